This design comes from an exercise in tuning for small area, a short achievable clock period and few clock cycles on the open sky130 flow, not from production work.
At most, simulation tests tie the RTL to the original design; equivalence was not proved.
The runs stand in the order in which they began. Some may have run side by side, so a run need not build on the results above it, and the first need not be the original design.
Some runs may be left out. An edit can pass the tests and still lose a function that they never use.
No functional check of the RTL was part of runs 1 to 3.
Power figures rest on the tool's default switching activity, not on a simulated workload.

<file path="flow/run.sh">
#!/bin/bash
# synth_recipe.tcl (not shown) runs the flow's synth.tcl, then flattens the netlist and writes it again
# the make line also repeats each setting of config.mk as NAME=value (left out here)
make -C /OpenROAD-flow-scripts/flow DESIGN_CONFIG=/design/flow/config.mk WORK_HOME=/design/flow/orfs CLKGATE_MAP_FILE= SYNTH_SCRIPT=/design/flow/synth_recipe.tcl finish
</file>
<file path="flow/design.v">
module b62_core (
    input  wire         clk,
    input  wire         rst,       
    input  wire         start,     
    input  wire         dec,       
    input  wire [1:0]   sel,       
    input  wire [5:0]   len,       
    input  wire [343:0] din,
    output reg          ready,
    output reg          done,
    output reg  [1:0]   err,       
    output reg  [5:0]   err_idx,   
    output reg  [5:0]   out_len,
    output wire [343:0] dout
);
    localparam NB = 4;             
    localparam ERR_NONE  = 2'd0;
    localparam ERR_ALPHA = 2'd1;
    localparam ERR_FRAME = 2'd2;
    localparam ERR_OVF   = 2'd3;
    localparam S_IDLE = 3'd0;
    localparam S_ENC  = 3'd1;    
    localparam S_EMAP = 3'd2;    
    localparam S_DMAP = 3'd3;    
    localparam S_HALF = 3'd4;    
    localparam S_CLR  = 3'd5;    
    function [5:0] digits_of;
        input [5:0] n;
        case (n)
            6'd1:  digits_of = 6'd2;   6'd2:  digits_of = 6'd3;
            6'd3:  digits_of = 6'd5;   6'd4:  digits_of = 6'd6;
            6'd5:  digits_of = 6'd7;   6'd6:  digits_of = 6'd9;
            6'd7:  digits_of = 6'd10;  6'd8:  digits_of = 6'd11;
            6'd9:  digits_of = 6'd13;  6'd10: digits_of = 6'd14;
            6'd11: digits_of = 6'd15;  6'd12: digits_of = 6'd17;
            6'd13: digits_of = 6'd18;  6'd14: digits_of = 6'd19;
            6'd15: digits_of = 6'd21;  6'd16: digits_of = 6'd22;
            6'd17: digits_of = 6'd23;  6'd18: digits_of = 6'd25;
            6'd19: digits_of = 6'd26;  6'd20: digits_of = 6'd27;
            6'd21: digits_of = 6'd29;  6'd22: digits_of = 6'd30;
            6'd23: digits_of = 6'd31;  6'd24: digits_of = 6'd33;
            6'd25: digits_of = 6'd34;  6'd26: digits_of = 6'd35;
            6'd27: digits_of = 6'd37;  6'd28: digits_of = 6'd38;
            6'd29: digits_of = 6'd39;  6'd30: digits_of = 6'd41;
            6'd31: digits_of = 6'd42;  6'd32: digits_of = 6'd43;
            default: digits_of = 6'd0;
        endcase
    endfunction
    function [5:0] bytes_of;
        input [5:0] k;
        case (k)
            6'd2:  bytes_of = 6'd1;   6'd3:  bytes_of = 6'd2;
            6'd5:  bytes_of = 6'd3;   6'd6:  bytes_of = 6'd4;
            6'd7:  bytes_of = 6'd5;   6'd9:  bytes_of = 6'd6;
            6'd10: bytes_of = 6'd7;   6'd11: bytes_of = 6'd8;
            6'd13: bytes_of = 6'd9;   6'd14: bytes_of = 6'd10;
            6'd15: bytes_of = 6'd11;  6'd17: bytes_of = 6'd12;
            6'd18: bytes_of = 6'd13;  6'd19: bytes_of = 6'd14;
            6'd21: bytes_of = 6'd15;  6'd22: bytes_of = 6'd16;
            6'd23: bytes_of = 6'd17;  6'd25: bytes_of = 6'd18;
            6'd26: bytes_of = 6'd19;  6'd27: bytes_of = 6'd20;
            6'd29: bytes_of = 6'd21;  6'd30: bytes_of = 6'd22;
            6'd31: bytes_of = 6'd23;  6'd33: bytes_of = 6'd24;
            6'd34: bytes_of = 6'd25;  6'd35: bytes_of = 6'd26;
            6'd37: bytes_of = 6'd27;  6'd38: bytes_of = 6'd28;
            6'd39: bytes_of = 6'd29;  6'd41: bytes_of = 6'd30;
            6'd42: bytes_of = 6'd31;  6'd43: bytes_of = 6'd32;
            default: bytes_of = 6'd0;
        endcase
    endfunction
    function [7:0] alpha;
        input [1:0] s;
        input [5:0] d;
        case ({s, d})
            8'd0: alpha = 8'h30;
            8'd1: alpha = 8'h31;
            8'd2: alpha = 8'h32;
            8'd3: alpha = 8'h33;
            8'd4: alpha = 8'h34;
            8'd5: alpha = 8'h35;
            8'd6: alpha = 8'h36;
            8'd7: alpha = 8'h37;
            8'd8: alpha = 8'h38;
            8'd9: alpha = 8'h39;
            8'd10: alpha = 8'h41;
            8'd11: alpha = 8'h42;
            8'd12: alpha = 8'h43;
            8'd13: alpha = 8'h44;
            8'd14: alpha = 8'h45;
            8'd15: alpha = 8'h46;
            8'd16: alpha = 8'h47;
            8'd17: alpha = 8'h48;
            8'd18: alpha = 8'h49;
            8'd19: alpha = 8'h4a;
            8'd20: alpha = 8'h4b;
            8'd21: alpha = 8'h4c;
            8'd22: alpha = 8'h4d;
            8'd23: alpha = 8'h4e;
            8'd24: alpha = 8'h4f;
            8'd25: alpha = 8'h50;
            8'd26: alpha = 8'h51;
            8'd27: alpha = 8'h52;
            8'd28: alpha = 8'h53;
            8'd29: alpha = 8'h54;
            8'd30: alpha = 8'h55;
            8'd31: alpha = 8'h56;
            8'd32: alpha = 8'h57;
            8'd33: alpha = 8'h58;
            8'd34: alpha = 8'h59;
            8'd35: alpha = 8'h5a;
            8'd36: alpha = 8'h61;
            8'd37: alpha = 8'h62;
            8'd38: alpha = 8'h63;
            8'd39: alpha = 8'h64;
            8'd40: alpha = 8'h65;
            8'd41: alpha = 8'h66;
            8'd42: alpha = 8'h67;
            8'd43: alpha = 8'h68;
            8'd44: alpha = 8'h69;
            8'd45: alpha = 8'h6a;
            8'd46: alpha = 8'h6b;
            8'd47: alpha = 8'h6c;
            8'd48: alpha = 8'h6d;
            8'd49: alpha = 8'h6e;
            8'd50: alpha = 8'h6f;
            8'd51: alpha = 8'h70;
            8'd52: alpha = 8'h71;
            8'd53: alpha = 8'h72;
            8'd54: alpha = 8'h73;
            8'd55: alpha = 8'h74;
            8'd56: alpha = 8'h75;
            8'd57: alpha = 8'h76;
            8'd58: alpha = 8'h77;
            8'd59: alpha = 8'h78;
            8'd60: alpha = 8'h79;
            8'd61: alpha = 8'h7a;
            8'd64: alpha = 8'h41;
            8'd65: alpha = 8'h42;
            8'd66: alpha = 8'h43;
            8'd67: alpha = 8'h44;
            8'd68: alpha = 8'h45;
            8'd69: alpha = 8'h46;
            8'd70: alpha = 8'h47;
            8'd71: alpha = 8'h48;
            8'd72: alpha = 8'h49;
            8'd73: alpha = 8'h4a;
            8'd74: alpha = 8'h4b;
            8'd75: alpha = 8'h4c;
            8'd76: alpha = 8'h4d;
            8'd77: alpha = 8'h4e;
            8'd78: alpha = 8'h4f;
            8'd79: alpha = 8'h50;
            8'd80: alpha = 8'h51;
            8'd81: alpha = 8'h52;
            8'd82: alpha = 8'h53;
            8'd83: alpha = 8'h54;
            8'd84: alpha = 8'h55;
            8'd85: alpha = 8'h56;
            8'd86: alpha = 8'h57;
            8'd87: alpha = 8'h58;
            8'd88: alpha = 8'h59;
            8'd89: alpha = 8'h5a;
            8'd90: alpha = 8'h61;
            8'd91: alpha = 8'h62;
            8'd92: alpha = 8'h63;
            8'd93: alpha = 8'h64;
            8'd94: alpha = 8'h65;
            8'd95: alpha = 8'h66;
            8'd96: alpha = 8'h67;
            8'd97: alpha = 8'h68;
            8'd98: alpha = 8'h69;
            8'd99: alpha = 8'h6a;
            8'd100: alpha = 8'h6b;
            8'd101: alpha = 8'h6c;
            8'd102: alpha = 8'h6d;
            8'd103: alpha = 8'h6e;
            8'd104: alpha = 8'h6f;
            8'd105: alpha = 8'h70;
            8'd106: alpha = 8'h71;
            8'd107: alpha = 8'h72;
            8'd108: alpha = 8'h73;
            8'd109: alpha = 8'h74;
            8'd110: alpha = 8'h75;
            8'd111: alpha = 8'h76;
            8'd112: alpha = 8'h77;
            8'd113: alpha = 8'h78;
            8'd114: alpha = 8'h79;
            8'd115: alpha = 8'h7a;
            8'd116: alpha = 8'h30;
            8'd117: alpha = 8'h31;
            8'd118: alpha = 8'h32;
            8'd119: alpha = 8'h33;
            8'd120: alpha = 8'h34;
            8'd121: alpha = 8'h35;
            8'd122: alpha = 8'h36;
            8'd123: alpha = 8'h37;
            8'd124: alpha = 8'h38;
            8'd125: alpha = 8'h39;
            8'd128: alpha = 8'h30;
            8'd129: alpha = 8'h31;
            8'd130: alpha = 8'h32;
            8'd131: alpha = 8'h33;
            8'd132: alpha = 8'h34;
            8'd133: alpha = 8'h35;
            8'd134: alpha = 8'h36;
            8'd135: alpha = 8'h37;
            8'd136: alpha = 8'h38;
            8'd137: alpha = 8'h39;
            8'd138: alpha = 8'h61;
            8'd139: alpha = 8'h62;
            8'd140: alpha = 8'h63;
            8'd141: alpha = 8'h64;
            8'd142: alpha = 8'h65;
            8'd143: alpha = 8'h66;
            8'd144: alpha = 8'h67;
            8'd145: alpha = 8'h68;
            8'd146: alpha = 8'h69;
            8'd147: alpha = 8'h6a;
            8'd148: alpha = 8'h6b;
            8'd149: alpha = 8'h6c;
            8'd150: alpha = 8'h6d;
            8'd151: alpha = 8'h6e;
            8'd152: alpha = 8'h6f;
            8'd153: alpha = 8'h70;
            8'd154: alpha = 8'h71;
            8'd155: alpha = 8'h72;
            8'd156: alpha = 8'h73;
            8'd157: alpha = 8'h74;
            8'd158: alpha = 8'h75;
            8'd159: alpha = 8'h76;
            8'd160: alpha = 8'h77;
            8'd161: alpha = 8'h78;
            8'd162: alpha = 8'h79;
            8'd163: alpha = 8'h7a;
            8'd164: alpha = 8'h41;
            8'd165: alpha = 8'h42;
            8'd166: alpha = 8'h43;
            8'd167: alpha = 8'h44;
            8'd168: alpha = 8'h45;
            8'd169: alpha = 8'h46;
            8'd170: alpha = 8'h47;
            8'd171: alpha = 8'h48;
            8'd172: alpha = 8'h49;
            8'd173: alpha = 8'h4a;
            8'd174: alpha = 8'h4b;
            8'd175: alpha = 8'h4c;
            8'd176: alpha = 8'h4d;
            8'd177: alpha = 8'h4e;
            8'd178: alpha = 8'h4f;
            8'd179: alpha = 8'h50;
            8'd180: alpha = 8'h51;
            8'd181: alpha = 8'h52;
            8'd182: alpha = 8'h53;
            8'd183: alpha = 8'h54;
            8'd184: alpha = 8'h55;
            8'd185: alpha = 8'h56;
            8'd186: alpha = 8'h57;
            8'd187: alpha = 8'h58;
            8'd188: alpha = 8'h59;
            8'd189: alpha = 8'h5a;
            8'd192: alpha = 8'h30;
            8'd193: alpha = 8'h31;
            8'd194: alpha = 8'h32;
            8'd195: alpha = 8'h33;
            8'd196: alpha = 8'h34;
            8'd197: alpha = 8'h35;
            8'd198: alpha = 8'h36;
            8'd199: alpha = 8'h37;
            8'd200: alpha = 8'h38;
            8'd201: alpha = 8'h39;
            8'd202: alpha = 8'h41;
            8'd203: alpha = 8'h42;
            8'd204: alpha = 8'h43;
            8'd205: alpha = 8'h44;
            8'd206: alpha = 8'h45;
            8'd207: alpha = 8'h46;
            8'd208: alpha = 8'h47;
            8'd209: alpha = 8'h48;
            8'd210: alpha = 8'h49;
            8'd211: alpha = 8'h4a;
            8'd212: alpha = 8'h4b;
            8'd213: alpha = 8'h4c;
            8'd214: alpha = 8'h4d;
            8'd215: alpha = 8'h4e;
            8'd216: alpha = 8'h4f;
            8'd217: alpha = 8'h50;
            8'd218: alpha = 8'h51;
            8'd219: alpha = 8'h52;
            8'd220: alpha = 8'h53;
            8'd221: alpha = 8'h54;
            8'd222: alpha = 8'h55;
            8'd223: alpha = 8'h56;
            8'd224: alpha = 8'h57;
            8'd225: alpha = 8'h58;
            8'd226: alpha = 8'h59;
            8'd227: alpha = 8'h5a;
            8'd228: alpha = 8'h61;
            8'd229: alpha = 8'h62;
            8'd230: alpha = 8'h63;
            8'd231: alpha = 8'h64;
            8'd232: alpha = 8'h65;
            8'd233: alpha = 8'h66;
            8'd234: alpha = 8'h67;
            8'd235: alpha = 8'h68;
            8'd236: alpha = 8'h69;
            8'd237: alpha = 8'h6a;
            8'd238: alpha = 8'h6b;
            8'd239: alpha = 8'h6c;
            8'd240: alpha = 8'h6d;
            8'd241: alpha = 8'h6e;
            8'd242: alpha = 8'h6f;
            8'd243: alpha = 8'h70;
            8'd244: alpha = 8'h71;
            8'd245: alpha = 8'h72;
            8'd246: alpha = 8'h73;
            8'd247: alpha = 8'h74;
            8'd248: alpha = 8'h75;
            8'd249: alpha = 8'h76;
            8'd250: alpha = 8'h77;
            8'd251: alpha = 8'h78;
            8'd252: alpha = 8'h79;
            8'd253: alpha = 8'h7a;
            default: alpha = 8'h00;
        endcase
    endfunction
    function [6:0] sym;
        input [1:0] s;
        input [7:0] c;
        case ({s, c})
            10'd48: sym = {1'b1, 6'd0};
            10'd49: sym = {1'b1, 6'd1};
            10'd50: sym = {1'b1, 6'd2};
            10'd51: sym = {1'b1, 6'd3};
            10'd52: sym = {1'b1, 6'd4};
            10'd53: sym = {1'b1, 6'd5};
            10'd54: sym = {1'b1, 6'd6};
            10'd55: sym = {1'b1, 6'd7};
            10'd56: sym = {1'b1, 6'd8};
            10'd57: sym = {1'b1, 6'd9};
            10'd65: sym = {1'b1, 6'd10};
            10'd66: sym = {1'b1, 6'd11};
            10'd67: sym = {1'b1, 6'd12};
            10'd68: sym = {1'b1, 6'd13};
            10'd69: sym = {1'b1, 6'd14};
            10'd70: sym = {1'b1, 6'd15};
            10'd71: sym = {1'b1, 6'd16};
            10'd72: sym = {1'b1, 6'd17};
            10'd73: sym = {1'b1, 6'd18};
            10'd74: sym = {1'b1, 6'd19};
            10'd75: sym = {1'b1, 6'd20};
            10'd76: sym = {1'b1, 6'd21};
            10'd77: sym = {1'b1, 6'd22};
            10'd78: sym = {1'b1, 6'd23};
            10'd79: sym = {1'b1, 6'd24};
            10'd80: sym = {1'b1, 6'd25};
            10'd81: sym = {1'b1, 6'd26};
            10'd82: sym = {1'b1, 6'd27};
            10'd83: sym = {1'b1, 6'd28};
            10'd84: sym = {1'b1, 6'd29};
            10'd85: sym = {1'b1, 6'd30};
            10'd86: sym = {1'b1, 6'd31};
            10'd87: sym = {1'b1, 6'd32};
            10'd88: sym = {1'b1, 6'd33};
            10'd89: sym = {1'b1, 6'd34};
            10'd90: sym = {1'b1, 6'd35};
            10'd97: sym = {1'b1, 6'd36};
            10'd98: sym = {1'b1, 6'd37};
            10'd99: sym = {1'b1, 6'd38};
            10'd100: sym = {1'b1, 6'd39};
            10'd101: sym = {1'b1, 6'd40};
            10'd102: sym = {1'b1, 6'd41};
            10'd103: sym = {1'b1, 6'd42};
            10'd104: sym = {1'b1, 6'd43};
            10'd105: sym = {1'b1, 6'd44};
            10'd106: sym = {1'b1, 6'd45};
            10'd107: sym = {1'b1, 6'd46};
            10'd108: sym = {1'b1, 6'd47};
            10'd109: sym = {1'b1, 6'd48};
            10'd110: sym = {1'b1, 6'd49};
            10'd111: sym = {1'b1, 6'd50};
            10'd112: sym = {1'b1, 6'd51};
            10'd113: sym = {1'b1, 6'd52};
            10'd114: sym = {1'b1, 6'd53};
            10'd115: sym = {1'b1, 6'd54};
            10'd116: sym = {1'b1, 6'd55};
            10'd117: sym = {1'b1, 6'd56};
            10'd118: sym = {1'b1, 6'd57};
            10'd119: sym = {1'b1, 6'd58};
            10'd120: sym = {1'b1, 6'd59};
            10'd121: sym = {1'b1, 6'd60};
            10'd122: sym = {1'b1, 6'd61};
            10'd304: sym = {1'b1, 6'd52};
            10'd305: sym = {1'b1, 6'd53};
            10'd306: sym = {1'b1, 6'd54};
            10'd307: sym = {1'b1, 6'd55};
            10'd308: sym = {1'b1, 6'd56};
            10'd309: sym = {1'b1, 6'd57};
            10'd310: sym = {1'b1, 6'd58};
            10'd311: sym = {1'b1, 6'd59};
            10'd312: sym = {1'b1, 6'd60};
            10'd313: sym = {1'b1, 6'd61};
            10'd321: sym = {1'b1, 6'd0};
            10'd322: sym = {1'b1, 6'd1};
            10'd323: sym = {1'b1, 6'd2};
            10'd324: sym = {1'b1, 6'd3};
            10'd325: sym = {1'b1, 6'd4};
            10'd326: sym = {1'b1, 6'd5};
            10'd327: sym = {1'b1, 6'd6};
            10'd328: sym = {1'b1, 6'd7};
            10'd329: sym = {1'b1, 6'd8};
            10'd330: sym = {1'b1, 6'd9};
            10'd331: sym = {1'b1, 6'd10};
            10'd332: sym = {1'b1, 6'd11};
            10'd333: sym = {1'b1, 6'd12};
            10'd334: sym = {1'b1, 6'd13};
            10'd335: sym = {1'b1, 6'd14};
            10'd336: sym = {1'b1, 6'd15};
            10'd337: sym = {1'b1, 6'd16};
            10'd338: sym = {1'b1, 6'd17};
            10'd339: sym = {1'b1, 6'd18};
            10'd340: sym = {1'b1, 6'd19};
            10'd341: sym = {1'b1, 6'd20};
            10'd342: sym = {1'b1, 6'd21};
            10'd343: sym = {1'b1, 6'd22};
            10'd344: sym = {1'b1, 6'd23};
            10'd345: sym = {1'b1, 6'd24};
            10'd346: sym = {1'b1, 6'd25};
            10'd353: sym = {1'b1, 6'd26};
            10'd354: sym = {1'b1, 6'd27};
            10'd355: sym = {1'b1, 6'd28};
            10'd356: sym = {1'b1, 6'd29};
            10'd357: sym = {1'b1, 6'd30};
            10'd358: sym = {1'b1, 6'd31};
            10'd359: sym = {1'b1, 6'd32};
            10'd360: sym = {1'b1, 6'd33};
            10'd361: sym = {1'b1, 6'd34};
            10'd362: sym = {1'b1, 6'd35};
            10'd363: sym = {1'b1, 6'd36};
            10'd364: sym = {1'b1, 6'd37};
            10'd365: sym = {1'b1, 6'd38};
            10'd366: sym = {1'b1, 6'd39};
            10'd367: sym = {1'b1, 6'd40};
            10'd368: sym = {1'b1, 6'd41};
            10'd369: sym = {1'b1, 6'd42};
            10'd370: sym = {1'b1, 6'd43};
            10'd371: sym = {1'b1, 6'd44};
            10'd372: sym = {1'b1, 6'd45};
            10'd373: sym = {1'b1, 6'd46};
            10'd374: sym = {1'b1, 6'd47};
            10'd375: sym = {1'b1, 6'd48};
            10'd376: sym = {1'b1, 6'd49};
            10'd377: sym = {1'b1, 6'd50};
            10'd378: sym = {1'b1, 6'd51};
            10'd560: sym = {1'b1, 6'd0};
            10'd561: sym = {1'b1, 6'd1};
            10'd562: sym = {1'b1, 6'd2};
            10'd563: sym = {1'b1, 6'd3};
            10'd564: sym = {1'b1, 6'd4};
            10'd565: sym = {1'b1, 6'd5};
            10'd566: sym = {1'b1, 6'd6};
            10'd567: sym = {1'b1, 6'd7};
            10'd568: sym = {1'b1, 6'd8};
            10'd569: sym = {1'b1, 6'd9};
            10'd577: sym = {1'b1, 6'd36};
            10'd578: sym = {1'b1, 6'd37};
            10'd579: sym = {1'b1, 6'd38};
            10'd580: sym = {1'b1, 6'd39};
            10'd581: sym = {1'b1, 6'd40};
            10'd582: sym = {1'b1, 6'd41};
            10'd583: sym = {1'b1, 6'd42};
            10'd584: sym = {1'b1, 6'd43};
            10'd585: sym = {1'b1, 6'd44};
            10'd586: sym = {1'b1, 6'd45};
            10'd587: sym = {1'b1, 6'd46};
            10'd588: sym = {1'b1, 6'd47};
            10'd589: sym = {1'b1, 6'd48};
            10'd590: sym = {1'b1, 6'd49};
            10'd591: sym = {1'b1, 6'd50};
            10'd592: sym = {1'b1, 6'd51};
            10'd593: sym = {1'b1, 6'd52};
            10'd594: sym = {1'b1, 6'd53};
            10'd595: sym = {1'b1, 6'd54};
            10'd596: sym = {1'b1, 6'd55};
            10'd597: sym = {1'b1, 6'd56};
            10'd598: sym = {1'b1, 6'd57};
            10'd599: sym = {1'b1, 6'd58};
            10'd600: sym = {1'b1, 6'd59};
            10'd601: sym = {1'b1, 6'd60};
            10'd602: sym = {1'b1, 6'd61};
            10'd609: sym = {1'b1, 6'd10};
            10'd610: sym = {1'b1, 6'd11};
            10'd611: sym = {1'b1, 6'd12};
            10'd612: sym = {1'b1, 6'd13};
            10'd613: sym = {1'b1, 6'd14};
            10'd614: sym = {1'b1, 6'd15};
            10'd615: sym = {1'b1, 6'd16};
            10'd616: sym = {1'b1, 6'd17};
            10'd617: sym = {1'b1, 6'd18};
            10'd618: sym = {1'b1, 6'd19};
            10'd619: sym = {1'b1, 6'd20};
            10'd620: sym = {1'b1, 6'd21};
            10'd621: sym = {1'b1, 6'd22};
            10'd622: sym = {1'b1, 6'd23};
            10'd623: sym = {1'b1, 6'd24};
            10'd624: sym = {1'b1, 6'd25};
            10'd625: sym = {1'b1, 6'd26};
            10'd626: sym = {1'b1, 6'd27};
            10'd627: sym = {1'b1, 6'd28};
            10'd628: sym = {1'b1, 6'd29};
            10'd629: sym = {1'b1, 6'd30};
            10'd630: sym = {1'b1, 6'd31};
            10'd631: sym = {1'b1, 6'd32};
            10'd632: sym = {1'b1, 6'd33};
            10'd633: sym = {1'b1, 6'd34};
            10'd634: sym = {1'b1, 6'd35};
            10'd816: sym = {1'b1, 6'd0};
            10'd817: sym = {1'b1, 6'd1};
            10'd818: sym = {1'b1, 6'd2};
            10'd819: sym = {1'b1, 6'd3};
            10'd820: sym = {1'b1, 6'd4};
            10'd821: sym = {1'b1, 6'd5};
            10'd822: sym = {1'b1, 6'd6};
            10'd823: sym = {1'b1, 6'd7};
            10'd824: sym = {1'b1, 6'd8};
            10'd825: sym = {1'b1, 6'd9};
            10'd833: sym = {1'b1, 6'd10};
            10'd834: sym = {1'b1, 6'd11};
            10'd835: sym = {1'b1, 6'd12};
            10'd836: sym = {1'b1, 6'd13};
            10'd837: sym = {1'b1, 6'd14};
            10'd838: sym = {1'b1, 6'd15};
            10'd839: sym = {1'b1, 6'd16};
            10'd840: sym = {1'b1, 6'd17};
            10'd841: sym = {1'b1, 6'd18};
            10'd842: sym = {1'b1, 6'd19};
            10'd843: sym = {1'b1, 6'd20};
            10'd844: sym = {1'b1, 6'd21};
            10'd845: sym = {1'b1, 6'd22};
            10'd846: sym = {1'b1, 6'd23};
            10'd847: sym = {1'b1, 6'd24};
            10'd848: sym = {1'b1, 6'd25};
            10'd849: sym = {1'b1, 6'd26};
            10'd850: sym = {1'b1, 6'd27};
            10'd851: sym = {1'b1, 6'd28};
            10'd852: sym = {1'b1, 6'd29};
            10'd853: sym = {1'b1, 6'd30};
            10'd854: sym = {1'b1, 6'd31};
            10'd855: sym = {1'b1, 6'd32};
            10'd856: sym = {1'b1, 6'd33};
            10'd857: sym = {1'b1, 6'd34};
            10'd858: sym = {1'b1, 6'd35};
            10'd865: sym = {1'b1, 6'd36};
            10'd866: sym = {1'b1, 6'd37};
            10'd867: sym = {1'b1, 6'd38};
            10'd868: sym = {1'b1, 6'd39};
            10'd869: sym = {1'b1, 6'd40};
            10'd870: sym = {1'b1, 6'd41};
            10'd871: sym = {1'b1, 6'd42};
            10'd872: sym = {1'b1, 6'd43};
            10'd873: sym = {1'b1, 6'd44};
            10'd874: sym = {1'b1, 6'd45};
            10'd875: sym = {1'b1, 6'd46};
            10'd876: sym = {1'b1, 6'd47};
            10'd877: sym = {1'b1, 6'd48};
            10'd878: sym = {1'b1, 6'd49};
            10'd879: sym = {1'b1, 6'd50};
            10'd880: sym = {1'b1, 6'd51};
            10'd881: sym = {1'b1, 6'd52};
            10'd882: sym = {1'b1, 6'd53};
            10'd883: sym = {1'b1, 6'd54};
            10'd884: sym = {1'b1, 6'd55};
            10'd885: sym = {1'b1, 6'd56};
            10'd886: sym = {1'b1, 6'd57};
            10'd887: sym = {1'b1, 6'd58};
            10'd888: sym = {1'b1, 6'd59};
            10'd889: sym = {1'b1, 6'd60};
            10'd890: sym = {1'b1, 6'd61};
            default: sym = 7'd0;
        endcase
    endfunction
    reg  [2:0]   state;
    reg          dec_r;
    reg  [1:0]   sel_r;
    reg  [5:0]   len_r;       
    reg  [7:0]   cnt;         
    reg  [6:0]   gap;         
    reg  [5:0]   nbyt_r;
    reg  [351:0] r;
    reg  [263:0] dg;          
    reg          bad;         
    reg  [5:0]   bad_idx;
    reg          ovf;
    assign dout = r[343:0];
    wire [5:0] ndig = digits_of(len_r);
    wire [5:0] nbyt = bytes_of(len_r);
    wire          skip  = {1'b0, cnt[7:3]} >= len_r + 6'd3;
    wire          above = {1'b0, cnt[7:3]} >= len_r;
    wire [NB-1:0] ebits = above ? {NB{1'b0}} : r[255 -: NB];
    reg  [263:0] dg_dbl;
    reg  [263:0] t;
    reg  [5:0]   d;
    reg          cy, c;
    integer i, j;
    always @* begin
        t = dg;
        for (j = 0; j < NB; j = j + 1) begin
            cy = ebits[NB-1-j];
            for (i = 0; i < 43; i = i + 1) begin
                d = t[6*i +: 6];
                c = d[5] | (&d[4:0]);
                t[6*i +: 6] = {d[4] ^ (&d[3:0] & c), d[3] ^ (&d[2:0] & c),
                               d[2] ^ (&d[1:0] & c), d[1] ^ (d[0] & c),
                               d[0] ^ c, cy};
                cy = c;
            end
            t[263:258] = 6'd0;
        end
        dg_dbl = t;
    end
    reg  [263:0] dg_half;
    reg  [263:0] h, hn;
    reg  [4:0]   x;
    reg          l;
    reg  [NB-1:0] hbits;
    always @* begin
        h = dg;
        for (j = 0; j < NB; j = j + 1) begin
            hbits[j] = h[0];
            for (i = 0; i < 44; i = i + 1) begin
                x = h[6*i+1 +: 5];
                l = (i < 43) ? h[6*(i+1)] : 1'b0;
                hn[6*i +: 6] = {l & (|x),
                                x[4] ^ (l & ~x[3] & ~x[2] & ~x[1] & ~x[0]),
                                x[3] ^ (l & ~x[2] & ~x[1] & ~x[0]),
                                x[2] ^ (l & ~x[1] & ~x[0]),
                                x[1] ^ (l & ~x[0]),
                                x[0] ^ l};
            end
            h = hn;
        end
        dg_half = h;
    end
    reg  [31:0]  syms;        
    reg  [23:0]  digs;        
    reg  [3:0]   foreign;
    reg  [6:0]   sv;
    always @* begin
        for (j = 0; j < 4; j = j + 1) begin
            sv = sym(sel_r, r[351-8*j -: 8]);
            if ($signed(gap) <= j) begin
                syms[31-8*j -: 8] = dec_r ? 8'd0 : alpha(sel_r, dg[263-6*j -: 6]);
                digs[23-6*j -: 6] = sv[5:0];
                foreign[j]        = !sv[6];
            end else begin
                syms[31-8*j -: 8] = 8'd0;
                digs[23-6*j -: 6] = 6'd0;
                foreign[j]        = 1'b0;
            end
        end
    end
    wire [5:0] first_bad = foreign[0] ? 6'd0 - gap[5:0] :
                           foreign[1] ? 6'd1 - gap[5:0] :
                           foreign[2] ? 6'd2 - gap[5:0] :
                                        6'd3 - gap[5:0];
    wire       alpha_err = bad | (|foreign);
    wire       hovf = ({1'b0, cnt[7:3]} >= nbyt_r) && (|hbits);
    wire       last_map = (cnt == 8'd3);
    always @(posedge clk) begin
        done    <= 1'b0;
        err     <= ERR_NONE;
        err_idx <= 6'd0;
        out_len <= 6'd0;
        case (state)
            S_ENC: begin
                dg <= dg_dbl;    
                if (skip) begin
                    r   <= {r[319:0], syms};
                    cnt <= cnt - 8'd32;
                end else begin
                    r   <= {r[351-NB:0], {NB{1'b0}}};
                    cnt <= cnt - NB;
                    if (cnt == NB - 1) begin
                        cnt   <= 8'd43;
                        gap   <= 7'd44 - {1'b0, ndig};
                        state <= S_EMAP;
                    end
                end
            end
            S_EMAP, S_DMAP, S_CLR: begin
                r   <= {r[319:0], syms};
                dg  <= {dg[239:0], digs};
                cnt <= cnt - 8'd4;
                gap <= gap - 7'd4;
                nbyt_r <= nbyt;
                if (state == S_DMAP && |foreign && !bad) begin
                    bad     <= 1'b1;
                    bad_idx <= first_bad;
                end
                if (state == S_EMAP)
                    out_len <= ndig;
                if (state == S_DMAP) begin
                    err     <= alpha_err ? ERR_ALPHA : ERR_FRAME;
                    err_idx <= bad ? bad_idx : alpha_err ? first_bad : 6'd0;
                end
                if (state == S_CLR)
                    err <= ERR_OVF;
                if (last_map) begin
                    if (state == S_DMAP && !alpha_err && nbyt != 6'd0) begin
                        cnt   <= 8'd0;
                        state <= S_HALF;
                    end else begin
                        state <= S_IDLE;
                        ready <= 1'b1;
                        done  <= 1'b1;
                    end
                end
            end
            S_HALF: begin
                r   <= {96'd0, hbits, r[255:NB]};
                dg  <= dg_half;
                cnt <= cnt + NB;
                ovf <= ovf | hovf;
                out_len <= nbyt_r;
                if (cnt == 8'd255 - (NB - 1)) begin
                    if (ovf || hovf || dg_half[0]) begin
                        cnt   <= 8'd43;
                        gap   <= 7'd0;
                        state <= S_CLR;
                    end else begin
                        state <= S_IDLE;
                        ready <= 1'b1;
                        done  <= 1'b1;
                    end
                end
            end
            default: begin       
                r     <= {8'd0, din};
                dg    <= 264'd0;
                dec_r <= dec;
                sel_r <= sel;
                len_r <= len;
                gap   <= 7'd44 - {1'b0, len};
                bad   <= 1'b0;
                ovf   <= 1'b0;
                cnt   <= dec ? 8'd43 : 8'd255;
                ready <= 1'b1;
                state <= S_IDLE;
                if (start) begin
                    ready <= 1'b0;
                    state <= dec ? S_DMAP : S_ENC;
                end
            end
        endcase
        if (rst) begin
            state <= S_IDLE;
            ready <= 1'b1;
            done  <= 1'b0;
        end
    end
endmodule
</file>
<file path="flow/constraint.sdc">
create_clock -name core_clock -period 5.5 [get_ports {clk}]
set_input_delay 1.1000 -clock core_clock [delete_from_list [all_inputs] [get_ports {clk}]]
set_output_delay 1.1000 -clock core_clock [all_outputs]
set_load 0.01 [all_outputs]
</file>
<file path="flow/config.mk">
export PLATFORM = sky130hd
export DESIGN_NAME = b62_core
export DESIGN_NICKNAME = b62_core
export VERILOG_FILES = /design/flow/design.v
export SDC_FILE = /design/flow/constraint.sdc
export NUM_CORES = 4
export LEC_CHECK = 0
export CAP_MARGIN = 20
export CORE_MARGIN = 2
export CORE_UTILIZATION = 40
export SLEW_MARGIN = 20
</file>
==> impl_metrics.env, run 1 <==
export IMPL_error="ERROR: TCL interpreter returned an error: Source files actually used in the design:"
export IMPL_status="did not finish"
export IMPL_ys_warn_count=1
export IMPL_last_stage_reached="synthesis"
==> run 2: changes to the inputs <==
--- a/flow/design.v
+++ b/flow/design.v
@@ -13,7 +13,7 @@
     output reg  [5:0]   out_len,
     output wire [343:0] dout
 );
-    localparam NB = 4;             
+    localparam NB = 2;             
     localparam ERR_NONE  = 2'd0;
     localparam ERR_ALPHA = 2'd1;
     localparam ERR_FRAME = 2'd2;
==> impl_metrics.env, run 2 <==
export IMPL_status="did not finish"
export IMPL_last_stage_reached="synthesis"
export IMPL_error="ERROR: TCL interpreter returned an error: Source files actually used in the design:"
export IMPL_ys_warn_count=1
==> run 3: changes to the inputs <==
==> flow/design.v (replaced) <==
module b62_core (
    input  wire         clk,
    input  wire         rst,       
    input  wire         start,     
    input  wire         dec,       
    input  wire [1:0]   sel,       
    input  wire [5:0]   len,       
    input  wire [343:0] din,
    output reg          ready,
    output reg          done,
    output reg  [1:0]   err,       
    output reg  [5:0]   err_idx,   
    output reg  [5:0]   out_len,
    output wire [343:0] dout
);
    localparam NB = 2;             
    localparam ERR_NONE  = 2'd0;
    localparam ERR_ALPHA = 2'd1;
    localparam ERR_FRAME = 2'd2;
    localparam ERR_OVF   = 2'd3;
    localparam I_IDLE = 0;
    localparam I_ENC  = 1;    
    localparam I_EMAP = 2;    
    localparam I_DMAP = 3;    
    localparam I_HALF = 4;    
    localparam I_CLR  = 5;    
    localparam I_ALGN = 6;    
    function [5:0] digits_of;
        input [5:0] n;
        case (n)
            6'd1:  digits_of = 6'd2;   6'd2:  digits_of = 6'd3;
            6'd3:  digits_of = 6'd5;   6'd4:  digits_of = 6'd6;
            6'd5:  digits_of = 6'd7;   6'd6:  digits_of = 6'd9;
            6'd7:  digits_of = 6'd10;  6'd8:  digits_of = 6'd11;
            6'd9:  digits_of = 6'd13;  6'd10: digits_of = 6'd14;
            6'd11: digits_of = 6'd15;  6'd12: digits_of = 6'd17;
            6'd13: digits_of = 6'd18;  6'd14: digits_of = 6'd19;
            6'd15: digits_of = 6'd21;  6'd16: digits_of = 6'd22;
            6'd17: digits_of = 6'd23;  6'd18: digits_of = 6'd25;
            6'd19: digits_of = 6'd26;  6'd20: digits_of = 6'd27;
            6'd21: digits_of = 6'd29;  6'd22: digits_of = 6'd30;
            6'd23: digits_of = 6'd31;  6'd24: digits_of = 6'd33;
            6'd25: digits_of = 6'd34;  6'd26: digits_of = 6'd35;
            6'd27: digits_of = 6'd37;  6'd28: digits_of = 6'd38;
            6'd29: digits_of = 6'd39;  6'd30: digits_of = 6'd41;
            6'd31: digits_of = 6'd42;  6'd32: digits_of = 6'd43;
            default: digits_of = 6'd0;
        endcase
    endfunction
    function [5:0] bytes_of;
        input [5:0] k;
        case (k)
            6'd2:  bytes_of = 6'd1;   6'd3:  bytes_of = 6'd2;
            6'd5:  bytes_of = 6'd3;   6'd6:  bytes_of = 6'd4;
            6'd7:  bytes_of = 6'd5;   6'd9:  bytes_of = 6'd6;
            6'd10: bytes_of = 6'd7;   6'd11: bytes_of = 6'd8;
            6'd13: bytes_of = 6'd9;   6'd14: bytes_of = 6'd10;
            6'd15: bytes_of = 6'd11;  6'd17: bytes_of = 6'd12;
            6'd18: bytes_of = 6'd13;  6'd19: bytes_of = 6'd14;
            6'd21: bytes_of = 6'd15;  6'd22: bytes_of = 6'd16;
            6'd23: bytes_of = 6'd17;  6'd25: bytes_of = 6'd18;
            6'd26: bytes_of = 6'd19;  6'd27: bytes_of = 6'd20;
            6'd29: bytes_of = 6'd21;  6'd30: bytes_of = 6'd22;
            6'd31: bytes_of = 6'd23;  6'd33: bytes_of = 6'd24;
            6'd34: bytes_of = 6'd25;  6'd35: bytes_of = 6'd26;
            6'd37: bytes_of = 6'd27;  6'd38: bytes_of = 6'd28;
            6'd39: bytes_of = 6'd29;  6'd41: bytes_of = 6'd30;
            6'd42: bytes_of = 6'd31;  6'd43: bytes_of = 6'd32;
            default: bytes_of = 6'd0;
        endcase
    endfunction
    localparam [2047:0] ALPHA_T = 2048'h00007a797877767574737271706f6e6d6c6b6a6968676665646362615a595857565554535251504f4e4d4c4b4a4948474645444342413938373635343332313000005a595857565554535251504f4e4d4c4b4a4948474645444342417a797877767574737271706f6e6d6c6b6a696867666564636261393837363534333231300000393837363534333231307a797877767574737271706f6e6d6c6b6a6968676665646362615a595857565554535251504f4e4d4c4b4a49484746454443424100007a797877767574737271706f6e6d6c6b6a6968676665646362615a595857565554535251504f4e4d4c4b4a49484746454443424139383736353433323130;
    function [7:0] alpha;
        input [1:0] s;
        input [5:0] d;
        alpha = ALPHA_T[{s, d, 3'b000} +: 8];
    endfunction
    localparam [8191:0] SYM_T = 8192'h000000000000000000000000000000000000000000000000000000000000000000000000000000000000000000000000000000000000000000000000000000000000000000000000000000000000000000000000000000000000000000000000000000000000000000000000000000000000000000000000000000000000000000000000007d7c7b7a797877767574737271706f6e6d6c6b6a696867666564000000000000636261605f5e5d5c5b5a595857565554535251504f4e4d4c4b4a000000000000004948474645444342414000000000000000000000000000000000000000000000000000000000000000000000000000000000000000000000000000000000000000000000000000000000000000000000000000000000000000000000000000000000000000000000000000000000000000000000000000000000000000000000000000000000000000000000000000000000000000000000000000000000000000000000000000000000000000000000000000000000000000000000000000636261605f5e5d5c5b5a595857565554535251504f4e4d4c4b4a0000000000007d7c7b7a797877767574737271706f6e6d6c6b6a696867666564000000000000004948474645444342414000000000000000000000000000000000000000000000000000000000000000000000000000000000000000000000000000000000000000000000000000000000000000000000000000000000000000000000000000000000000000000000000000000000000000000000000000000000000000000000000000000000000000000000000000000000000000000000000000000000000000000000000000000000000000000000000000000000000000000000000000737271706f6e6d6c6b6a696867666564636261605f5e5d5c5b5a000000000000595857565554535251504f4e4d4c4b4a49484746454443424140000000000000007d7c7b7a797877767574000000000000000000000000000000000000000000000000000000000000000000000000000000000000000000000000000000000000000000000000000000000000000000000000000000000000000000000000000000000000000000000000000000000000000000000000000000000000000000000000000000000000000000000000000000000000000000000000000000000000000000000000000000000000000000000000000000000000000000000000007d7c7b7a797877767574737271706f6e6d6c6b6a696867666564000000000000636261605f5e5d5c5b5a595857565554535251504f4e4d4c4b4a0000000000000049484746454443424140000000000000000000000000000000000000000000000000000000000000000000000000000000000000000000000000;
    function [6:0] sym;
        input [1:0] s;
        input [7:0] c;
        sym = SYM_T[{s, c, 3'b000} +: 7];
    endfunction
    reg  [6:0]   st;
    reg          dec_r;
    reg  [1:0]   sel_r;
    reg  [5:0]   len_r;       
    reg  [7:0]   cnt;         
    reg  [6:0]   gap;         
    reg  [5:0]   nbyt_r;
    reg  [2:0]   hq;          
    reg  [351:0] r;
    reg  [263:0] dg;          
    reg          bad;         
    reg  [5:0]   bad_idx;
    reg          ovf;
    reg          skip;        
    reg          above;       
    reg          sel_nb;      
    reg          sel_shr;     
    assign dout = r[343:0];
    wire [5:0] ndig = digits_of(len_r);
    wire [5:0] nbyt = bytes_of(len_r);
    integer i, j;
    reg  [343:0] din_rev;
    always @* for (i = 0; i < 344; i = i + 1) din_rev[i] = din[343 - i];
    reg  [NB-1:0] ebits;      
    always @* for (j = 0; j < NB; j = j + 1) ebits[NB-1-j] = above ? 1'b0 : r[96 + j];
    reg  [263:0] dg_dbl;
    reg  [263:0] t;
    reg  [5:0]   d;
    reg          cy, c;
    always @* begin
        t = dg;
        for (j = 0; j < NB; j = j + 1) begin
            cy = ebits[NB-1-j];
            for (i = 0; i < 43; i = i + 1) begin
                d = t[6*i +: 6];
                c = d[5] | (&d[4:0]);
                t[6*i +: 6] = {d[4] ^ (&d[3:0] & c), d[3] ^ (&d[2:0] & c),
                               d[2] ^ (&d[1:0] & c), d[1] ^ (d[0] & c),
                               d[0] ^ c, cy};
                cy = c;
            end
            t[263:258] = 6'd0;
        end
        dg_dbl = t;
    end
    reg  [263:0] dg_half;
    reg  [263:0] h, hn;
    reg  [4:0]   x;
    reg          l;
    reg  [NB-1:0] hbits;
    always @* begin
        h = dg;
        for (j = 0; j < NB; j = j + 1) begin
            hbits[j] = h[0];
            for (i = 0; i < 44; i = i + 1) begin
                x = h[6*i+1 +: 5];
                l = (i < 43) ? h[6*(i+1)] : 1'b0;
                hn[6*i +: 6] = {l & (|x),
                                x[4] ^ (l & ~x[3] & ~x[2] & ~x[1] & ~x[0]),
                                x[3] ^ (l & ~x[2] & ~x[1] & ~x[0]),
                                x[2] ^ (l & ~x[1] & ~x[0]),
                                x[1] ^ (l & ~x[0]),
                                x[0] ^ l};
            end
            h = hn;
        end
        dg_half = h;
    end
    reg  [31:0]  syms;
    reg  [23:0]  digs;
    reg  [3:0]   foreign;
    reg  [6:0]   sv;
    reg  [7:0]   ch;
    always @* begin
        for (j = 0; j < 4; j = j + 1) begin
            syms[8*j +: 8] = (!dec_r && $signed(gap) > j) ? alpha(sel_r, dg[6*j +: 6]) : 8'd0;
            for (i = 0; i < 8; i = i + 1) ch[i] = r[8*j + 7 - i];
            sv = sym(sel_r, ch);
            if ($signed(gap) <= j) begin
                digs[23-6*j -: 6] = sv[5:0];
                foreign[j]        = !sv[6];
            end else begin
                digs[23-6*j -: 6] = 6'd0;
                foreign[j]        = 1'b0;
            end
        end
    end
    wire [5:0] first_bad = foreign[0] ? 6'd0 - gap[5:0] :
                           foreign[1] ? 6'd1 - gap[5:0] :
                           foreign[2] ? 6'd2 - gap[5:0] :
                                        6'd3 - gap[5:0];
    wire       alpha_err = bad | (|foreign);
    wire       hovf = ({1'b0, cnt[7:3]} >= nbyt_r) && (|hbits);
    wire       last_map = (cnt == 8'd10);
    wire       last_half = (cnt[7:5] == hq) && (cnt[4:0] == 5'd31 - (NB - 1));
    wire [351:0] r_nb = {{NB{1'b0}}, r[351:256 + NB],
                         dec_r ? hbits : r[255 + NB -: NB], r[255:NB]};
    wire [351:0] r_w32 = {syms, r[351:32]};
    reg  [6:0]   st_n;
    reg  [7:0]   cnt_n;
    reg  [6:0]   gap_n;
    reg          fin;         
    reg          skip_n, above_n;
    always @* begin
        st_n  = st;
        cnt_n = cnt;
        gap_n = gap;
        fin   = 1'b0;
        if (st[I_IDLE]) begin
            cnt_n = dec ? 8'd0 : 8'd255;
            gap_n = 7'd44 - {1'b0, len};
            if (start) st_n = dec ? 7'd1 << I_DMAP : 7'd1 << I_ENC;
        end
        if (st[I_ENC]) begin
            if (skip)
                cnt_n = cnt - 8'd32;
            else if (cnt == NB - 1) begin
                cnt_n = 8'd0;
                gap_n = {1'b0, ndig};
                st_n  = 7'd1 << I_EMAP;
            end else
                cnt_n = cnt - NB;
        end
        if (st[I_EMAP] | st[I_DMAP] | st[I_CLR]) begin
            cnt_n = cnt + 8'd1;
            gap_n = gap - 7'd4;
            if (last_map) begin
                if (st[I_DMAP] && !alpha_err && nbyt != 6'd0) begin
                    cnt_n = 8'd0;
                    st_n  = 7'd1 << I_HALF;
                end else begin
                    st_n = 7'd1 << I_IDLE;
                    fin  = 1'b1;
                end
            end
        end
        if (st[I_HALF]) begin
            cnt_n = cnt + NB;
            if (last_half) begin
                if (ovf || hovf || (|dg_half[5:0])) begin
                    cnt_n = 8'd0;
                    st_n  = 7'd1 << I_CLR;
                end else if (hq == 3'd7) begin
                    st_n = 7'd1 << I_IDLE;
                    fin  = 1'b1;
                end else
                    st_n = 7'd1 << I_ALGN;
            end
        end
        if (st[I_ALGN]) begin
            cnt_n = cnt + 8'd32;
            if (cnt[7:5] == 3'd7) begin
                st_n = 7'd1 << I_IDLE;
                fin  = 1'b1;
            end
        end
        if (rst) begin
            st_n = 7'd1 << I_IDLE;
            fin  = 1'b0;
        end
    end
    wire [4:0] cw_32 = cnt[7:3] - 5'd4;
    wire [4:0] cw_nb = (cnt - NB) >> 3;
    always @* begin
        if (st[I_IDLE]) begin
            skip_n  = len <= 6'd28;
            above_n = len <= 6'd31;
        end else if (skip) begin
            skip_n  = {1'b0, cw_32} >= len_r + 6'd3;
            above_n = {1'b0, cw_32} >= len_r;
        end else begin
            skip_n  = {1'b0, cw_nb} >= len_r + 6'd3;
            above_n = {1'b0, cw_nb} >= len_r;
        end
    end
    wire enc_end = !skip && cnt == NB - 1;
    wire sel_nb_n  = (st[I_IDLE] & !dec & !skip_n) | (st[I_ENC] & !enc_end & !skip_n) |
                     (st[I_DMAP] & last_map) | (st[I_HALF] & !last_half);
    wire sel_shr_n = (st[I_ENC] & enc_end) | st[I_EMAP] | st[I_CLR] | st[I_ALGN] |
                     (st[I_HALF] & last_half);
    always @(posedge clk) begin
        st      <= st_n;
        cnt     <= cnt_n;
        gap     <= gap_n;
        skip    <= skip_n;
        above   <= above_n;
        sel_nb  <= sel_nb_n;
        sel_shr <= sel_shr_n;
        ready   <= st_n[I_IDLE];
        done    <= fin;
        r  <= st[I_IDLE] ? {din_rev, 8'd0} : sel_nb ? r_nb : r_w32;
        dg <= st[I_IDLE] ? 264'd0 :
              (({264{st[I_ENC]}}  & dg_dbl) |
               ({264{st[I_HALF]}} & dg_half) |
               ({264{st[I_DMAP]}} & {dg[239:0], digs}) |
               ({264{sel_shr}}    & {24'd0, dg[263:24]}));
        if (st[I_IDLE]) begin
            dec_r <= dec;
            sel_r <= sel;
            len_r <= len;
        end
        bad <= st[I_DMAP] & alpha_err;
        if (st[I_DMAP] && |foreign && !bad)
            bad_idx <= first_bad;
        ovf <= st[I_HALF] & (ovf | hovf);
        nbyt_r <= nbyt;
        hq     <= (nbyt[4:0] + 5'd3 >> 2) - 3'd1;
        err     <= st[I_DMAP] ? (alpha_err ? ERR_ALPHA : ERR_FRAME) :
                   st[I_CLR]  ? ERR_OVF : ERR_NONE;
        err_idx <= (st[I_DMAP] && alpha_err) ? (bad ? bad_idx : first_bad) : 6'd0;
        out_len <= st[I_EMAP] ? ndig :
                   (st[I_HALF] | st[I_ALGN]) ? nbyt_r : 6'd0;
    end
endmodule
--- a/flow/config.mk
+++ b/flow/config.mk
@@ -5,7 +5,8 @@
 export SDC_FILE = /design/flow/constraint.sdc
 export NUM_CORES = 4
 export LEC_CHECK = 0
+export ABC_AREA = 1
 export CAP_MARGIN = 20
 export CORE_MARGIN = 2
-export CORE_UTILIZATION = 40
+export CORE_UTILIZATION = 55
 export SLEW_MARGIN = 20
==> impl_metrics.env, run 3 <==
export IMPL_worst_r2r_cell_count=13
export IMPL_drtIter0Drc=9408
export IMPL_synthCells=8364
export IMPL_rsz0062_at_grt="no"
export IMPL_tightest_slew_ps=1093
export IMPL_drv_slew=0
export IMPL_fill_cells=9074
export IMPL_pin_count=716
export IMPL_grt_overflow_total=0
export IMPL_cellPowerDensity_mw_per_mm2=263.2
export IMPL_synth_edf_count=25
export IMPL_final_period_utilization=0.6090
export IMPL_place_congestion=1.135
export IMPL_vdd_ir_drop_max_mv=0.2240
export IMPL_via_per_inst=6.271
export IMPL_synthTopCellsByArea="dfxtp_1 25%, nand2_1 14%, a21oi_1 9.6%"
export IMPL_h_tree_depth=3
export IMPL_timing_rr_end="dg[7]"
export IMPL_yosys_area_top_type="dfxtp_1"
export IMPL_relSlewSlack=0.2713
export IMPL_ant_nets=0
export IMPL_placed_area_mm2=0.05879
export IMPL_finClkSkew_ps=26.45
export IMPL_num_rows=114
export IMPL_grt_pass1_wl_um=354500
export IMPL_die_area_mm2=0.1004
export IMPL_hold_path_endpoint="nbyt_r[1]"
export IMPL_setup_violations=0
export IMPL_numPortBuffers=715
export IMPL_critPathRequiredTime_ps=4400
export IMPL_cts_hold_buf=0
export IMPL_syn2layout_area_growth_pct=15.04
export IMPL_layout_common_cells="1944 x nand2_1, 1033 x a21oi_1, 732 x nor2_1, 715 x clkdlybuf4s50_1, 664 x dfxtp_1"
export IMPL_insertion_delay_ps=700
export IMPL_worstPathCellList="clkdlybuf4s50_1"
export IMPL_yosysMostFrequentCell="nand2_1"
export IMPL_p_leak_nw=27.33
export IMPL_status="no timing/DRC/antenna violations"
export IMPL_max_cap_viol_count=0
export IMPL_largest_reg_flops=352
export IMPL_drive_gt1_frac=0.07215
export IMPL_synth_cell_types=74
export IMPL_max_stage_delay_ps=890
export IMPL_cp_arrival_ps=2250
export IMPL_pre_cts_ws_ps=2147
export IMPL_critPathTopFamily="buffers and inverters"
export IMPL_path_class="flop to output pin"
export IMPL_ys_ff_latch=695
export IMPL_die_h_um=316.9
export IMPL_synth_main_ff_cell="dfxtp_1"
export IMPL_postCtsSetupBuffers=0
export IMPL_syn_avg_cell_area_um2=6.436
export IMPL_path_max_fanout=15
export IMPL_path_buf_inv=1
export IMPL_synthesis_nets=9001
export IMPL_post_cts_resized=0
export IMPL_clock_sinks=695
export IMPL_layout_commonest_cell="nand2_1"
export IMPL_coreArea_mm2=0.09685
export IMPL_cts_root_buf="clkbuf_16"
export IMPL_syn_area_mm2=0.05383
export IMPL_antenna_found_initial=39
export IMPL_wirelength_um=245300
export IMPL_regArea_mm2=0.01419
export IMPL_hold_path_depth=0
export IMPL_slowest_stage="clkdlybuf4s50_1"
export IMPL_hold_class="flop to flop"
export IMPL_synth_yosys_seq_area_share=0.2631
export IMPL_dr_pass1_iters=8
export IMPL_tritoncts="built"
export IMPL_rrSetupSlack_ps=2210
export IMPL_drc=0
export IMPL_final_setup_worst_slack_ps=2150
export IMPL_initial_core_util=0.5558
export IMPL_cp_end_kind="output pin"
export IMPL_hp_start="nbyt[1]"
export IMPL_synth_top_cell_area_share=0.2492
export IMPL_multi_input_area_mm2=0.03279
export IMPL_r2r_start="dg[6]"
export IMPL_final_nets=9104
export IMPL_largest_register="r"
export IMPL_clock_fmax_ghz=0.2985
export IMPL_largest_registers="r (352), dg (264), cnt (8)"
export IMPL_cts_max_path_buffers=3
export IMPL_numCtsBuffers=84
export IMPL_period_needed_ps=3350
export IMPL_grt_max_degree=182
export IMPL_track_usage=0.4661
export IMPL_grt_pass1_vias=55410
export IMPL_hold_viol=0
export IMPL_finalInstanceArea_mm2=0.06193
export IMPL_ys_warn_count=1
export IMPL_ys_top_cells_by_count="1944 x nand2_1, 1033 x a21oi_1, 733 x nor2_1, 670 x dfxtp_1, 603 x inv_1"
export IMPL_power_w=0.01630
export IMPL_wl_per_cell_um=24.90
export IMPL_dr_total_vias=61770
export IMPL_dpl_hpwl_um=178800
export IMPL_crit_start="r[28]"
export IMPL_synth_async_reset_ratio=0
export IMPL_critPathLaunchType="flop"
export IMPL_die_w_um=316.9
export IMPL_clk_pin_slew_ps=60
export IMPL_finalSetupTns_ps=0
==> run 3: area by class of cell <==
cell class | count | area share
Sequential cell | 695 | 0.2291
Multi-Input combinational cell | 6211 | 0.5294
Timing Repair Buffer | 750 | 0.1208
Inverter | 725 | 0.04435
Clock inverter | 40 | 0.009657
Clock buffer | 117 | 0.03952
Antenna cell | 35 | 0.001414
Tap cell | 1276 | 0.02578
==> run 3: how the worst max path moves through the flow <==
stage	depth (start not counted)	endpoint	slack, ps
after floorplan	11	flop	3000
after global placement	9	flop	2090
after detailed placement	12	flop	2150
after CTS	1	dout[19]	2150
after global routing	14	dg[8]	1980
final	1	dout[28]	2150
==> run 3: routing by layer <==
metal	vias to the layer above	wire, µm	track usage
li1	27980	-	-
met5	-	934	0.05066
met1	28690	91670	0.5650
met2	4155	101900	0.6806
met3	909	32840	0.1887
met4	31	17910	0.2908
==> run 3: cell families after synthesis <==
group	count (synthesis)	synth area share
and+or+nand+nor	3772	0.3071
AOI/OAI and AO/OA	1934	0.1998
buffers and inverters	1458	0.1279
DFF	695	0.2631
adders and majority gates	281	0.06531
xor gates and xnor gates	224	0.03672
==> run 3: metrics by stage <==
step / cells / utilization / hold slack [ps]
5_1_grt: 9840 / 0.6392 / 367.9
3_3_place_gp: 9657 / 0.6071 / 339.0
2_1_floorplan: 8364 / - / 331.4
3_5_place_dp: 9657 / 0.6071 / 344.5
6_report: 9849 / 0.6394 / 358.2
4_1_cts: 9814 / 0.6385 / 360.7
==> run 3: report_power, final <==
| part | internal (W) | total (W) | switching [W] |
|---|---|---|---|
| Sequential | 0.00549 | 0.00637 | 0.000881 |
| Combinational | 0.00147 | 0.00370 | 0.00224 |
| Clock | 0.00370 | 0.00623 | 0.00253 |
| Total | 0.0107 | 0.0163 | 0.00565 |
==> run 4: changes to the inputs <==
--- a/flow/design.v
+++ b/flow/design.v
@@ -25,61 +25,39 @@
     localparam I_HALF = 4;    
     localparam I_CLR  = 5;    
     localparam I_ALGN = 6;    
-    function [5:0] digits_of;
-        input [5:0] n;
-        case (n)
-            6'd1:  digits_of = 6'd2;   6'd2:  digits_of = 6'd3;
-            6'd3:  digits_of = 6'd5;   6'd4:  digits_of = 6'd6;
-            6'd5:  digits_of = 6'd7;   6'd6:  digits_of = 6'd9;
-            6'd7:  digits_of = 6'd10;  6'd8:  digits_of = 6'd11;
-            6'd9:  digits_of = 6'd13;  6'd10: digits_of = 6'd14;
-            6'd11: digits_of = 6'd15;  6'd12: digits_of = 6'd17;
-            6'd13: digits_of = 6'd18;  6'd14: digits_of = 6'd19;
-            6'd15: digits_of = 6'd21;  6'd16: digits_of = 6'd22;
-            6'd17: digits_of = 6'd23;  6'd18: digits_of = 6'd25;
-            6'd19: digits_of = 6'd26;  6'd20: digits_of = 6'd27;
-            6'd21: digits_of = 6'd29;  6'd22: digits_of = 6'd30;
-            6'd23: digits_of = 6'd31;  6'd24: digits_of = 6'd33;
-            6'd25: digits_of = 6'd34;  6'd26: digits_of = 6'd35;
-            6'd27: digits_of = 6'd37;  6'd28: digits_of = 6'd38;
-            6'd29: digits_of = 6'd39;  6'd30: digits_of = 6'd41;
-            6'd31: digits_of = 6'd42;  6'd32: digits_of = 6'd43;
-            default: digits_of = 6'd0;
-        endcase
-    endfunction
-    function [5:0] bytes_of;
-        input [5:0] k;
-        case (k)
-            6'd2:  bytes_of = 6'd1;   6'd3:  bytes_of = 6'd2;
-            6'd5:  bytes_of = 6'd3;   6'd6:  bytes_of = 6'd4;
-            6'd7:  bytes_of = 6'd5;   6'd9:  bytes_of = 6'd6;
-            6'd10: bytes_of = 6'd7;   6'd11: bytes_of = 6'd8;
-            6'd13: bytes_of = 6'd9;   6'd14: bytes_of = 6'd10;
-            6'd15: bytes_of = 6'd11;  6'd17: bytes_of = 6'd12;
-            6'd18: bytes_of = 6'd13;  6'd19: bytes_of = 6'd14;
-            6'd21: bytes_of = 6'd15;  6'd22: bytes_of = 6'd16;
-            6'd23: bytes_of = 6'd17;  6'd25: bytes_of = 6'd18;
-            6'd26: bytes_of = 6'd19;  6'd27: bytes_of = 6'd20;
-            6'd29: bytes_of = 6'd21;  6'd30: bytes_of = 6'd22;
-            6'd31: bytes_of = 6'd23;  6'd33: bytes_of = 6'd24;
-            6'd34: bytes_of = 6'd25;  6'd35: bytes_of = 6'd26;
-            6'd37: bytes_of = 6'd27;  6'd38: bytes_of = 6'd28;
-            6'd39: bytes_of = 6'd29;  6'd41: bytes_of = 6'd30;
-            6'd42: bytes_of = 6'd31;  6'd43: bytes_of = 6'd32;
-            default: bytes_of = 6'd0;
-        endcase
-    endfunction
-    localparam [2047:0] ALPHA_T = 2048'h00007a797877767574737271706f6e6d6c6b6a6968676665646362615a595857565554535251504f4e4d4c4b4a4948474645444342413938373635343332313000005a595857565554535251504f4e4d4c4b4a4948474645444342417a797877767574737271706f6e6d6c6b6a696867666564636261393837363534333231300000393837363534333231307a797877767574737271706f6e6d6c6b6a6968676665646362615a595857565554535251504f4e4d4c4b4a49484746454443424100007a797877767574737271706f6e6d6c6b6a6968676665646362615a595857565554535251504f4e4d4c4b4a49484746454443424139383736353433323130;
+    localparam [383:0] DIGITS_T = 384'h00000000000000000000000000000000000000000000002baa99e69638a17de75b6995d65534913ce34b2891c6143080;
+    localparam [383:0] BYTES_T = 384'h00000000000000000000000000000081f78075c6c06996005d65405134804503c038d3002ca2402071801440c0081000;
     function [7:0] alpha;
         input [1:0] s;
         input [5:0] d;
-        alpha = ALPHA_T[{s, d, 3'b000} +: 8];
+        reg   [7:0] k;
+        begin
+            case (s)
+                2'd1:    k = (d < 6'd26) ? 8'h41 : (d < 6'd52) ? 8'h47 : 8'hFC;
+                2'd2:    k = (d < 6'd10) ? 8'h30 : (d < 6'd36) ? 8'h57 : 8'h1D;
+                default: k = (d < 6'd10) ? 8'h30 : (d < 6'd36) ? 8'h37 : 8'h3D;
+            endcase
+            alpha = k + {2'b00, d};
+        end
     endfunction
-    localparam [8191:0] SYM_T = 8192'h000000000000000000000000000000000000000000000000000000000000000000000000000000000000000000000000000000000000000000000000000000000000000000000000000000000000000000000000000000000000000000000000000000000000000000000000000000000000000000000000000000000000000000000000007d7c7b7a797877767574737271706f6e6d6c6b6a696867666564000000000000636261605f5e5d5c5b5a595857565554535251504f4e4d4c4b4a000000000000004948474645444342414000000000000000000000000000000000000000000000000000000000000000000000000000000000000000000000000000000000000000000000000000000000000000000000000000000000000000000000000000000000000000000000000000000000000000000000000000000000000000000000000000000000000000000000000000000000000000000000000000000000000000000000000000000000000000000000000000000000000000000000000000636261605f5e5d5c5b5a595857565554535251504f4e4d4c4b4a0000000000007d7c7b7a797877767574737271706f6e6d6c6b6a696867666564000000000000004948474645444342414000000000000000000000000000000000000000000000000000000000000000000000000000000000000000000000000000000000000000000000000000000000000000000000000000000000000000000000000000000000000000000000000000000000000000000000000000000000000000000000000000000000000000000000000000000000000000000000000000000000000000000000000000000000000000000000000000000000000000000000000000737271706f6e6d6c6b6a696867666564636261605f5e5d5c5b5a000000000000595857565554535251504f4e4d4c4b4a49484746454443424140000000000000007d7c7b7a797877767574000000000000000000000000000000000000000000000000000000000000000000000000000000000000000000000000000000000000000000000000000000000000000000000000000000000000000000000000000000000000000000000000000000000000000000000000000000000000000000000000000000000000000000000000000000000000000000000000000000000000000000000000000000000000000000000000000000000000000000000000007d7c7b7a797877767574737271706f6e6d6c6b6a696867666564000000000000636261605f5e5d5c5b5a595857565554535251504f4e4d4c4b4a0000000000000049484746454443424140000000000000000000000000000000000000000000000000000000000000000000000000000000000000000000000000;
     function [6:0] sym;
         input [1:0] s;
         input [7:0] c;
-        sym = SYM_T[{s, c, 3'b000} +: 7];
+        reg         isd, isu, isl;
+        reg   [5:0] k;
+        reg   [4:0] o;
+        begin
+            isd = (c[7:4] == 4'h3) && (c[3:0] <= 4'd9);
+            isu = (c[7:5] == 3'b010) && (c[4:0] != 5'd0) && (c[4:0] <= 5'd26);
+            isl = (c[7:5] == 3'b011) && (c[4:0] != 5'd0) && (c[4:0] <= 5'd26);
+            o = isd ? {1'b0, c[3:0]} : c[4:0];
+            case (s)
+                2'd1:    k = isd ? 6'd52 : isu ? 6'd63 : 6'd25;
+                2'd2:    k = isd ? 6'd0  : isu ? 6'd35 : 6'd9;
+                default: k = isd ? 6'd0  : isu ? 6'd9  : 6'd35;
+            endcase
+            sym = (isd | isu | isl) ? {1'b1, k + {1'b0, o}} : 7'd0;
+        end
     endfunction
     reg  [6:0]   st;
     reg          dec_r;
@@ -99,8 +77,8 @@
     reg          sel_nb;      
     reg          sel_shr;     
     assign dout = r[343:0];
-    wire [5:0] ndig = digits_of(len_r);
-    wire [5:0] nbyt = bytes_of(len_r);
+    wire [5:0] ndig = DIGITS_T[6 * len_r +: 6];
+    wire [5:0] nbyt = BYTES_T[6 * len_r +: 6];
     integer i, j;
     reg  [343:0] din_rev;
     always @* for (i = 0; i < 344; i = i + 1) din_rev[i] = din[343 - i];
@@ -156,10 +134,10 @@
     reg  [7:0]   ch;
     always @* begin
         for (j = 0; j < 4; j = j + 1) begin
-            syms[8*j +: 8] = (!dec_r && $signed(gap) > j) ? alpha(sel_r, dg[6*j +: 6]) : 8'd0;
+            syms[8*j +: 8] = (!dec_r && !gap[6] && gap[5:0] > j) ? alpha(sel_r, dg[6*j +: 6]) : 8'd0;
             for (i = 0; i < 8; i = i + 1) ch[i] = r[8*j + 7 - i];
             sv = sym(sel_r, ch);
-            if ($signed(gap) <= j) begin
+            if (gap[6] || gap[5:0] <= j) begin
                 digs[23-6*j -: 6] = sv[5:0];
                 foreign[j]        = !sv[6];
             end else begin
@@ -259,8 +237,8 @@
     wire enc_end = !skip && cnt == NB - 1;
     wire sel_nb_n  = (st[I_IDLE] & !dec & !skip_n) | (st[I_ENC] & !enc_end & !skip_n) |
                      (st[I_DMAP] & last_map) | (st[I_HALF] & !last_half);
-    wire sel_shr_n = (st[I_ENC] & enc_end) | st[I_EMAP] | st[I_CLR] | st[I_ALGN] |
-                     (st[I_HALF] & last_half);
+    wire sel_shr_n = ((st[I_ENC] & enc_end) | st[I_EMAP] | st[I_CLR] | st[I_ALGN] |
+                      (st[I_HALF] & last_half)) & !rst;
     always @(posedge clk) begin
         st      <= st_n;
         cnt     <= cnt_n;
@@ -272,11 +250,10 @@
         ready   <= st_n[I_IDLE];
         done    <= fin;
         r  <= st[I_IDLE] ? {din_rev, 8'd0} : sel_nb ? r_nb : r_w32;
-        dg <= st[I_IDLE] ? 264'd0 :
-              (({264{st[I_ENC]}}  & dg_dbl) |
-               ({264{st[I_HALF]}} & dg_half) |
-               ({264{st[I_DMAP]}} & {dg[239:0], digs}) |
-               ({264{sel_shr}}    & {24'd0, dg[263:24]}));
+        dg <= ({264{st[I_ENC]}}  & dg_dbl) |
+              ({264{st[I_HALF]}} & dg_half) |
+              ({264{st[I_DMAP]}} & {dg[239:0], digs}) |
+              ({264{sel_shr}}    & {24'd0, dg[263:24]});
         if (st[I_IDLE]) begin
             dec_r <= dec;
             sel_r <= sel;
==> impl_metrics.env, run 4 <==
export IMPL_synth_xor_area_frac=0.03227
export IMPL_die_h_um=304.4
export IMPL_initial_core_util=0.5531
export IMPL_synth_comb_area_leader="simple AND/OR/NAND/NOR gates"
export IMPL_finalInstanceArea_mm2=0.05769
export IMPL_critPathRequiredTime_ps=6080
export IMPL_p_comb_frac=0.211
export IMPL_drv_slew=0
export IMPL_path_class="flop to flop"
export IMPL_max_stage_delay_ps=620
export IMPL_hp_start="dg[263]"
export IMPL_slowest_stage="nor2_1"
export IMPL_cts_root_buf="clkbuf_16"
export IMPL_finalSetupTns_ps=0
export IMPL_ys_warn_count=1
export IMPL_die_w_um=304.4
export IMPL_postCtsSetupBuffers=0
export IMPL_place_congestion=1.028
export IMPL_synthSimpleGateAreaFrac=0.3152
export IMPL_swShare=0.3317
export IMPL_fill_cells=8448
export IMPL_synth_compound_area_frac=0.1615
export IMPL_track_usage=0.4285
export IMPL_cts_max_path_buffers=3
export IMPL_largest_reg_flops=352
export IMPL_die_area_mm2=0.09266
export IMPL_synthesis_nets=8396
export IMPL_period_needed_ps=3749
export IMPL_antenna_found_initial=32
export IMPL_pin_count=716
export IMPL_numPortBuffers=715
export IMPL_wl_per_cell_um=22.58
export IMPL_synth_async_reset_ratio=0
export IMPL_clk_pin_slew_ps=60
export IMPL_yosysMostFrequentCell="nand2_1"
export IMPL_ys_top_cells_by_count="2103 x nand2_1, 781 x a21oi_1, 751 x nor2_1, 750 x inv_1, 658 x dfxtp_1"
export IMPL_grt_pass1_wl_um=306500
export IMPL_hold_viol=0
export IMPL_cts_hold_buf=0
export IMPL_synth_cell_types=63
export IMPL_crit_start="sel_r[1]"
export IMPL_layout_commonest_cell="nand2_1"
export IMPL_setup_violations=0
export IMPL_insertion_delay_ps=690
export IMPL_grt_overflow_total=0
export IMPL_rsz0062_at_grt="no"
export IMPL_path_max_fanout=10
export IMPL_switching_power_w=0.005079
export IMPL_r2r_start="sel_r[1]"
export IMPL_ys_ff_latch=683
export IMPL_grt_max_degree=197
export IMPL_tritoncts="built"
export IMPL_syn_area_mm2=0.04963
export IMPL_num_rows=110
export IMPL_placed_area_mm2=0.05473
export IMPL_cp_arrival_ps=4330
export IMPL_p_leak_nw=27.27
export IMPL_grt_pass1_vias=49290
export IMPL_synthTopCellsByArea="dfxtp_1 27%, nand2_1 16%, a21oi_1 7.9%"
export IMPL_h_tree_depth=3
export IMPL_largest_registers="r (352), dg (264), cnt (8)"
export IMPL_finClkSkew_ps=33.00
export IMPL_syn_avg_cell_area_um2=6.393
export IMPL_power_frac_clock=0.389
export IMPL_p_int_w=0.01023
export IMPL_pre_cts_ws_ps=1828
export IMPL_status="no timing/DRC/antenna violations"
export IMPL_coreArea_mm2=0.08974
export IMPL_largest_register="r"
export IMPL_synth_yosys_seq_area_share=0.2805
export IMPL_yosys_area_share_adder=0.07104
export IMPL_post_cts_resized=0
export IMPL_multi_input_area_mm2=0.02880
export IMPL_syn2layout_area_growth_pct=16.23
export IMPL_drtIter0Drc=7216
export IMPL_vdd_ir_drop_max_mv=0.2704
export IMPL_cellPowerDensity_mw_per_mm2=265.4
export IMPL_hold_ws_ps=467.7
export IMPL_relSlewSlack=0.2855
export IMPL_layout_common_cells="2103 x nand2_1, 781 x a21oi_1, 751 x nor2_1, 748 x inv_1, 715 x clkdlybuf4s50_1"
export IMPL_final_period_utilization=0.6817
export IMPL_synth_mux_area_frac=0.0002017
export IMPL_worstPathCellList="ha_1 -> nor2_1 -> inv_1 -> o21ai_0 -> a21oi_1 -> ha_1 -> a21oi_1 -> nand2_1 -> nand2_1 -> nand2_1 -> a21oi_1 -> nor2_1 -> o21ai_0 -> a21oi_1 -> o21ai_1 -> nand2_1"
export IMPL_synth_edf_count=25
export IMPL_numCtsBuffers=82
export IMPL_ant_nets=0
export IMPL_clock_fmax_ghz=0.2667
export IMPL_seqPwrFrac=0.399
export IMPL_dr_total_vias=54560
export IMPL_final_nets=8555
export IMPL_via_per_inst=5.935
export IMPL_dr_pass1_iters=6
export IMPL_clock_sinks=683
export IMPL_drive_gt1_frac=0.04256
export IMPL_final_setup_worst_slack_ps=1751
export IMPL_yosys_area_top_type="dfxtp_1"
export IMPL_drc=0
export IMPL_hold_class="flop to flop"
export IMPL_max_cap_viol_count=0
export IMPL_regArea_mm2=0.01395
export IMPL_synth_top_cell_area_share=0.2654
export IMPL_dpl_hpwl_um=158900
export IMPL_wirelength_um=207600
export IMPL_synth_main_ff_cell="dfxtp_1"
export IMPL_tightest_slew_ps=1072
export IMPL_synthCells=7763
export IMPL_cp_end_kind="flop"
export IMPL_critPathLaunchType="flop"
-- run 4: final cells by class --
type	count	share of cell area
antenna	28	0.001215
sequential	683	0.2418
clock buffer	110	0.03984
inverter	813	0.05327
clock inverter	41	0.01022
timing repair buffer	743	0.1290
multi-input combinational	5599	0.4992
tap	1176	0.02551
-- run 4: path summary, 6_finish.rpt --
| kind | end | slack, ps | depth (start not counted) |
|---|---|---|---|
| max | r[351] | 1750 | 16 |
| min | dg[261] | 470 | 2 |
| max reg2reg | r[351] | 1750 | 16 |
| min reg2reg | dg[261] | 470 | 2 |
-- run 4: kinds of logic after synthesis --
| logic type | Yosys count |
|---|---|
| fa+ha+maj | 277 |
| simple gates | 3724 |
| flops | 683 |
| xor+xnor | 182 |
| buf+inv | 1481 |
| mux | 1 |
| compound gates | 1415 |
-- run 4: per-layer routing --
| metal | GRT usage | wire length [µm] | up-vias |
|---|---|---|---|
| met5 | 0 | 47 | - |
| met4 | 0.2678 | 14370 | 6 |
| met3 | 0.1043 | 23770 | 509 |
| met2 | 0.6335 | 87370 | 3134 |
| met1 | 0.5601 | 82050 | 25260 |
| li1 | - | - | 25650 |
-- run 4: power by group through the flow --
| stage | clock, W | combinational, W | sequential (W) |
|---|---|---|---|
| 4_1_cts | 0.00596 | 0.00316 | 0.00606 |
| 2_1_floorplan | 0 | 0.00209 | 0.00572 |
| 5_1_grt | 0.00616 | 0.00348 | 0.00610 |
| 6_report | 0.00596 | 0.00324 | 0.00611 |
| 3_3_place_gp | 0 | 0.00311 | 0.00617 |
| 3_5_place_dp | 0 | 0.00314 | 0.00616 |
-- run 4: critical path: cells and delay by family, from the launching register on --
kind / cells / cell delay, ps
flip-flops: 1 / 410
buffers and inverters: 1 / 440
adder cells (fa/ha/maj): 2 / 800
AND/OR/NAND/NOR: 6 / 970
AO/OA/AOI/OAI: 7 / 1030
-- run 4: per-stage QoR --
stage	cells	total power [W]	utilization
after floorplan	7763	0.007815	-
after global placement	9014	0.009281	0.6099
after detailed placement	9014	0.009297	0.6099
after CTS	9165	0.01518	0.6421
after global routing	9193	0.01574	0.6428
final	9193	0.01531	0.6428
Testbench counts for the RTL of run 4, summed over its fixed seeds: cycles 404,470.
==> run 5: changes to the inputs <==
--- a/flow/config.mk
+++ b/flow/config.mk
@@ -9,4 +9,5 @@
 export CAP_MARGIN = 20
 export CORE_MARGIN = 2
 export CORE_UTILIZATION = 55
+export SETUP_SLACK_MARGIN = 2.5
 export SLEW_MARGIN = 20
==> impl_metrics.env, run 5 <==
export IMPL_dpl_hpwl_um=158000
export IMPL_post_route_util=0.6502
export IMPL_drv_slew=0
export IMPL_critPathTopFamily="buffers and inverters"
export IMPL_slowest_stage="clkdlybuf4s50_1"
export IMPL_cts_max_path_buffers=3
export IMPL_critPathLaunchType="flop"
export IMPL_dr_pass1_iters=8
export IMPL_numCtsBuffers=82
export IMPL_finalSetupTns_ps=0
export IMPL_cts_root_buf="clkbuf_16"
export IMPL_hold_viol=0
export IMPL_wirelength_um=209600
export IMPL_synthCells=7763
export IMPL_die_area_mm2=0.09266
export IMPL_syn_area_mm2=0.04963
export IMPL_worstPathCellList="clkdlybuf4s50_1"
export IMPL_p_leak_nw=27.49
export IMPL_wl_per_cell_um=22.73
export IMPL_initial_core_util=0.5531
export IMPL_antenna_found_initial=24
export IMPL_place_congestion=1.005
export IMPL_critPathRequiredTime_ps=4400
export IMPL_num_rows=110
export IMPL_grt_pass1_vias=49200
export IMPL_insertion_delay_ps=670
export IMPL_cts_hold_buf=0
export IMPL_ant_nets=0
export IMPL_clk_pin_slew_ps=60
export IMPL_clock_sinks=683
export IMPL_synthesis_nets=8396
export IMPL_status="no timing/DRC/antenna violations"
export IMPL_largest_reg_flops=352
export IMPL_pin_count=716
export IMPL_grt_pass1_wl_um=307200
export IMPL_synth_async_reset_ratio=0
export IMPL_path_class="flop to output pin"
export IMPL_synth_cell_types=63
export IMPL_relSlewSlack=0.2487
export IMPL_track_usage=0.4294
export IMPL_synthTopCellsByArea="dfxtp_1 27%, nand2_1 16%, a21oi_1 7.9%"
export IMPL_cp_arrival_ps=1940
export IMPL_syn2layout_area_growth_pct=17.56
export IMPL_dr_total_vias=55060
export IMPL_final_period_utilization=0.5522
export IMPL_vdd_ir_drop_max_mv=0.2470
export IMPL_path_max_fanout=3
export IMPL_fill_cells=8373
export IMPL_layout_commonest_cell="nand2_1"
export IMPL_cellPowerDensity_mw_per_mm2=258.8
export IMPL_synth_yosys_seq_area_share=0.2805
export IMPL_clock_fmax_ghz=0.3293
export IMPL_hold_ws_ps=462.0
export IMPL_via_per_inst=5.969
export IMPL_layout_common_cells="2088 x nand2_1, 767 x a21oi_1, 743 x nor2_1, 738 x inv_1, 706 x clkdlybuf4s50_1"
export IMPL_finClkSkew_ps=19.80
export IMPL_drtIter0Drc=7330
export IMPL_numPortBuffers=715
export IMPL_coreArea_mm2=0.08974
export IMPL_yosys_area_top_type="dfxtp_1"
export IMPL_largest_registers="r (352), dg (264), cnt (8)"
export IMPL_ys_top_cells_by_count="2103 x nand2_1, 781 x a21oi_1, 751 x nor2_1, 750 x inv_1, 658 x dfxtp_1"
export IMPL_cp_end_kind="output pin"
export IMPL_synth_edf_count=25
export IMPL_max_stage_delay_ps=640
export IMPL_synth_top_cell_area_share=0.2654
export IMPL_final_nets=8591
export IMPL_die_h_um=304.4
export IMPL_tightest_slew_ps=1127
export IMPL_yosysMostFrequentCell="nand2_1"
export IMPL_tritoncts="built"
export IMPL_path_buf_inv=1
export IMPL_max_cap_viol_count=0
export IMPL_hold_class="flop to flop"
export IMPL_largest_register="r"
export IMPL_synth_main_ff_cell="dfxtp_1"
export IMPL_drive_gt1_frac=0.06382
export IMPL_setup_violations=0
export IMPL_h_tree_depth=3
export IMPL_grt_overflow_total=0
export IMPL_syn_avg_cell_area_um2=6.393
export IMPL_ys_warn_count=1
export IMPL_period_needed_ps=3037
export IMPL_drc=0
export IMPL_rsz0062_at_grt="yes"
export IMPL_die_w_um=304.4
export IMPL_grt_max_degree=211
export IMPL_ys_ff_latch=683
## run 5: cell count changes in the layout (fill, tap and decap cells not counted), moves of 9 or more
cell             before   now
nand2_1            2103  2088
a21oi_2               0    13
clkdlybuf4s50_1     715   706
a21oi_1             781   767
dfxtp_2               0    66
buf_4                22    46
nand2_2               4    19
o21ai_0             228   212
o21ai_2               3    12
dfxtp_1             652   586
clkbuf_1             15    24
ha_1                269   260
inv_1               748   738
## run 5: routing by layer
| layer | GRT usage | routed length [µm] |
|---|---|---|
| met1 | 0.5764 | 83980 |
| met2 | 0.6334 | 87410 |
| met3 | 0.09471 | 23880 |
| met4 | 0.2468 | 14320 |
| met5 | 0 | 23 |
## run 5: logic make-up after synthesis
group / count (synthesis) / share of synthesized area
buffers and inverters: 1481 / 0.1393
adder cells (fa/ha/maj): 277 / 0.07104
multiplexers: 1 / 0.0002017
XOR/XNOR: 182 / 0.03227
AO/OA/AOI/OAI: 1415 / 0.1615
flip-flops: 683 / 0.2805
AND/OR/NAND/NOR: 3724 / 0.3152
## run 5: metrics by stage
stage	setup WS [ps]	instances	cell area [µm²]	power (W)
3_5_place_dp	1748	9013	54720	0.009278
6_report	2463	9223	58340	0.01510
5_1_grt	2299	9220	58340	0.01551
4_1_cts	2360	9173	57640	0.01484
3_3_place_gp	1777	9013	54720	0.009254
2_1_floorplan	2502	7763	49630	0.007815
## run 5: layout make-up
| class | instances | area [µm²] | share of cell area |
|---|---|---|---|
| multi-input combinational | 5599 | 29190 | 0.5003 |
| sequential | 683 | 14030 | 0.2404 |
| timing repair buffer | 778 | 7835 | 0.1343 |
| inverter | 813 | 3083 | 0.05284 |
| clock buffer | 121 | 2371 | 0.04064 |
| tap | 1176 | 1471 | 0.02522 |
| clock inverter | 28 | 299.0 | 0.005125 |
| antenna | 24 | 60.06 | 0.001029 |
| timing repair inverter | 1 | 7.507 | 0.0001287 |
## run 5: timing repair
item,4_1_cts,5_1_grt
resized for setup,56,143
pin swaps,1,45
gates cloned,2,1
setup buffers,9,25
endpoints found under the setup margin,63,67
## run 5: path summary, 6_finish.rpt
check / endpoint / depth (start not counted) / slack [ps] / start
min reg2reg: dg[259] / 2 / 460 / dg[261]
min: dg[259] / 2 / 460 / dg[261]
max reg2reg: dg[23] / 18 / 2490 / r[3]
max: dout[160] / 1 / 2460 / r[160]
## run 5: report_power, final
part | internal (W) | leakage [nW] | switching (W)
clock network | 0.00326 | 1.32 | 0.00235
logic | 0.00145 | 20.5 | 0.00192
registers | 0.00538 | 5.71 | 0.000733
==> run 6: changes to the inputs <==
--- a/flow/design.v
+++ b/flow/design.v
@@ -68,7 +68,7 @@
     reg  [5:0]   nbyt_r;
     reg  [2:0]   hq;          
     reg  [351:0] r;
-    reg  [263:0] dg;          
+    reg  [257:0] dg;          
     reg          bad;         
     reg  [5:0]   bad_idx;
     reg          ovf;
@@ -84,8 +84,8 @@
     always @* for (i = 0; i < 344; i = i + 1) din_rev[i] = din[343 - i];
     reg  [NB-1:0] ebits;      
     always @* for (j = 0; j < NB; j = j + 1) ebits[NB-1-j] = above ? 1'b0 : r[96 + j];
-    reg  [263:0] dg_dbl;
-    reg  [263:0] t;
+    reg  [257:0] dg_dbl;
+    reg  [257:0] t;
     reg  [5:0]   d;
     reg          cy, c;
     always @* begin
@@ -100,12 +100,11 @@
                                d[0] ^ c, cy};
                 cy = c;
             end
-            t[263:258] = 6'd0;
         end
         dg_dbl = t;
     end
-    reg  [263:0] dg_half;
-    reg  [263:0] h, hn;
+    reg  [257:0] dg_half;
+    reg  [257:0] h, hn;
     reg  [4:0]   x;
     reg          l;
     reg  [NB-1:0] hbits;
@@ -113,9 +112,9 @@
         h = dg;
         for (j = 0; j < NB; j = j + 1) begin
             hbits[j] = h[0];
-            for (i = 0; i < 44; i = i + 1) begin
+            for (i = 0; i < 43; i = i + 1) begin
                 x = h[6*i+1 +: 5];
-                l = (i < 43) ? h[6*(i+1)] : 1'b0;
+                l = (i < 42) ? h[6*(i+1)] : 1'b0;
                 hn[6*i +: 6] = {l & (|x),
                                 x[4] ^ (l & ~x[3] & ~x[2] & ~x[1] & ~x[0]),
                                 x[3] ^ (l & ~x[2] & ~x[1] & ~x[0]),
@@ -250,10 +249,10 @@
         ready   <= st_n[I_IDLE];
         done    <= fin;
         r  <= st[I_IDLE] ? {din_rev, 8'd0} : sel_nb ? r_nb : r_w32;
-        dg <= ({264{st[I_ENC]}}  & dg_dbl) |
-              ({264{st[I_HALF]}} & dg_half) |
-              ({264{st[I_DMAP]}} & {dg[239:0], digs}) |
-              ({264{sel_shr}}    & {24'd0, dg[263:24]});
+        dg <= ({258{st[I_ENC]}}  & dg_dbl) |
+              ({258{st[I_HALF]}} & dg_half) |
+              ({258{st[I_DMAP]}} & {dg[233:0], digs}) |
+              ({258{sel_shr}}    & {24'd0, dg[257:24]});
         if (st[I_IDLE]) begin
             dec_r <= dec;
             sel_r <= sel;
==> flow/flow/run.sh (new file) <==
#!/bin/bash
# The standard layout, with one change: the port buffers that global
# placement inserts on every input and output are sky130_fd_sc_hd__buf_2
# cells instead of the flow's default pick (clkdlybuf4s50_1, a delay cell).
# standard.sh's full output goes to standard.log in the work folder.
set -o pipefail
export BUFFER_PORTS_ARGS="-buffer_cell sky130_fd_sc_hd__buf_2"
bash standard.sh > standard.log 2>&1
==> flow/standard.sh (new file) <==
#!/bin/bash
# synth_recipe.tcl (not shown) runs the flow's synth.tcl, then flattens the netlist and writes it again
# the make line also repeats each setting of config.mk as NAME=value (left out here)
make -C /OpenROAD-flow-scripts/flow DESIGN_CONFIG=/design/flow/config.mk WORK_HOME=/design/flow/orfs CLKGATE_MAP_FILE= SYNTH_SCRIPT=/design/flow/synth_recipe.tcl "${@:-finish}"
removed: flow/run.sh
==> impl_metrics.env, run 6 <==
export IMPL_status="no timing/DRC/antenna violations"
export IMPL_crit_start="sel_r[0]"
export IMPL_p_comb_frac=0.205
export IMPL_wl_per_cell_um=23.51
export IMPL_fin_cells=9108
export IMPL_cp_arrival_ps=3510
export IMPL_cts_root_buf="clkbuf_16"
export IMPL_multi_input_area_mm2=0.02891
export IMPL_timing_rr_end="r[326]"
export IMPL_dpl_hpwl_um=166400
export IMPL_grt_max_degree=208
export IMPL_dr_pass1_iters=9
export IMPL_syn2layout_area_growth_pct=9.238
export IMPL_synth_top_cell_area_share=0.2640
export IMPL_via_per_inst=5.960
export IMPL_die_h_um=303.8
export IMPL_drc=0
export IMPL_setup_violations=0
export IMPL_finClkSkew_ps=26.56
export IMPL_cts_max_path_buffers=3
export IMPL_hold_class="flop to flop"
export IMPL_layout_commonest_cell="nand2_1"
export IMPL_drtIter0Drc=7648
export IMPL_final_nets=8482
export IMPL_largest_registers="r (352), dg (258), cnt (8)"
export IMPL_ys_top_cells_by_count="1968 x nand2_1, 782 x a21oi_1, 764 x inv_1, 738 x nor2_1, 652 x dfxtp_1"
export IMPL_syn_area_mm2=0.04945
export IMPL_pin_count=716
export IMPL_max_cap_viol_count=0
export IMPL_tritoncts="built"
export IMPL_hold_viol=0
export IMPL_synth_async_reset_ratio=0
export IMPL_initial_core_util=0.5570
export IMPL_antenna_found_initial=30
export IMPL_synthesis_nets=8299
export IMPL_path_class="flop to flop"
export IMPL_p_int_w=0.009444
export IMPL_switching_power_w=0.005047
export IMPL_synth_edf_count=25
export IMPL_synth_main_ff_cell="dfxtp_1"
export IMPL_relSlewSlack=0.05490
export IMPL_rsz0062_at_grt="yes"
export IMPL_drive_gt1_frac=0.1504
export IMPL_track_usage=0.4406
export IMPL_layout_common_cells="1967 x nand2_1, 778 x a21oi_1, 751 x inv_1, 732 x nor2_1, 715 x buf_2"
export IMPL_p_leak_nw=26.93
export IMPL_vdd_ir_drop_max_mv=0.2866
export IMPL_regArea_mm2=0.01385
export IMPL_coreArea_mm2=0.08878
export IMPL_clock_fmax_ghz=0.3427
export IMPL_cts_hold_buf=0
export IMPL_largest_reg_flops=352
export IMPL_fill_cells=8728
export IMPL_placed_area_mm2=0.05091
export IMPL_seqPwrFrac=0.418
export IMPL_clock_sinks=677
export IMPL_critPathLaunchType="flop"
export IMPL_synth_yosys_seq_area_share=0.2791
export IMPL_crit_end="r[326]"
export IMPL_finalInstanceArea_mm2=0.05402
export IMPL_num_rows=109
export IMPL_tightest_slew_ps=1418
export IMPL_dr_total_vias=54290
export IMPL_path_max_fanout=6
export IMPL_insertion_delay_ps=670
export IMPL_die_area_mm2=0.09232
export IMPL_grt_overflow_total=0
export IMPL_synthCells=7668
export IMPL_dp_cells=8904
export IMPL_numCtsBuffers=81
export IMPL_ys_warn_count=1
export IMPL_synthTopCellsByArea="dfxtp_1 26%, nand2_1 15%, a21oi_1 7.9%"
export IMPL_cp_end_kind="flop"
export IMPL_cellPowerDensity_mw_per_mm2=268.3
export IMPL_power_frac_clock=0.376
export IMPL_place_congestion=1.063
export IMPL_final_period_utilization=0.5305
export IMPL_wirelength_um=214200
export IMPL_grt_pass1_vias=49090
export IMPL_yosysMostFrequentCell="nand2_1"
export IMPL_rrSetupSlack_ps=2580
export IMPL_die_w_um=303.8
export IMPL_r2r_start="sel_r[0]"
export IMPL_period_needed_ps=2918
export IMPL_largest_register="r"
export IMPL_finalSetupTns_ps=0
export IMPL_ant_nets=0
export IMPL_drv_slew=0
export IMPL_critPathRequiredTime_ps=6090
export IMPL_ys_ff_latch=677
export IMPL_synth_cell_types=60
export IMPL_clk_pin_slew_ps=70
export IMPL_syn_avg_cell_area_um2=6.449
export IMPL_worst_r2r_cell_count=18
export IMPL_h_tree_depth=3
export IMPL_yosys_area_top_type="dfxtp_1"
export IMPL_numPortBuffers=715
export IMPL_grt_pass1_wl_um=310500
export IMPL_swShare=0.3483
-- run 6: layer usage --
| metal | share of wire | wire length [µm] | vias up | track usage |
|---|---|---|---|---|
| met1 | 0.38 | 80720 | 25230 | 0.5425 |
| met3 | 0.12 | 26630 | 575 | 0.1363 |
| li1 | - | - | 25380 | - |
| met4 | 0.075 | 16050 | 8 | 0.2897 |
| met2 | 0.42 | 90710 | 3093 | 0.6641 |
| met5 | 0.00026 | 55 | - | 0 |
-- run 6: power groups by stage --
stage               logic [W]  registers, W  clock network (W)
floorplan             0.00212       0.00567                  0
global route          0.00318       0.00605            0.00562
finish                0.00298       0.00606            0.00545
detailed placement    0.00281       0.00610                  0
global placement      0.00279       0.00611                  0
CTS                   0.00284       0.00600            0.00544
-- run 6: worst max-delay path, stage by stage (launching register included) --
cell	delay (ps)
edfxtp_1	460
inv_2	110
ha_4	230
clkinvlp_4	150
buf_4	150
o21ai_2	60
o21ai_1	130
inv_1	60
ha_2	180
fa_2	360
nand2_1	60
inv_1	50
o21ai_1	110
nand2_1	90
a21o_1	170
a21oi_2	130
xor2_1	160
nand2_1	80
a21oi_1	110
-- run 6: timing repair --
item,4_1_cts,5_1_grt
pin swaps,1,11
gates cloned,1,2
setup endpoints to repair,29,40
gates resized for setup,20,63
setup buffers,8,18
-- run 6: how the worst min path moves through the flow --
stage	startpoint	to	slack, ps	cells after the start
2_1_floorplan	ovf	ovf	430	2
3_3_place_gp	ovf	ovf	460	2
3_5_place_dp	r[347]	r[315]	460	2
6_report	r[347]	r[315]	480	2
4_1_cts	r[347]	r[315]	480	2
5_1_grt	r[347]	r[315]	500	2
-- run 6: cell families (layout without fill, tap and decap cells) --
| kind of cell | Yosys count | after routing | synth area share |
|---|---|---|---|
| XOR/XNOR | 186 | 186 | 0.03310 |
| adder cells (fa/ha/maj) | 275 | 275 | 0.07080 |
| other | 0 | 31 | 0 |
| buffers and inverters | 1471 | 1715 | 0.1396 |
| AND/OR/NAND/NOR | 3618 | 3618 | 0.3118 |
| AO/OA/AOI/OAI | 1440 | 1440 | 0.1654 |
| multiplexers | 1 | 1 | 0.0002024 |
| flip-flops | 677 | 677 | 0.2791 |
-- run 6: metrics by stage --
step | setup slack, ps | utilization | power, W | hold WS (ps)
floorplan | 2519 | - | 0.007788 | 434.4
global placement | 1999 | 0.5734 | 0.008899 | 464.6
detailed placement | 1970 | 0.5734 | 0.008909 | 463.4
CTS | 2470 | 0.6038 | 0.01428 | 477.4
global route | 2366 | 0.6083 | 0.01485 | 500.7
finish | 2582 | 0.6084 | 0.01449 | 483.3
-- run 6: cell type report --
cell class,instances,share of cell area
Clock buffer,121,0.04276
Multi-Input combinational cell,5520,0.5353
Timing Repair inverter,2,0.0002316
Timing Repair Buffer,767,0.07565
Tap cell,1165,0.02699
Clock inverter,23,0.004772
Sequential cell,677,0.2563
Inverter,802,0.05654
Antenna cell,31,0.001436
Testbench counts for the RTL of run 6, summed over its fixed seeds: cycles 404,470.
==> run 7: changes to the inputs <==
--- a/flow/design.v
+++ b/flow/design.v
@@ -61,7 +61,8 @@
     endfunction
     reg  [6:0]   st;
     reg          dec_r;
-    reg  [1:0]   sel_r;
+    reg          sel1_r;      
+    reg          sel2_r;      
     reg  [5:0]   len_r;       
     reg  [7:0]   cnt;         
     reg  [6:0]   gap;         
@@ -133,9 +134,9 @@
     reg  [7:0]   ch;
     always @* begin
         for (j = 0; j < 4; j = j + 1) begin
-            syms[8*j +: 8] = (!dec_r && !gap[6] && gap[5:0] > j) ? alpha(sel_r, dg[6*j +: 6]) : 8'd0;
+            syms[8*j +: 8] = (!dec_r && !gap[6] && gap[5:0] > j) ? alpha({sel2_r, sel1_r}, dg[6*j +: 6]) : 8'd0;
             for (i = 0; i < 8; i = i + 1) ch[i] = r[8*j + 7 - i];
-            sv = sym(sel_r, ch);
+            sv = sym({sel2_r, sel1_r}, ch);
             if (gap[6] || gap[5:0] <= j) begin
                 digs[23-6*j -: 6] = sv[5:0];
                 foreign[j]        = !sv[6];
@@ -255,7 +256,8 @@
               ({258{sel_shr}}    & {24'd0, dg[257:24]});
         if (st[I_IDLE]) begin
             dec_r <= dec;
-            sel_r <= sel;
+            sel1_r <= sel == 2'd1;
+            sel2_r <= sel == 2'd2;
             len_r <= len;
         end
         bad <= st[I_DMAP] & alpha_err;
==> flow/flow/run.sh (replaced) <==
#!/bin/bash
# The standard layout, with one change: the port buffers that global
# placement inserts on every input and output are sky130_fd_sc_hd__buf_1
# cells instead of the flow's default pick (clkdlybuf4s50_1, a delay cell).
# standard.sh's full output goes to standard.log in the work folder.
set -o pipefail
export BUFFER_PORTS_ARGS="-buffer_cell sky130_fd_sc_hd__buf_1"
bash standard.sh > standard.log 2>&1
--- a/flow/config.mk
+++ b/flow/config.mk
@@ -9,5 +9,5 @@
 export CAP_MARGIN = 20
 export CORE_MARGIN = 2
 export CORE_UTILIZATION = 55
-export SETUP_SLACK_MARGIN = 2.5
+export SETUP_SLACK_MARGIN = 2.75
 export SLEW_MARGIN = 20
==> impl_metrics.env, run 7 <==
export IMPL_status="no timing/DRC/antenna violations"
export IMPL_clock_fmax_ghz=0.3545
export IMPL_syn_avg_cell_area_um2=6.426
export IMPL_grt_pass1_wl_um=321200
export IMPL_period_needed_ps=2821
export IMPL_largest_registers="r (352), dg (258), cnt (8)"
export IMPL_synth_async_reset_ratio=0
export IMPL_initial_core_util=0.5566
export IMPL_tritoncts="built"
export IMPL_die_area_mm2=0.09212
export IMPL_drv_slew=0
export IMPL_layout_common_cells="1963 x nand2_1, 775 x a21oi_1, 764 x inv_1, 739 x nor2_1, 691 x buf_1"
export IMPL_wl_per_cell_um=24.54
export IMPL_drc=0
export IMPL_largest_register="r"
export IMPL_path_max_fanout=3
export IMPL_ys_ff_latch=677
export IMPL_path_buf_inv=1
export IMPL_grt_max_degree=188
export IMPL_synth_edf_count=25
export IMPL_relSlewSlack=0.2845
export IMPL_clock_sinks=677
export IMPL_syn2layout_area_growth_pct=9.482
export IMPL_synth_main_ff_cell="dfxtp_1"
export IMPL_tightest_slew_ps=1073
export IMPL_path_class="flop to output pin"
export IMPL_ant_nets=0
export IMPL_numPortBuffers=715
export IMPL_synthesis_nets=8309
export IMPL_finClkSkew_ps=27.83
export IMPL_p_leak_nw=25.62
export IMPL_grt_pass1_vias=49920
export IMPL_setup_violations=0
export IMPL_rsz0062_at_grt="yes"
export IMPL_largest_reg_flops=352
export IMPL_num_rows=109
export IMPL_cp_arrival_ps=1720
export IMPL_power_w=0.01486
export IMPL_dr_total_vias=55780
export IMPL_antenna_found_initial=22
export IMPL_critical_path_cell_count=1
export IMPL_ys_warn_count=1
export IMPL_synthCells=7678
export IMPL_max_stage_delay_ps=540
export IMPL_grt_overflow_total=0
export IMPL_dpl_hpwl_um=172600
export IMPL_die_h_um=303.5
export IMPL_cp_end_kind="output pin"
export IMPL_cts_root_buf="clkbuf_16"
export IMPL_via_per_inst=6.092
export IMPL_hold_class="flop to flop"
export IMPL_worst_r2r_cell_count=17
export IMPL_pre_cts_ws_ps=2231
export IMPL_worstPathCellList="buf_1"
export IMPL_critPathLaunchType="flop"
export IMPL_pin_count=716
export IMPL_coreArea_mm2=0.08865
export IMPL_critPathRequiredTime_ps=4400
export IMPL_cellPowerDensity_mw_per_mm2=275.1
export IMPL_ys_top_cells_by_count="1980 x nand2_1, 787 x a21oi_1, 781 x inv_1, 749 x nor2_1, 652 x dfxtp_1"
export IMPL_drtIter0Drc=7920
export IMPL_dr_pass1_iters=9
export IMPL_hold_path_depth=2
export IMPL_synth_top_cell_area_share=0.2645
export IMPL_wirelength_um=224700
export IMPL_syn_area_mm2=0.04934
export IMPL_r2r_start="sel2_r"
export IMPL_synthTopCellsByArea="dfxtp_1 26%, nand2_1 15%, a21oi_1 8.0%"
export IMPL_slowest_stage="buf_1"
export IMPL_place_congestion=1.124
export IMPL_synth_yosys_seq_area_share=0.2798
export IMPL_yosys_area_top_type="dfxtp_1"
export IMPL_hold_viol=0
export IMPL_cts_max_path_buffers=3
export IMPL_hp_start="r[349]"
export IMPL_max_cap_viol_count=0
export IMPL_h_tree_depth=3
export IMPL_numCtsBuffers=82
export IMPL_yosysMostFrequentCell="nand2_1"
export IMPL_final_setup_worst_slack_ps=2679
export IMPL_layout_commonest_cell="nand2_1"
export IMPL_insertion_delay_ps=700
export IMPL_vdd_ir_drop_max_mv=0.2844
export IMPL_drive_gt1_frac=0.07862
export IMPL_final_period_utilization=0.5129
export IMPL_die_w_um=303.5
export IMPL_critPathTopFamily="buffers and inverters"
export IMPL_finalSetupTns_ps=0
export IMPL_track_usage=0.4666
export IMPL_final_nets=8527
export IMPL_synth_cell_types=55
export IMPL_crit_start="r[204]"
export IMPL_clk_pin_slew_ps=60
-- run 7: changes by cell type after synthesis, moves of 5 or more --
cell      previous run  this run
inv_1              764       781
xnor2_1            128       120
nand2_1           1968      1980
nor2_1             738       749
buf_2               51        41
nand2_2             81        56
inv_2               31        17
nand3_1            494       512
a21oi_1            782       787
nand4_2              6        11
clkbuf_1           248       258
-- run 7: stage by stage --
stage                     instances  hold slack [ps]  area, µm²  utilization
final                          9156            473.7      54020       0.6094
after global routing           9146            494.1      53990       0.6091
after CTS                      9099            469.6      53220       0.6004
after detailed placement       8916            456.7      49950       0.5635
after global placement         8916            447.0      49950       0.5635
after floorplan                7678            434.1      49400            -
-- run 7: cell families (layout without fill, tap and decap cells) --
| group | Yosys count | count (layout) | synth area share |
|---|---|---|---|
| other | 0 | 29 | 0 |
| adders and majority gates | 275 | 275 | 0.07095 |
| AOI/OAI and AO/OA | 1442 | 1442 | 0.1651 |
| and+or+nand+nor | 3632 | 3632 | 0.3126 |
| buffers and inverters | 1472 | 1756 | 0.1395 |
| xor gates and xnor gates | 180 | 180 | 0.03210 |
| DFF | 677 | 677 | 0.2798 |
-- run 7: power by group --
part,leakage (nW),internal [W],switching (W),total [W]
Combinational,18.6,0.000929,0.00206,0.00299
Clock,1.38,0.00328,0.00248,0.00575
Sequential,5.68,0.00533,0.000792,0.00612
Total,25.6,0.00953,0.00533,0.0149
-- run 7: path summary, 6_finish.rpt --
check                   end  slack (ps)
setup / recovery  dout[204]        2680
hold / removal       r[317]         470
setup reg to reg     r[326]        2690
hold reg to reg      r[317]         470
-- run 7: timing repair --
action                     in CTS  in global routing
resized for setup              61                203
gates cloned                    1                  0
pin swaps                       9                 59
setup endpoints to repair      62                122
setup buffers                  32                 28
hold buffers                    0                  0
-- run 7: metal layers --
metal  vias up  wire (µm)  track usage
met2      3583      96700       0.7048
met1     25760      80680       0.5544
li1      25520          -            -
met5         -        349      0.02536
met4        10      19830       0.3412
met3       906      27140       0.1489
-- run 7: cell type report --
type	count	area (µm²)
Antenna cell	29	72.57
Clock inverter	25	354.1
Fill cell	8692	34630
Timing Repair Buffer	801	3497
Tap cell	1165	1458
Clock buffer	125	2467
Multi-Input combinational cell	5529	29140
Sequential cell	677	13950
Timing Repair inverter	1	6.256
Inverter	804	3068
Testbench counts for the RTL of run 7, summed over its fixed seeds: cycles 404,470.
==> run 8: changes to the inputs <==
--- a/flow/config.mk
+++ b/flow/config.mk
@@ -8,6 +8,7 @@
 export ABC_AREA = 1
 export CAP_MARGIN = 20
 export CORE_MARGIN = 2
-export CORE_UTILIZATION = 55
+export CORE_UTILIZATION = 65
+export CTS_BUF_LIST = sky130_fd_sc_hd__clkbuf_8
 export SETUP_SLACK_MARGIN = 2.75
 export SLEW_MARGIN = 20
==> impl_metrics.env, run 8 <==
export IMPL_clock_sinks=677
export IMPL_synth_cell_types=55
export IMPL_grtUsageMet1=0.6424
export IMPL_numCtsBuffers=120
export IMPL_final_nets=8587
export IMPL_ys_warn_count=1
export IMPL_placed_area_mm2=0.04970
export IMPL_grt_pass1_wl_um=324700
export IMPL_post_route_util=0.7112
export IMPL_clock_fmax_ghz=0.3439
export IMPL_finalInstanceArea_mm2=0.05374
export IMPL_synthCells=7678
export IMPL_synthesis_nets=8309
export IMPL_drc=0
export IMPL_yosys_area_top_type="dfxtp_1"
export IMPL_tightest_slew_ps=1395
export IMPL_synth_top_cell_area_share=0.2645
export IMPL_synth_yosys_seq_area_share=0.2798
export IMPL_grt_max_degree=231
export IMPL_largest_register="r"
export IMPL_synth_async_reset_ratio=0
export IMPL_h_tree_depth=3
export IMPL_drtIter0Drc=10810
export IMPL_syn_avg_cell_area_um2=6.426
export IMPL_hold_viol=0
export IMPL_period_needed_ps=2908
export IMPL_die_area_mm2=0.07813
export IMPL_critPathRequiredTime_ps=6230
export IMPL_antenna_found_initial=31
export IMPL_initial_core_util=0.6529
export IMPL_insertion_delay_ps=820
export IMPL_grt_busiest_layer="met2"
export IMPL_cp_end_kind="flop"
export IMPL_synthTopCellsByArea="dfxtp_1 26%, nand2_1 15%, a21oi_1 8.0%"
export IMPL_grt_overflow_total=0
export IMPL_finClkSkew_ps=46.50
export IMPL_dp_cells=8726
export IMPL_layout_common_cells="1959 x nand2_1, 799 x inv_1, 775 x a21oi_1, 738 x nor2_1, 649 x buf_1"
export IMPL_path_max_fanout=5
export IMPL_setup_violations=0
export IMPL_cts_root_buf="clkbuf_8"
export IMPL_dr_total_vias=58990
export IMPL_cts_max_path_buffers=3
export IMPL_use_met3=0.2532
export IMPL_hold_class="flop to flop"
export IMPL_vdd_ir_drop_max_mv=0.2377
export IMPL_fill_cells=6301
export IMPL_use_met2=0.7688
export IMPL_multi_input_area_mm2=0.02921
export IMPL_syn2layout_area_growth_pct=8.926
export IMPL_regArea_mm2=0.01399
export IMPL_coreArea_mm2=0.07557
export IMPL_ant_nets=0
export IMPL_largest_reg_flops=352
export IMPL_track_usage=0.5510
export IMPL_finalSetupTns_ps=0
export IMPL_grt_pass1_vias=52230
export IMPL_relSlewSlack=0.07008
export IMPL_cp_arrival_ps=3630
export IMPL_die_w_um=279.5
export IMPL_wl_per_cell_um=25.26
export IMPL_final_period_utilization=0.5287
export IMPL_syn_area_mm2=0.04934
export IMPL_max_cap_viol_count=0
export IMPL_synth_edf_count=25
export IMPL_status="no timing/DRC/antenna violations"
export IMPL_ys_top_cells_by_count="1980 x nand2_1, 787 x a21oi_1, 781 x inv_1, 749 x nor2_1, 652 x dfxtp_1"
export IMPL_synth_main_ff_cell="dfxtp_1"
export IMPL_p_leak_nw=25.83
export IMPL_largest_registers="r (352), dg (258), cnt (8)"
export IMPL_via_per_inst=6.514
export IMPL_fin_cells=9056
export IMPL_cellPowerDensity_mw_per_mm2=266.0
export IMPL_path_class="flop to flop"
export IMPL_numPortBuffers=715
export IMPL_drive_gt1_frac=0.09462
export IMPL_wirelength_um=228700
export IMPL_rsz0062_at_grt="yes"
export IMPL_tritoncts="built"
export IMPL_drv_slew=0
export IMPL_place_congestion=1.355
export IMPL_pin_count=716
export IMPL_clk_pin_slew_ps=60
export IMPL_die_h_um=279.5
export IMPL_layout_commonest_cell="nand2_1"
export IMPL_num_rows=101
export IMPL_cts_hold_buf=0
export IMPL_dr_pass1_iters=13
export IMPL_critPathLaunchType="flop"
export IMPL_yosysMostFrequentCell="nand2_1"
export IMPL_ys_ff_latch=677
export IMPL_dpl_hpwl_um=170400
## run 8: final timing paths
kind,start,endpoint,slack [ps],cells after the start
worst max-delay path,sel2_r,r[334],2590,18
worst min-delay path,r[349],r[317],480,2
worst max register to register,sel2_r,r[334],2590,18
worst min register to register,r[349],r[317],480,2
## run 8: routing by layer
layer  vias up  part of all wire
li1      25640                 -
met1     26410              0.33
met2      5425              0.39
met3      1501              0.17
met4        22              0.11
met5         -            0.0024
## run 8: metrics by stage
stage	setup WS [ps]	total power, W	hold slack [ps]
after floorplan	2730	0.007775	434.1
after global placement	2326	0.008804	446.7
after detailed placement	2229	0.008841	465.7
after CTS	2681	0.01370	477.7
after global routing	2492	0.01449	492.8
final	2592	0.01430	477.4
## run 8: report_power, final
group	switching (W)	total, W	leakage (nW)	internal, W
Combinational	0.00223	0.00319	18.7	0.000959
Sequential	0.000799	0.00613	5.68	0.00533
Clock	0.00241	0.00497	1.41	0.00257
Total	0.00544	0.0143	25.8	0.00886
## run 8: logic make-up (layout without fill, tap and decap cells)
logic type,after synthesis,after routing,share of synthesized area
XOR/XNOR,180,180,0.03210
buffers and inverters,1472,1847,0.1395
flip-flops,677,677,0.2798
adder cells (fa/ha/maj),275,275,0.07095
other,0,25,0
AND/OR/NAND/NOR,3632,3632,0.3126
AO/OA/AOI/OAI,1442,1442,0.1651
## run 8: cell type report
type / count / area share
antenna: 25 / 0.001164
tap: 978 / 0.02277
timing repair inverter: 3 / 0.0003725
inverter: 804 / 0.05713
timing repair buffer: 821 / 0.06935
clock inverter: 78 / 0.009266
sequential: 677 / 0.2604
clock buffer: 141 / 0.03611
multi-input combinational: 5529 / 0.5435
## run 8: worst max-delay path, stage by stage (launching register included)
cell and delay (ps):
edfxtp_1 430, ha_4 370, buf_12 130, buf_12 110, buf_6 100, nor2_2 30, nand2_1 100, o31ai_4 90
fa_2 380, nand2_2 80, inv_2 40, o21ai_1 160, nand2_1 100, nand2_1 80, nand2_1 70, a21oi_2 170
o21ai_1 90, a21o_1 180, a21oi_2 120
## run 8: timing repair
action | CTS | global route
pin swaps | 7 | 70
endpoints found under the hold margin | 0 | 0
resized for setup | 95 | 263
setup endpoints to repair | 117 | 148
cloned | 2 | 1
setup buffers | 25 | 58
==> run 9: changes to the inputs <==
--- a/flow/design.v
+++ b/flow/design.v
@@ -30,14 +30,17 @@
     function [7:0] alpha;
         input [1:0] s;
         input [5:0] d;
-        reg   [7:0] k;
+        reg         lt10, lt26, lt36, lt52;
         begin
+            lt10 = d < 6'd10;
+            lt26 = d < 6'd26;
+            lt36 = d < 6'd36;
+            lt52 = d < 6'd52;
             case (s)
-                2'd1:    k = (d < 6'd26) ? 8'h41 : (d < 6'd52) ? 8'h47 : 8'hFC;
-                2'd2:    k = (d < 6'd10) ? 8'h30 : (d < 6'd36) ? 8'h57 : 8'h1D;
-                default: k = (d < 6'd10) ? 8'h30 : (d < 6'd36) ? 8'h37 : 8'h3D;
+                2'd1:    alpha = lt26 ? {2'b00, d} + 8'h41 : lt52 ? {2'b00, d} + 8'h47 : {2'b00, d} - 8'h04;
+                2'd2:    alpha = lt10 ? {2'b00, d} + 8'h30 : lt36 ? {2'b00, d} + 8'h57 : {2'b00, d} + 8'h1D;
+                default: alpha = lt10 ? {2'b00, d} + 8'h30 : lt36 ? {2'b00, d} + 8'h37 : {2'b00, d} + 8'h3D;
             endcase
-            alpha = k + {2'b00, d};
         end
     endfunction
     function [6:0] sym;
--- a/flow/config.mk
+++ b/flow/config.mk
@@ -8,7 +8,6 @@
 export ABC_AREA = 1
 export CAP_MARGIN = 20
 export CORE_MARGIN = 2
-export CORE_UTILIZATION = 65
-export CTS_BUF_LIST = sky130_fd_sc_hd__clkbuf_8
+export CORE_UTILIZATION = 55
 export SETUP_SLACK_MARGIN = 2.75
 export SLEW_MARGIN = 20
==> impl_metrics.env, run 9 <==
export IMPL_hp_start="r[316]"
export IMPL_multi_input_area_mm2=0.02988
export IMPL_cp_end_kind="output pin"
export IMPL_r2r_start="st[0]"
export IMPL_finClkSkew_ps=41.53
export IMPL_dp_cells=8969
export IMPL_die_area_mm2=0.09553
export IMPL_place_congestion=1.066
export IMPL_layout_commonest_cell="nand2_1"
export IMPL_wl_per_cell_um=24.62
export IMPL_dr_total_vias=55790
export IMPL_cts_max_path_buffers=3
export IMPL_synth_yosys_seq_area_share=0.2696
export IMPL_die_w_um=309.1
export IMPL_grt_overflow_total=0
export IMPL_swShare=0.3480
export IMPL_tritoncts="built"
export IMPL_finalSetupTns_ps=0
export IMPL_syn_avg_cell_area_um2=6.703
export IMPL_cts_hold_buf=0
export IMPL_max_cap_viol_count=0
export IMPL_grt_max_degree=213
export IMPL_synth_main_ff_cell="dfxtp_1"
export IMPL_ys_warn_count=1
export IMPL_yosysMostFrequentCell="nand2_1"
export IMPL_power_frac_clock=0.396
export IMPL_syn2layout_area_growth_pct=10.22
export IMPL_drive_gt1_frac=0.09506
export IMPL_h_tree_depth=3
export IMPL_hold_ws_ps=513.9
export IMPL_p_int_w=0.009588
export IMPL_ys_ff_latch=677
export IMPL_coreArea_mm2=0.09194
export IMPL_clock_fmax_ghz=0.3601
export IMPL_die_h_um=309.1
export IMPL_largest_registers="r (352), dg (258), cnt (8)"
export IMPL_p_comb_frac=0.212
export IMPL_synth_async_reset_ratio=0
export IMPL_cp_arrival_ps=1680
export IMPL_status="no timing/DRC/antenna violations"
export IMPL_path_buf_inv=1
export IMPL_dr_pass1_iters=6
export IMPL_tightest_slew_ps=1125
export IMPL_hold_viol=0
export IMPL_worstPathCellList="buf_1"
export IMPL_seqPwrFrac=0.392
export IMPL_insertion_delay_ps=700
export IMPL_hold_class="flop to flop"
export IMPL_critPathRequiredTime_ps=4400
export IMPL_ant_nets=0
export IMPL_synth_top_cell_area_share=0.2550
export IMPL_syn_area_mm2=0.05119
export IMPL_switching_power_w=0.005117
export IMPL_met1_length_um=86620
export IMPL_rrSetupSlack_ps=2740
export IMPL_crit_start="r[32]"
export IMPL_wl_met3_um=30650
export IMPL_pre_cts_ws_ps=1884
export IMPL_synthTopCellsByArea="dfxtp_1 25%, nand2_1 14%, inv_1 7.8%"
export IMPL_drv_slew=0
export IMPL_drtIter0Drc=7467
export IMPL_p_leak_nw=26.45
export IMPL_initial_core_util=0.5568
export IMPL_largest_reg_flops=352
export IMPL_path_class="flop to output pin"
export IMPL_relSlewSlack=0.2502
export IMPL_via_per_inst=6.044
export IMPL_synthesis_nets=8293
export IMPL_track_usage=0.4513
export IMPL_synth_edf_count=25
export IMPL_pin_count=716
export IMPL_final_period_utilization=0.5049
export IMPL_setup_violations=0
export IMPL_routed_wl_met2_um=93620
export IMPL_antenna_found_initial=13
export IMPL_fin_cells=9231
export IMPL_final_setup_worst_slack_ps=2723
export IMPL_max_stage_delay_ps=490
export IMPL_cellPowerDensity_mw_per_mm2=260.6
export IMPL_largest_register="r"
export IMPL_yosys_area_top_type="dfxtp_1"
export IMPL_critPathLaunchType="flop"
export IMPL_drc=0
export IMPL_rsz0062_at_grt="yes"
export IMPL_clk_pin_slew_ps=60
export IMPL_period_needed_ps=2777
export IMPL_dpl_hpwl_um=176600
export IMPL_wirelength_um=227300
export IMPL_num_rows=111
export IMPL_numPortBuffers=715
export IMPL_path_max_fanout=2
export IMPL_critPathTopFamily="flip-flops"
export IMPL_regArea_mm2=0.01395
export IMPL_maxUsedRoutingLayer="met5"
export IMPL_synth_cell_types=66
export IMPL_layout_common_cells="1956 x nand2_1, 1031 x inv_1, 713 x buf_1, 579 x dfxtp_1, 537 x nand3_1"
export IMPL_fill_cells=8943
export IMPL_vdd_ir_drop_max_mv=0.2556
export IMPL_grt_pass1_wl_um=323800
export IMPL_clock_sinks=677
export IMPL_ys_top_cells_by_count="1975 x nand2_1, 1061 x inv_1, 652 x dfxtp_1, 543 x nand3_1, 437 x nor2_1"
export IMPL_synthCells=7637
export IMPL_numCtsBuffers=82
export IMPL_cts_root_buf="clkbuf_16"
export IMPL_final_nets=8568
export IMPL_grt_pass1_vias=49980
export IMPL_slowest_stage="dfxtp_1"
==> run 9: cell count changes after synthesis, sizes merged, moves of 21 or more <==
cell    delta
o221ai   +278
nand3     +30
buf       +21
ha        +25
nor2     -302
inv      +317
a21oi    -603
clkbuf    -31
o21ai     +40
xor2      +28
nand2     +26
o211ai    +54
==> run 9: area by class of cell <==
type                       count  share of cell area
sequential                   677              0.2473
timing repair inverter         1          0.00008870
clock buffer                 120             0.04211
inverter                    1124             0.07606
antenna                       14           0.0006209
timing repair buffer         847             0.06866
tap                         1243             0.02756
multi-input combinational   5179              0.5297
clock inverter                26            0.007895
==> run 9: stage by stage <==
step / total power, W / util / cell area, µm²
2_1_floorplan: 0.007632 / - / 51190
3_3_place_gp: 0.008613 / 0.5643 / 51880
3_5_place_dp: 0.008626 / 0.5643 / 51880
4_1_cts: 0.01439 / 0.6010 / 55250
5_1_grt: 0.01506 / 0.6135 / 56400
6_report: 0.01471 / 0.6137 / 56420
==> run 9: final timing paths <==
kind	depth (start not counted)	end
max	1	dout[32]
min	2	r[314]
max reg2reg	4	r[54]
min reg2reg	2	r[314]
==> run 9: what timing repair did <==
item / in CTS / in global routing
setup buffers: 32 / 66
pin swaps: 7 / 41
cloned: 1 / 3
setup endpoints to repair: 225 / 216
endpoints found under the hold margin: 0 / 0
gates resized for setup: 107 / 173
==> run 9: routing by layer <==
metal  track usage  vias to the layer above
met5             0                        -
met4        0.2892                       12
met3        0.1609                      617
met2        0.6496                     3304
met1        0.5692                    26120
li1              -                    25740
==> run 9: logic make-up (layout without fill, tap and decap cells) <==
logic type,Yosys count,in the layout,share of synthesized area
AO/OA/AOI/OAI,1268,1268,0.1688
XOR/XNOR,212,212,0.03664
adder cells (fa/ha/maj),300,300,0.07450
buffers and inverters,1782,2118,0.1587
flip-flops,677,677,0.2696
other,0,14,0
AND/OR/NAND/NOR,3398,3399,0.2917
==> run 9: power by group through the flow <==
| stage | combinational, W | sequential [W] | clock, W |
|---|---|---|---|
| 2_1_floorplan | 0.00202 | 0.00561 | 0 |
| 3_3_place_gp | 0.00277 | 0.00584 | 0 |
| 3_5_place_dp | 0.00278 | 0.00585 | 0 |
| 4_1_cts | 0.00283 | 0.00573 | 0.00582 |
| 5_1_grt | 0.00327 | 0.00578 | 0.00601 |
| 6_report | 0.00312 | 0.00577 | 0.00582 |
Testbench counts for the RTL of run 9, summed over its fixed seeds: cycles 404,470.

## what the ideal ports hide
In the flow no input, the clock included, has a driving cell. The finished layouts below were timed again as built, in two steps.
Step 1, drivers: a clkbuf_16 drives clk and a buf_2 each remaining input, both assumed.
Step 2 adds t to the input delays and takes it off the output delays; t is the mean of the earliest and latest rising clock arrival at the registers after step 1. Input paths then give back, and output paths get back, about the clock's delay inside the block.
a / b / c = ideal ports / drivers / drivers and shift; a / b = the first two.
| run | shift t [ns] | slack for setup (ns) | worst setup path at the end | slew at the worst register clock pin (ns) | worst slew at a driven data input, ns |
|---|---|---|---|---|---|
| run 3 | 0.762 | 2.150 / 2.079 / 2.078 | input to register | 0.07 / 0.07 | 0.30 |
| run 4 | 0.750 | 1.751 / 1.751 / 1.751 | register to register | 0.07 / 0.07 | 0.19 |
| run 5 | 0.728 | 2.463 / 2.391 / 2.490 | register to register | 0.06 / 0.06 | 0.22 |
| run 6 | 0.726 | 2.582 / 2.582 / 2.582 | register to register | 0.07 / 0.07 | 0.11 |
| run 7 | 0.764 | 2.679 / 2.599 / 2.691 | register to register | 0.07 / 0.07 | 0.14 |
| run 8 | 0.869 | 2.592 / 2.580 / 2.592 | register to register | 0.08 / 0.08 | 0.26 |
| run 9 | 0.754 | 2.723 / 2.650 / 2.741 | register to register | 0.07 / 0.07 | 0.20 |
After both steps every run listed still meets setup and hold. For run 3, which loses most, drivers alone change the setup slack by -0.071 ns; drivers and shift together by -0.072 ns.
